This is an optimization exercise on Yosys and OpenROAD, whose aim is small area, a short achievable clock period and few clock cycles, not a production implementation. Where RTL was checked, it was by simulation tests only, not by an equivalence proof against the original. The runs stand in the order in which they began. Some may have run side by side, so a run need not build on the results above it, and the first need not be the original design. Some runs may be left out. An edit can pass the tests and still lose a function that they never use. For run 2, only the layout was checked, not whether the RTL still works. Power is estimated from default activity; no workload was simulated.

`flow/run.sh`:
```
#!/bin/bash
# synth_recipe.tcl (not shown) runs the flow's synth.tcl, then flattens the netlist and writes it again
# the make line also repeats each setting of config.mk as NAME=value (left out here)
make -C /OpenROAD-flow-scripts/flow DESIGN_CONFIG=/design/flow/config.mk WORK_HOME=/design/flow/orfs CLKGATE_MAP_FILE= SYNTH_SCRIPT=/design/flow/synth_recipe.tcl finish
```
`flow/constraint.sdc`:
```
create_clock -name core_clock -period 8.0 [get_ports {clk}]
set_input_delay 1.6000 -clock core_clock [delete_from_list [all_inputs] [get_ports {clk}]]
set_output_delay 1.6000 -clock core_clock [all_outputs]
set_load 0.01 [all_outputs]
```
`flow/design.v`:
```
module crc8_maxim_byte (
    input  wire [7:0] crc_in,
    input  wire [7:0] data,
    output reg  [7:0] crc_out
);
    integer k;
    reg [7:0] c;
    always @* begin
        c = crc_in ^ data;
        for (k = 0; k < 8; k = k + 1)
            c = c[0] ? ((c >> 1) ^ 8'h8C) : (c >> 1);
        crc_out = c;
    end
endmodule
module balboa_codec (
    input  wire       clk,
    input  wire       rst,
    input  wire       cmd_valid,
    output wire       cmd_ready,
    input  wire [3:0] cmd_op,
    input  wire [8:0] cmd_s,
    input  wire [8:0] cmd_n,
    input  wire [7:0] cmd_e,
    input  wire       cmd_d,
    input  wire [4:0] cmd_r,
    input  wire [7:0] cmd_o,
    input  wire [2:0] cmd_b,
    input  wire [3:0] cmd_w,
    input  wire [7:0] cmd_lid,
    output wire       done,
    output wire [2:0] st,
    output wire [7:0] ck,
    output wire       ckok,
    output wire [7:0] lid,
    input  wire       host_we,
    input  wire [7:0] host_addr,
    input  wire [7:0] host_wdata,
    output reg  [7:0] host_rdata
);
    localparam FB_SIZE = 71;
    localparam PB_SIZE = 64;
    localparam NFR     = 32;
    localparam ST_OK    = 3'd0;
    localparam ST_FRAME = 3'd1;
    localparam ST_CSUM  = 3'd2;
    localparam ST_SIZE  = 3'd3;
    localparam ST_UNK   = 3'd4;
    localparam ST_AMB   = 3'd5;
    localparam ST_ILL   = 3'd6;
    localparam OP_CK_COMPUTE = 4'd1;
    localparam OP_CK_VERIFY  = 4'd2;
    localparam OP_REG_LOOKUP = 4'd3;
    localparam OP_FRAME_ENC  = 4'd4;
    localparam OP_FRAME_DEC  = 4'd5;
    localparam OP_FLD_GET    = 4'd6;
    localparam OP_FLD_PUT    = 4'd7;
    localparam OP_PACK       = 4'd8;
    localparam OP_UNPACK     = 4'd9;
    localparam OP_MSG_DEC    = 4'd10;
    localparam S_IDLE     = 3'd0;
    localparam S_EXEC     = 3'd1;
    localparam S_CSUM     = 3'd2;
    localparam S_ENC_COPY = 3'd3;
    localparam S_ENC_END  = 3'd4;
    localparam S_DEC_CHK  = 3'd5;
    localparam S_DEC_COPY = 3'd6;
    localparam S_DEC_END  = 3'd7;
    reg [7:0] fb [0:FB_SIZE-1];
    reg [7:0] pb [0:PB_SIZE-1];
    reg [7:0] fr [0:NFR-1];
    reg [7:0] type0, type1, type2;
    reg [6:0] flen;
    reg [6:0] plen;
    reg [7:0] ck_r;
    reg       ckok_r;
    reg [2:0] st_r;
    reg [7:0] lid_r;
    reg [2:0] state;
    reg [2:0] csum_ret;    
    reg       done_r;
    reg [3:0] op_r;
    reg [8:0] s_r, n_r;
    reg [7:0] e_r;
    reg       d_r;
    reg [4:0] r_r;
    reg [7:0] o_r;
    reg [2:0] b_r;
    reg [3:0] w_r;
    reg [7:0] lidop_r;
    reg [6:0] idx;         
    reg [6:0] cnt;         
    reg [7:0] crc;
    assign cmd_ready = (state == S_IDLE);
    assign done      = done_r;
    assign st        = st_r;
    assign ck        = ck_r;
    assign ckok      = ckok_r;
    assign lid       = lid_r;
    wire accept = cmd_valid && cmd_ready;
    wire [7:0] fb_idx_byte = fb[idx];
    wire [7:0] crc_next;
    crc8_maxim_byte u_crc (.crc_in(crc), .data(fb_idx_byte), .crc_out(crc_next));
    reg [1:0] lk_res;      
    reg [7:0] lk_lid;
    always @* begin
        lk_res = 2'd1;
        lk_lid = 8'hFF;
        if (type0 == 8'h0A && type1 == 8'hBF) begin
            case (type2)
                8'h04: begin lk_res = 2'd0; lk_lid = 8'd0;  end
                8'h11: begin lk_res = 2'd0; lk_lid = 8'd1;  end
                8'h20: begin lk_res = 2'd0; lk_lid = 8'd2;  end
                8'h21: begin lk_res = 2'd0; lk_lid = 8'd3;  end
                8'h22: begin lk_res = 2'd2; lk_lid = 8'hFF; end
                8'h23: begin lk_res = 2'd0; lk_lid = d_r ? 8'd12 : 8'd6; end
                8'h27: begin lk_res = 2'd0; lk_lid = 8'd7;  end
                8'h92: begin lk_res = 2'd0; lk_lid = 8'd8;  end
                8'h24: begin lk_res = 2'd0; lk_lid = 8'd13; end
                8'h28: begin lk_res = 2'd0; lk_lid = 8'd14; end
                8'h2E: begin lk_res = 2'd0; lk_lid = 8'd15; end
                8'h94: begin lk_res = 2'd0; lk_lid = 8'd16; end
                default: ;
            endcase
        end else if (type0 == 8'h10 && type1 == 8'hBF && type2 == 8'h06) begin
            lk_res = 2'd0; lk_lid = 8'd9;
        end else if (type0 == 8'hFF && type1 == 8'hAF && type2 == 8'h13) begin
            lk_res = 2'd0; lk_lid = 8'd10;
        end else if (type0 == 8'hFF && type1 == 8'hAF && type2 == 8'h26) begin
            lk_res = 2'd0; lk_lid = 8'd11;
        end
    end
    wire [4:0]  ul       = (op_r == OP_MSG_DEC) ? lk_lid[4:0] : lidop_r[4:0];
    reg  [30:0] ul_info;    
    always @* begin
        case (ul)
            5'd0:  ul_info = {1'b0, 6'd0,  24'h0ABF04};
            5'd1:  ul_info = {1'b1, 6'd2,  24'h0ABF11};
            5'd2:  ul_info = {1'b1, 6'd1,  24'h0ABF20};
            5'd3:  ul_info = {1'b1, 6'd2,  24'h0ABF21};
            5'd4:  ul_info = {1'b1, 6'd3,  24'h0ABF22};
            5'd5:  ul_info = {1'b1, 6'd3,  24'h0ABF22};
            5'd6:  ul_info = {1'b0, 6'd0,  24'h0ABF23};
            5'd7:  ul_info = {1'b1, 6'd2,  24'h0ABF27};
            5'd8:  ul_info = {1'b0, 6'd0,  24'h0ABF92};
            5'd9:  ul_info = {1'b0, 6'd0,  24'h10BF06};
            5'd10: ul_info = {1'b1, 6'd24, 24'hFFAF13};
            5'd11: ul_info = {1'b0, 6'd0,  24'hFFAF26};
            5'd12: ul_info = {1'b0, 6'd0,  24'h0ABF23};
            5'd13: ul_info = {1'b0, 6'd0,  24'h0ABF24};
            5'd14: ul_info = {1'b0, 6'd0,  24'h0ABF28};
            5'd15: ul_info = {1'b0, 6'd0,  24'h0ABF2E};
            default: ul_info = {1'b0, 6'd0, 24'h0ABF94};
        endcase
    end
    wire        ul_hasz  = ul_info[30];
    wire [5:0]  ul_size  = ul_info[29:24];
    wire        ul_szbad = ul_hasz && ({1'b0, ul_size} != plen);
    wire [9:0]  ck_end   = {1'b0, s_r} + {1'b0, n_r};
    wire        ck_bad   = ck_end > {3'b0, flen};
    wire [7:0]  fmask    = (w_r >= 4'd8) ? 8'hFF : ((8'h01 << w_r) - 8'h01);
    wire        fld_bad  = (o_r >= {1'b0, plen}) || (w_r == 4'd0) || (w_r > 4'd8) ||
                           ({1'b0, b_r} + w_r > 5'd8);
    wire [7:0]  pb_o     = pb[o_r[5:0]];
    wire [7:0]  fr_r     = fr[r_r];
    wire [7:0]  fld_get  = (pb_o >> b_r) & fmask;
    wire [7:0]  fld_put  = (pb_o & ~(fmask << b_r)) | ((fr_r & fmask) << b_r);
    wire [7:0]  fb_last  = fb[flen - 7'd1];
    wire [7:0]  fb_cks   = fb[flen - 7'd2];
    wire [8:0]  dec_len  = {1'b0, fb[1]} + 9'd3;
    wire        dec_bad  = (flen < 7'd7) || (fb[0] != 8'h7E) || (fb_last != 8'h7E) ||
                           (dec_len != {2'b0, flen});
    integer i;
    always @(posedge clk) begin
        if (rst) begin
            state  <= S_IDLE;
            done_r <= 1'b0;
            st_r   <= ST_OK;
            ckok_r <= 1'b0;
            ck_r   <= 8'h00;
            lid_r  <= 8'hFF;
            flen   <= 7'd0;
            plen   <= 7'd0;
        end else begin
            done_r <= 1'b0;
            case (state)
            S_IDLE: begin
                if (accept) begin
                    op_r    <= cmd_op;
                    s_r     <= cmd_s;
                    n_r     <= cmd_n;
                    e_r     <= cmd_e;
                    d_r     <= cmd_d;
                    r_r     <= cmd_r;
                    o_r     <= cmd_o;
                    b_r     <= cmd_b;
                    w_r     <= cmd_w;
                    lidop_r <= cmd_lid;
                    state   <= S_EXEC;
                end else if (host_we) begin
                    if (host_addr < FB_SIZE)
                        fb[host_addr[6:0]] <= host_wdata;
                    else if (host_addr >= 8'h80 && host_addr < 8'h80 + PB_SIZE)
                        pb[host_addr[5:0]] <= host_wdata;
                    else if (host_addr >= 8'hC0 && host_addr < 8'hC0 + NFR)
                        fr[host_addr[4:0]] <= host_wdata;
                    else case (host_addr)
                        8'hE0: type0 <= host_wdata;
                        8'hE1: type1 <= host_wdata;
                        8'hE2: type2 <= host_wdata;
                        8'hE3: if (host_wdata <= FB_SIZE) flen <= host_wdata[6:0];
                        8'hE4: if (host_wdata <= PB_SIZE) plen <= host_wdata[6:0];
                        default: ;
                    endcase
                end
            end
            S_EXEC: begin
                state <= S_IDLE;    
                case (op_r)
                OP_CK_COMPUTE, OP_CK_VERIFY: begin
                    if (ck_bad) begin
                        st_r   <= ST_ILL;
                        done_r <= 1'b1;
                    end else begin
                        idx      <= s_r[6:0];
                        cnt      <= n_r[6:0];
                        crc      <= 8'h00;
                        csum_ret <= S_IDLE;
                        state    <= S_CSUM;
                    end
                end
                OP_REG_LOOKUP: begin
                    lid_r  <= lk_lid;
                    st_r   <= (lk_res == 2'd0) ? ST_OK : (lk_res == 2'd1) ? ST_UNK : ST_AMB;
                    done_r <= 1'b1;
                end
                OP_FRAME_ENC: begin
                    fb[0] <= 8'h7E;
                    fb[1] <= {1'b0, plen} + 8'd4;
                    fb[2] <= type0;
                    fb[3] <= type1;
                    fb[4] <= type2;
                    idx   <= 7'd0;
                    cnt   <= plen;
                    state <= S_ENC_COPY;
                end
                OP_FRAME_DEC, OP_MSG_DEC: begin
                    if (dec_bad) begin
                        st_r   <= ST_FRAME;
                        done_r <= 1'b1;
                    end else begin
                        idx      <= 7'd1;
                        cnt      <= flen - 7'd3;
                        crc      <= 8'h00;
                        csum_ret <= S_DEC_CHK;
                        state    <= S_CSUM;
                    end
                end
                OP_FLD_GET: begin
                    if (fld_bad) st_r <= ST_ILL;
                    else begin
                        fr[r_r] <= fld_get;
                        st_r    <= ST_OK;
                    end
                    done_r <= 1'b1;
                end
                OP_FLD_PUT: begin
                    if (fld_bad) st_r <= ST_ILL;
                    else begin
                        pb[o_r[5:0]] <= fld_put;
                        st_r         <= ST_OK;
                    end
                    done_r <= 1'b1;
                end
                OP_PACK: begin
                    if (lidop_r > 8'd16) st_r <= ST_ILL;
                    else begin
                        type0 <= ul_info[23:16];
                        type1 <= ul_info[15:8];
                        type2 <= ul_info[7:0];
                        if (ul_hasz) plen <= {1'b0, ul_size};
                        case (ul)
                            5'd1: begin pb[0] <= fr[0]; pb[1] <= 8'h00; end
                            5'd2: begin pb[0] <= fr[0]; end
                            5'd3: begin pb[0] <= {fr[1][0], fr[0][6:0]}; pb[1] <= fr[2]; end
                            5'd4, 5'd5: begin pb[0] <= fr[0]; pb[1] <= fr[1]; pb[2] <= fr[2]; end
                            5'd7: begin pb[0] <= 8'h01; pb[1] <= fr[0]; end
                            default: ;
                        endcase
                        st_r <= ST_OK;
                    end
                    done_r <= 1'b1;
                end
                OP_UNPACK: begin
                    if (lidop_r > 8'd16) st_r <= ST_ILL;
                    else if (ul_szbad)   st_r <= ST_SIZE;
                    else begin
                        case (ul)
                            5'd1, 5'd2: fr[0] <= pb[0];
                            5'd3: begin
                                fr[0] <= {1'b0, pb[0][6:0]};
                                fr[1] <= {7'b0, pb[0][7]};
                                fr[2] <= pb[1];
                            end
                            5'd4, 5'd5: begin fr[0] <= pb[0]; fr[1] <= pb[1]; fr[2] <= pb[2]; end
                            5'd7: fr[0] <= pb[1];
                            default: ;
                        endcase
                        st_r <= ST_OK;
                    end
                    done_r <= 1'b1;
                end
                default: begin
                    st_r   <= ST_ILL;
                    done_r <= 1'b1;
                end
                endcase
            end
            S_CSUM: begin
                if (cnt == 7'd0) begin
                    if (csum_ret == S_IDLE) begin
                        ck_r <= crc;
                        if (op_r == OP_CK_VERIFY) ckok_r <= (crc == e_r);
                        st_r   <= ST_OK;
                        done_r <= 1'b1;
                    end
                    state <= csum_ret;
                end else begin
                    crc <= crc_next;
                    idx <= idx + 7'd1;
                    cnt <= cnt - 7'd1;
                end
            end
            S_ENC_COPY: begin
                if (cnt == 7'd0) begin
                    idx      <= 7'd1;
                    cnt      <= plen + 7'd4;
                    crc      <= 8'h00;
                    csum_ret <= S_ENC_END;
                    state    <= S_CSUM;
                end else begin
                    fb[idx + 7'd5] <= pb[idx[5:0]];
                    idx <= idx + 7'd1;
                    cnt <= cnt - 7'd1;
                end
            end
            S_ENC_END: begin
                fb[plen + 7'd5] <= crc;
                fb[plen + 7'd6] <= 8'h7E;
                flen   <= plen + 7'd7;
                ck_r   <= crc;
                st_r   <= ST_OK;
                done_r <= 1'b1;
                state  <= S_IDLE;
            end
            S_DEC_CHK: begin
                ck_r <= crc;
                if (crc != fb_cks) begin
                    ckok_r <= 1'b0;
                    st_r   <= ST_CSUM;
                    done_r <= 1'b1;
                    state  <= S_IDLE;
                end else begin
                    ckok_r <= 1'b1;
                    type0  <= fb[2];
                    type1  <= fb[3];
                    type2  <= fb[4];
                    plen   <= flen - 7'd7;
                    idx    <= 7'd0;
                    cnt    <= flen - 7'd7;
                    state  <= S_DEC_COPY;
                end
            end
            S_DEC_COPY: begin
                if (cnt == 7'd0) begin
                    if (op_r == OP_MSG_DEC) state <= S_DEC_END;
                    else begin
                        st_r   <= ST_OK;
                        done_r <= 1'b1;
                        state  <= S_IDLE;
                    end
                end else begin
                    pb[idx[5:0]] <= fb[idx + 7'd5];
                    idx <= idx + 7'd1;
                    cnt <= cnt - 7'd1;
                end
            end
            S_DEC_END: begin
                lid_r <= lk_lid;
                if (lk_res == 2'd1)      st_r <= ST_UNK;
                else if (lk_res == 2'd2) st_r <= ST_AMB;
                else if (ul_szbad)       st_r <= ST_SIZE;
                else begin
                    case (ul)
                        5'd1, 5'd2: fr[0] <= pb[0];
                        5'd3: begin
                            fr[0] <= {1'b0, pb[0][6:0]};
                            fr[1] <= {7'b0, pb[0][7]};
                            fr[2] <= pb[1];
                        end
                        5'd7: fr[0] <= pb[1];
                        default: ;
                    endcase
                    st_r <= ST_OK;
                end
                done_r <= 1'b1;
                state  <= S_IDLE;
            end
            endcase
        end
    end
    always @* begin
        host_rdata = 8'h00;
        if (host_addr < FB_SIZE)
            host_rdata = fb[host_addr[6:0]];
        else if (host_addr >= 8'h80 && host_addr < 8'h80 + PB_SIZE)
            host_rdata = pb[host_addr[5:0]];
        else if (host_addr >= 8'hC0 && host_addr < 8'hC0 + NFR)
            host_rdata = fr[host_addr[4:0]];
        else case (host_addr)
            8'hE0: host_rdata = type0;
            8'hE1: host_rdata = type1;
            8'hE2: host_rdata = type2;
            8'hE3: host_rdata = {1'b0, flen};
            8'hE4: host_rdata = {1'b0, plen};
            8'hE5: host_rdata = ck_r;
            8'hE6: host_rdata = {7'b0, ckok_r};
            8'hE7: host_rdata = {5'b0, st_r};
            8'hE8: host_rdata = lid_r;
            default: host_rdata = 8'h00;
        endcase
    end
endmodule
```
`flow/config.mk`:
```
export PLATFORM = sky130hd
export DESIGN_NAME = balboa_codec
export DESIGN_NICKNAME = balboa_codec
export VERILOG_FILES = /design/flow/design.v
export SDC_FILE = /design/flow/constraint.sdc
export NUM_CORES = 4
export LEC_CHECK = 0
export CAP_MARGIN = 20
export CORE_MARGIN = 2
export CORE_UTILIZATION = 40
export PLACE_DENSITY = 0.6
export SLEW_MARGIN = 20
```
==> results of run 1 <==
## flip-flops by register name (all words and copies together), names as in the netlist, 5 cells and up, named ones only
register  cells
fb          576
pb          512
fr          256
n_r           9
s_r           9
ck_r          8
crc           8
e_r           8
lidop_r       8
o_r           8
type0         8
type1         8
type2         8
cnt           7
flen          7
idx           7
plen          7
lid_r         6
r_r           5
## cell type report
class                   instances  area (sq um)  share of cell area
well taps                    3167          3960              0.0372
clock inverters                96          1090              0.0103
flip-flops and latches       1505         38900               0.365
repair buffers                410          3660              0.0343
diodes                         17          42.5            0.000399
inverters                      79           302             0.00283
multi-input cells            5119         54200               0.509
clock buffers                 204          4350              0.0409
## placed cells by master, fill, tap and decap left out, types with 23 or more instances in the layout
cell type                            n
sky130_fd_sc_hd__nand2_1           809
sky130_fd_sc_hd__nor2_1            617
sky130_fd_sc_hd__nand3_1           102
sky130_fd_sc_hd__nand4_1            52
sky130_fd_sc_hd__nand2b_1           36
sky130_fd_sc_hd__clkdlybuf4s50_1   103
sky130_fd_sc_hd__mux2i_1           623
sky130_fd_sc_hd__edfxtp_1          875
sky130_fd_sc_hd__nor3_1             63
sky130_fd_sc_hd__and3_1             23
sky130_fd_sc_hd__nor4_1             33
sky130_fd_sc_hd__a22o_1             31
sky130_fd_sc_hd__clkinv_1           26
sky130_fd_sc_hd__xor2_1             38
sky130_fd_sc_hd__a22oi_1            39
sky130_fd_sc_hd__mux4_2           1332
sky130_fd_sc_hd__nand4b_1           39
sky130_fd_sc_hd__o22ai_1            38
sky130_fd_sc_hd__or3_1              26
sky130_fd_sc_hd__o21ai_0           125
sky130_fd_sc_hd__buf_4             276
sky130_fd_sc_hd__mux2_2             37
sky130_fd_sc_hd__o21ai_1           109
sky130_fd_sc_hd__o211ai_1           46
sky130_fd_sc_hd__ha_1               45
sky130_fd_sc_hd__inv_1              63
sky130_fd_sc_hd__nor2b_1            31
sky130_fd_sc_hd__a31oi_1            36
sky130_fd_sc_hd__xnor2_1            61
sky130_fd_sc_hd__buf_12             23
sky130_fd_sc_hd__clkbuf_16         162
sky130_fd_sc_hd__clkinv_2           28
sky130_fd_sc_hd__clkbuf_1           28
sky130_fd_sc_hd__dfxtp_1           619
sky130_fd_sc_hd__a21oi_1           250
## per-layer routing
metal | part of all wire | routed length (um)
met5 | 0.00097 | 394
met4 | 0.079 | 32100
met3 | 0.15 | 59000
met2 | 0.43 | 173000
met1 | 0.35 | 142000
## report_power, final
part           internal (mW)  switching (mW)  total [mW]
Clock                   4.29            3.55        7.83
Sequential              8.29           0.319        8.61
Combinational          0.956            1.25        2.20
Total                   13.5            5.11        18.6
## worst paths after layout
path                              startpoint             to  slack, ns  cells after the start
worst max register to register        idx[1]      pb[47][6]       1.46                     10
worst min-delay path                  idx[6]           flop       0.56                      1
worst max-delay path            host_addr[0]  host_rdata[1]       0.55                     11
worst min register to register        idx[6]           flop       0.56                      1
## kinds of logic after synthesis
family,Yosys count,share of synthesized area
and+or+nand+nor,2012,0.0953
AOI/OAI and AO/OA,942,0.0644
buffers and inverters,660,0.0279
xor gates and xnor gates,108,0.0104
muxes,2007,0.387
adders and majority gates,50,0.00673
DFF,1505,0.408
==> impl_results.md, run 1 <==
* Crit path buf inv count at 5
* Initial core utilization at 0.401
* Maximum buffer depth of the clock tree at 3
* Dpl hpwl at approximately 290,000 um
* Post-route total power at between 15 and 20 mW
* Flip-flop and latch count after synthesis at 1,505
* Final Slew Violations at 0
* Height of the die at 492 um
* Final worst setup slack at ~0.55 ns
* CORE AREA at roughly 240,000 sq um
* CTS H-tree lvls at 4
* CP top delay family: buffers and inverters
* Critical path's most frequent cell: sky130_fd_sc_hd__buf_4
* DR iter-0 viols at 13,200
* Area of the mapped netlist at between 90,000 and 100,000 sq um
* Pwr per Cell Area at ~180 nW/um^2
* Worst setup skew after layout at 0.0618 ns
* IO Count at 109
* Total nets after synthesis at 7,413
* Gr ovfl total at 0
* Vias in the first global route at roughly 73,000
* Width of the die at slightly below 500 um
* Time the worst path needs with I/O delays and setup at approximately 7.4 ns
* IR Drop Worst-Case VDD at approximately 0.00022 V
* Avg Synthesized Cell Area at about 13 sq um
* Met3 usage in global routing at 0.126
* Drt first pass iters at 9
* Worst setup slack before clock tree synthesis at 0.662 ns
* # resized after CTS at 0
* Initial antenna violation count at 37
* Post-CTS Hold Buffers at 0
* Area of the die at approximately 240,000 sq um
* Smallest hold slack at approximately 0.56 ns
* Max-cap violations at 0
* Met2 usage in global routing at 0.473
* Antenna violation net count after detailed routing at 0
* Clock transition time at the flip-flop clock pins of the worst setup and hold paths at 0.06 ns
* Critical-path maximum fanout at slightly below 60
* Kind of launch point of the worst setup path: input pin
* Largest net degree at the start of global routing at 96
* # rows at 179
* Ys Warns at 2
* Worst Path Arrival at just under 6 ns
* Biggest area contributors in the synthesized netlist: sky130_fd_sc_hd__mux4_2, sky130_fd_sc_hd__edfxtp_1, sky130_fd_sc_hd__dfxtp_1
* Routed wirelength normalized by instance count at between 30 and 40 um
* Final hold vios at 0
* Post-detailed-route DRC marker count at 0
* Count of clock tree sinks at between 1,500 and 2,000
* Met1 Use GR at 0.415
* Final design utilization at 0.449
* Post-layout nets at 7,405
* Share of flip-flops with an asynchronous set or reset after synthesis at 0
* Unrepaired setup endpoints after global routing: no
* Number of cells in the finished layout apart from fillers at between 10,000 and 15,000
* # Post-CTS Setup Buffers at 0
* Critical path's largest stage delay at approximately 0.64 ns
* Number of different library cells in the post-synthesis netlist at around 100
* Clock tree from TritonCTS: built
* Fill cell total of the finished layout at about 21,000
* Required time at the worst-slack endpoint at approximately 6.4 ns
* Dominant cell by count in the synthesized netlist: sky130_fd_sc_hd__mux4_2
* Fraction of synthesized cell area taken by the top area cell type at 0.315
* Ratio of final minimum period to clock period at 0.931
* Final RePlAce weighted congestion at between 1 and 1.5
* Leakage power figure at 39.0 nW
* Number of endpoints failing setup at the final stage at 0
* Achievable clock frequency at between 100 and 150 MHz
* Tightest Pin Transition at about 1.3 ns
* Detail-routed via count per cell at about 7.2
* Clock Tree Root: sky130_fd_sc_hd__clkbuf_16
* Critical path type: in2out
* Post-detailed-routing wire length at around 410,000 um
* Global route hottest layer: met2
* Relative area change from synthesis to final layout at 11.8%
* Number of buffers created by CTS at 161
* First-pass GRT wire length at 568,000 um
* Sequential share of the synthesized area at 0.408
* Count of flip-flops with a built-in enable after synthesis at just under 900
* Final Cell Area at 107,000 sq um
* Clock Latency Late Sink at ~0.89 ns
* Class of the most critical hold timing path: reg2reg
* IO buf count at around 110
* Placed cell count at 10,300
* Area leader, netlist: sky130_fd_sc_hd__mux4_2
* Instance area at placement at about 100,000 sq um
* Global-route usage over all layers at 0.328
* Via Count at about 76,000
* Worst rel slew slack at 0.140
* Outcome: finished clean
* Worst path slowest cell: sky130_fd_sc_hd__mux2i_1
* Endpoint class of the critical path: output pin
* Critical-path cell list: buf_8 > buf_4 > mux4_2 > mux4_2 > mux2i_1 > buf_4 > o211ai_1 > o22ai_1 > buf_4 > o21ai_0 > clkdlybuf4s50_1
* Cell types with the highest counts after synthesis: sky130_fd_sc_hd__mux4_2, sky130_fd_sc_hd__edfxtp_1, sky130_fd_sc_hd__nand2_1
* Number of standard cells after synthesis at 7,284
* TNS Setup at 0 ns
* Most used DFF post-synth: sky130_fd_sc_hd__edfxtp_1
* Fraction of layout instances using a drive strength above 1 at 0.278
Testbench counts, summed over its fixed seeds: cycles 30,081.
==> run 2, diff against run 1 <==
==> flow/design.v (replaced) <==
module balboa_codec (
    input  wire       clk,
    input  wire       rst,
    input  wire       cmd_valid,
    output wire       cmd_ready,
    input  wire [3:0] cmd_op,
    input  wire [8:0] cmd_s,
    input  wire [8:0] cmd_n,
    input  wire [7:0] cmd_e,
    input  wire       cmd_d,
    input  wire [4:0] cmd_r,
    input  wire [7:0] cmd_o,
    input  wire [2:0] cmd_b,
    input  wire [3:0] cmd_w,
    input  wire [7:0] cmd_lid,
    output wire       done,
    output wire [2:0] st,
    output wire [7:0] ck,
    output wire       ckok,
    output wire [7:0] lid,
    input  wire       host_we,
    input  wire [7:0] host_addr,
    input  wire [7:0] host_wdata,
    output wire [7:0] host_rdata
);
    localparam FB_SIZE = 71;
    localparam PB_SIZE = 64;
    localparam NFR     = 32;
    localparam PB_PAR  = 24;    
    localparam ST_OK    = 3'd0;
    localparam ST_FRAME = 3'd1;
    localparam ST_CSUM  = 3'd2;
    localparam ST_SIZE  = 3'd3;
    localparam ST_UNK   = 3'd4;
    localparam ST_AMB   = 3'd5;
    localparam ST_ILL   = 3'd6;
    localparam OP_CK_COMPUTE = 4'd1;
    localparam OP_CK_VERIFY  = 4'd2;
    localparam OP_REG_LOOKUP = 4'd3;
    localparam OP_FRAME_ENC  = 4'd4;
    localparam OP_FRAME_DEC  = 4'd5;
    localparam OP_FLD_GET    = 4'd6;
    localparam OP_FLD_PUT    = 4'd7;
    localparam OP_PACK       = 4'd8;
    localparam OP_UNPACK     = 4'd9;
    localparam OP_MSG_DEC    = 4'd10;
    localparam M_CK    = 3'd0;    
    localparam M_DCMP  = 3'd1;    
    localparam M_DLAST = 3'd2;    
    localparam M_COPY  = 3'd3;    
    localparam M_ENC   = 3'd4;    
    localparam M_GET   = 3'd5;    
    localparam M_PUT1  = 3'd6;    
    localparam M_PUT2  = 3'd7;    
    function [7:0] crc_step;
        input [7:0] c_in;
        input [7:0] x;
        integer k;
        reg [7:0] c;
        begin
            c = c_in ^ x;
            for (k = 0; k < 8; k = k + 1)
                c = c[0] ? ((c >> 1) ^ 8'h8C) : (c >> 1);
            crc_step = c;
        end
    endfunction
    function [9:0] lookup;
        input [7:0] t0, t1, t2;
        input       d;
        begin
            lookup = {2'd1, 8'hFF};
            if (t0 == 8'h0A && t1 == 8'hBF) begin
                case (t2)
                    8'h04: lookup = {2'd0, 8'd0};
                    8'h11: lookup = {2'd0, 8'd1};
                    8'h20: lookup = {2'd0, 8'd2};
                    8'h21: lookup = {2'd0, 8'd3};
                    8'h22: lookup = {2'd2, 8'hFF};
                    8'h23: lookup = {2'd0, d ? 8'd12 : 8'd6};
                    8'h27: lookup = {2'd0, 8'd7};
                    8'h92: lookup = {2'd0, 8'd8};
                    8'h24: lookup = {2'd0, 8'd13};
                    8'h28: lookup = {2'd0, 8'd14};
                    8'h2E: lookup = {2'd0, 8'd15};
                    8'h94: lookup = {2'd0, 8'd16};
                    default: ;
                endcase
            end else if (t0 == 8'h10 && t1 == 8'hBF && t2 == 8'h06)
                lookup = {2'd0, 8'd9};
            else if (t0 == 8'hFF && t1 == 8'hAF && t2 == 8'h13)
                lookup = {2'd0, 8'd10};
            else if (t0 == 8'hFF && t1 == 8'hAF && t2 == 8'h26)
                lookup = {2'd0, 8'd11};
        end
    endfunction
    function [30:0] row_info;
        input [4:0] l;
        begin
            case (l)
                5'd0:  row_info = {1'b0, 6'd0,  24'h0ABF04};
                5'd1:  row_info = {1'b1, 6'd2,  24'h0ABF11};
                5'd2:  row_info = {1'b1, 6'd1,  24'h0ABF20};
                5'd3:  row_info = {1'b1, 6'd2,  24'h0ABF21};
                5'd4:  row_info = {1'b1, 6'd3,  24'h0ABF22};
                5'd5:  row_info = {1'b1, 6'd3,  24'h0ABF22};
                5'd6:  row_info = {1'b0, 6'd0,  24'h0ABF23};
                5'd7:  row_info = {1'b1, 6'd2,  24'h0ABF27};
                5'd8:  row_info = {1'b0, 6'd0,  24'h0ABF92};
                5'd9:  row_info = {1'b0, 6'd0,  24'h10BF06};
                5'd10: row_info = {1'b1, 6'd24, 24'hFFAF13};
                5'd11: row_info = {1'b0, 6'd0,  24'hFFAF26};
                5'd12: row_info = {1'b0, 6'd0,  24'h0ABF23};
                5'd13: row_info = {1'b0, 6'd0,  24'h0ABF24};
                5'd14: row_info = {1'b0, 6'd0,  24'h0ABF28};
                5'd15: row_info = {1'b0, 6'd0,  24'h0ABF2E};
                default: row_info = {1'b0, 6'd0, 24'h0ABF94};
            endcase
        end
    endfunction
    function [7:0] fld_mask;
        input [3:0] w;
        begin
            fld_mask = (w >= 4'd8) ? 8'hFF : ((8'h01 << w) - 8'h01);
        end
    endfunction
    reg [8*FB_SIZE-1:0] fb;
    reg [8*PB_SIZE-1:0] pb;
    reg [8*NFR-1:0]     fr;
    reg [7:0] type0, type1, type2;
    reg [6:0] flen;
    reg [6:0] plen;
    reg [7:0] ck_r;
    reg       ckok_r;
    reg [2:0] st_r;
    reg [7:0] lid_r;
    reg [6:0] pv;
    reg [7:0] r0, r0h1, r0h2;      
    reg [7:0] r1, r1h1, r1h2;      
    reg       lastE;               
    reg       busy;
    reg       done_r;
    reg [2:0] mode;
    reg [7:0] ra;                  
    reg [7:0] wa;                  
    reg [6:0] cnt;
    reg [7:0] tmp;
    reg       okf;
    reg       ver_r;               
    reg       msg_r;               
    reg       dec_r;               
    reg       d_r;
    reg [7:0] e_r;
    reg [2:0] b_r;
    reg [3:0] w_r;
    assign cmd_ready = ~busy;
    assign done      = done_r;
    assign st        = st_r;
    assign ck        = ck_r;
    assign ckok      = ckok_r;
    assign lid       = lid_r;
    wire accept = cmd_valid & ~busy;
    wire [7:0] rd_addr = busy ? ra : host_addr;
    reg  [7:0] rdata;
    always @* begin
        rdata = 8'h00;
        if (rd_addr[7] == 1'b0) begin
            if (rd_addr[6:0] < FB_SIZE) rdata = fb[{rd_addr[6:0], 3'b000} +: 8];
        end else if (rd_addr[6] == 1'b0)
            rdata = pb[{rd_addr[5:0], 3'b000} +: 8];
        else if (rd_addr[5] == 1'b0)
            rdata = fr[{rd_addr[4:0], 3'b000} +: 8];
        else case (rd_addr[4:0])
            5'h00: rdata = type0;
            5'h01: rdata = type1;
            5'h02: rdata = type2;
            5'h03: rdata = {1'b0, flen};
            5'h04: rdata = {1'b0, plen};
            5'h05: rdata = ck_r;
            5'h06: rdata = {7'b0, ckok_r};
            5'h07: rdata = {5'b0, st_r};
            5'h08: rdata = lid_r;
            default: rdata = 8'h00;
        endcase
    end
    assign host_rdata = rdata;
    wire [7:0] fb0 = fb[7:0];
    wire [7:0] fb1 = fb[15:8];
    wire [7:0] fb2 = fb[23:16];
    wire [7:0] fb3 = fb[31:24];
    wire [7:0] fb4 = fb[39:32];
    wire [7:0] fb5 = fb[47:40];
    wire [7:0] fb6 = fb[55:48];
    wire [7:0] fb7 = fb[63:56];
    wire [7:0] pb0 = pb[7:0];
    wire [7:0] pb1 = pb[15:8];
    wire [7:0] pb2 = pb[23:16];
    wire [7:0] fr0 = fr[7:0];
    wire [7:0] fr1 = fr[15:8];
    wire [7:0] fr2 = fr[23:16];
    wire op_ck   = (cmd_op == OP_CK_COMPUTE) | (cmd_op == OP_CK_VERIFY);
    wire op_dec  = (cmd_op == OP_FRAME_DEC) | (cmd_op == OP_MSG_DEC);
    wire [9:0] ck_end  = {1'b0, cmd_s} + {1'b0, cmd_n};
    wire       ck_bad  = ck_end > {3'b0, flen};
    wire       ck_s01  = (cmd_s[8:1] == 8'd0);
    wire [8:0] pv9     = {2'b0, pv};
    wire       e_at0   = ck_end[8:0] == pv9;
    wire       e_at1   = ck_end[8:0] + 9'd1 == pv9;
    wire       e_at2   = ck_end[8:0] + 9'd2 == pv9;
    wire       ck_nz   = (cmd_n == 9'd0);
    wire       ck_fast = ck_nz | ((pv != 7'd0) & ck_s01 & (e_at0 | e_at1 | e_at2));
    reg  [7:0] ck_sel;
    always @* begin
        if (ck_nz) ck_sel = 8'h00;
        else if (cmd_s[0] == 1'b0) ck_sel = e_at0 ? r0 : e_at1 ? r0h1 : r0h2;
        else                       ck_sel = e_at0 ? r1 : e_at1 ? r1h1 : r1h2;
    end
    wire [8:0] dec_len  = {1'b0, fb1} + 9'd3;
    wire       dec_bad0 = (flen < 7'd7) | (fb0 != 8'h7E) | (dec_len != {2'b0, flen});
    wire       dec_fast = (pv == flen);               
    wire       dec_bad1 = dec_fast & ~lastE;          
    wire       dec_ok_f = (r1h1 == 8'h00);            
    wire       fld_bad  = ({1'b0, cmd_o} >= {2'b0, plen}) | (cmd_w == 4'd0) | (cmd_w > 4'd8) |
                          ({2'b0, cmd_b} + {1'b0, cmd_w} > 5'd8);
    wire       cur_msg  = busy ? msg_r : (cmd_op == OP_MSG_DEC);
    wire       cur_d    = busy ? d_r : cmd_d;
    wire [6:0] dec_n    = flen - 7'd7;
    wire       lk_frame = busy | op_dec;
    wire [9:0] lk       = lookup(lk_frame ? fb2 : type0, lk_frame ? fb3 : type1,
                                 lk_frame ? fb4 : type2, cur_d);
    wire [1:0] lk_res   = lk[9:8];
    wire [7:0] lk_lid   = lk[7:0];
    wire [4:0]  ul       = lk_frame ? lk_lid[4:0] : cmd_lid[4:0];
    wire [30:0] ul_info  = row_info(ul);
    wire        ul_hasz  = ul_info[30];
    wire [5:0]  ul_size  = ul_info[29:24];
    wire [6:0]  ul_plen  = lk_frame ? dec_n : plen;
    wire        ul_szbad = ul_hasz & ({1'b0, ul_size} != ul_plen);
    wire        lid_bad  = (cmd_lid > 8'd16);
    wire [7:0]  us0      = lk_frame ? fb5 : pb0;
    wire [7:0]  us1      = lk_frame ? fb6 : pb1;
    wire [7:0]  us2      = lk_frame ? fb7 : pb2;
    reg        wb_we;
    reg  [7:0] wb_addr;
    reg  [7:0] wb_data;
    wire [7:0] fmask   = fld_mask(w_r);
    wire [7:0] fld_get = (rdata >> b_r) & fmask;
    wire [7:0] fld_put = (rdata & ~(fmask << b_r)) | ((tmp & fmask) << b_r);
    always @* begin
        wb_we   = 1'b0;
        wb_addr = wa;
        wb_data = rdata;
        if (!busy) begin
            if (cmd_valid) begin
                wb_we   = (cmd_op == OP_FRAME_ENC);
                wb_addr = 8'h00;
                wb_data = 8'h7E;
            end else begin
                wb_we   = host_we;
                wb_addr = host_addr;
                wb_data = host_wdata;
            end
        end else begin
            case (mode)
                M_COPY: wb_we = 1'b1;
                M_ENC: begin
                    wb_we = 1'b1;
                    case (wa)
                        8'd1: wb_data = {1'b0, plen} + 8'd4;
                        8'd2: wb_data = type0;
                        8'd3: wb_data = type1;
                        8'd4: wb_data = type2;
                        default:
                            if (cnt == 7'd2)      wb_data = r1;
                            else if (cnt == 7'd1) wb_data = 8'h7E;
                            else                  wb_data = rdata;
                    endcase
                end
                M_GET: begin wb_we = 1'b1; wb_data = fld_get; end
                M_PUT2: begin wb_we = 1'b1; wb_data = fld_put; end
                default: ;
            endcase
        end
    end
    wire wb_fb = wb_we & (wb_addr[7] == 1'b0) & (wb_addr[6:0] < FB_SIZE);
    wire wb_pb = wb_we & (wb_addr[7:6] == 2'b10);
    wire wb_fr = wb_we & (wb_addr[7:5] == 3'b110);
    wire wb_rg = wb_we & (wb_addr[7:5] == 3'b111);
    wire [7:0] step0 = crc_step((wb_addr[6:0] == 7'd0) ? 8'h00 : r0, wb_data);
    wire [7:0] step1 = crc_step(r1, wb_data);
    wire [7:0] tstep = crc_step(tmp, rdata);
    wire dec_commit_acc = accept & op_dec & ~dec_bad0 & dec_fast & ~dec_bad1 & dec_ok_f;
    wire dec_commit_bsy = busy & (mode == M_DLAST) & (rdata == 8'h7E) & okf;
    wire dec_commit     = dec_commit_acc | dec_commit_bsy;
    wire [7:0] dec_ck   = busy ? tmp : r1h2;
    wire       copy_more = (dec_n > PB_PAR);
    wire do_pack   = accept & (cmd_op == OP_PACK) & ~lid_bad;
    wire do_unpack = (accept & (cmd_op == OP_UNPACK) & ~lid_bad & ~ul_szbad) |
                     (dec_commit & cur_msg & (lk_res == 2'd0) & ~ul_szbad);
    integer i;
    always @(posedge clk) begin
        for (i = 0; i < FB_SIZE; i = i + 1)
            if (wb_fb && wb_addr[6:0] == i) fb[8*i +: 8] <= wb_data;
        for (i = 0; i < PB_SIZE; i = i + 1)
            if (wb_pb && wb_addr[5:0] == i) pb[8*i +: 8] <= wb_data;
        for (i = 0; i < NFR; i = i + 1)
            if (wb_fr && wb_addr[4:0] == i) fr[8*i +: 8] <= wb_data;
        if (wb_rg) begin
            case (wb_addr[4:0])
                5'h00: type0 <= wb_data;
                5'h01: type1 <= wb_data;
                5'h02: type2 <= wb_data;
                default: ;
            endcase
        end
        if (dec_commit) begin
            type0 <= fb2;
            type1 <= fb3;
            type2 <= fb4;
            for (i = 0; i < PB_PAR; i = i + 1)
                if (i < dec_n) pb[8*i +: 8] <= fb[8*(i+5) +: 8];
        end
        if (do_pack) begin
            type0 <= ul_info[23:16];
            type1 <= ul_info[15:8];
            type2 <= ul_info[7:0];
            case (ul)
                5'd1: begin pb[7:0] <= fr0; pb[15:8] <= 8'h00; end
                5'd2: begin pb[7:0] <= fr0; end
                5'd3: begin pb[7:0] <= {fr1[0], fr0[6:0]}; pb[15:8] <= fr2; end
                5'd4, 5'd5: begin pb[7:0] <= fr0; pb[15:8] <= fr1; pb[23:16] <= fr2; end
                5'd7: begin pb[7:0] <= 8'h01; pb[15:8] <= fr0; end
                default: ;
            endcase
        end
        if (do_unpack) begin
            case (ul)
                5'd1, 5'd2: fr[7:0] <= us0;
                5'd3: begin
                    fr[7:0]   <= {1'b0, us0[6:0]};
                    fr[15:8]  <= {7'b0, us0[7]};
                    fr[23:16] <= us1;
                end
                5'd4, 5'd5: begin fr[7:0] <= us0; fr[15:8] <= us1; fr[23:16] <= us2; end
                5'd7: fr[7:0] <= us1;
                default: ;
            endcase
        end
        if (accept) begin
            d_r   <= cmd_d;
            e_r   <= cmd_e;
            b_r   <= cmd_b;
            w_r   <= cmd_w;
            ver_r <= (cmd_op == OP_CK_VERIFY);
            msg_r <= (cmd_op == OP_MSG_DEC);
            dec_r <= op_dec;
            tmp   <= 8'h00;
            case (cmd_op)
                OP_CK_COMPUTE, OP_CK_VERIFY: begin
                    mode <= M_CK;
                    ra   <= {1'b0, cmd_s[6:0]};
                    cnt  <= cmd_n[6:0];
                end
                OP_FRAME_DEC, OP_MSG_DEC: begin
                    mode <= M_CK;
                    ra   <= 8'd1;
                    cnt  <= flen - 7'd3;
                end
                OP_FRAME_ENC: begin
                    mode <= M_ENC;
                    ra   <= 8'h7C;           
                    wa   <= 8'd1;
                    cnt  <= plen + 7'd6;
                end
                OP_FLD_GET: begin
                    mode <= M_GET;
                    ra   <= {2'b10, cmd_o[5:0]};
                    wa   <= {3'b110, cmd_r};
                end
                default: begin               
                    mode <= M_PUT1;
                    ra   <= {3'b110, cmd_r};
                    wa   <= {2'b10, cmd_o[5:0]};
                end
            endcase
        end else if (busy) begin
            case (mode)
                M_CK: begin
                    tmp <= tstep;
                    ra  <= ra + 8'd1;
                    cnt <= cnt - 7'd1;
                    if (cnt == 7'd1) mode <= M_DCMP;
                end
                M_DCMP: begin
                    okf  <= (rdata == tmp);
                    ra   <= ra + 8'd1;
                    mode <= M_DLAST;
                end
                M_COPY, M_ENC: begin
                    ra  <= ra + 8'd1;
                    wa  <= wa + 8'd1;
                    cnt <= cnt - 7'd1;
                end
                M_PUT1: begin
                    tmp  <= rdata;
                    ra   <= wa;
                    mode <= M_PUT2;
                end
                default: ;
            endcase
        end
        if (dec_commit) begin
            mode <= M_COPY;
            ra   <= 8'd5 + PB_PAR;
            wa   <= 8'h80 + PB_PAR;
            cnt  <= dec_n - PB_PAR;
        end
        if (rst) begin
            pv     <= 7'd0;
            busy   <= 1'b0;
            done_r <= 1'b0;
            st_r   <= ST_OK;
            ckok_r <= 1'b0;
            ck_r   <= 8'h00;
            lid_r  <= 8'hFF;
            flen   <= 7'd0;
            plen   <= 7'd0;
        end else begin
            if (wb_fb) begin
                if (wb_addr[6:0] == 7'd0 || wb_addr[6:0] == pv) begin
                    lastE <= (wb_data == 8'h7E);
                    r0    <= step0;
                    r0h1  <= r0;
                    r0h2  <= r0h1;
                    r1    <= step1;
                    r1h1  <= r1;
                    r1h2  <= r1h1;
                    pv    <= pv + 7'd1;
                    if (wb_addr[6:0] == 7'd0) begin
                        r0h1 <= 8'h00;
                        r1   <= 8'h00;
                        pv   <= 7'd1;
                    end
                end else if (wb_addr[6:0] < pv)
                    pv <= 7'd0;
            end
            if (wb_rg && wb_addr[4:0] == 5'h03 && wb_data <= FB_SIZE) flen <= wb_data[6:0];
            if (wb_rg && wb_addr[4:0] == 5'h04 && wb_data <= PB_SIZE) plen <= wb_data[6:0];
            done_r <= 1'b0;
            if (accept) begin
                busy <= 1'b1;
                case (cmd_op)
                OP_CK_COMPUTE, OP_CK_VERIFY: begin
                    if (ck_bad) begin
                        st_r <= ST_ILL; busy <= 1'b0; done_r <= 1'b1;
                    end else if (ck_fast) begin
                        ck_r <= ck_sel;
                        if (cmd_op == OP_CK_VERIFY) ckok_r <= (ck_sel == cmd_e);
                        st_r <= ST_OK; busy <= 1'b0; done_r <= 1'b1;
                    end
                end
                OP_REG_LOOKUP: begin
                    lid_r <= lk_lid;
                    st_r  <= (lk_res == 2'd0) ? ST_OK : (lk_res == 2'd1) ? ST_UNK : ST_AMB;
                    busy <= 1'b0; done_r <= 1'b1;
                end
                OP_FRAME_ENC: ;
                OP_FRAME_DEC, OP_MSG_DEC: begin
                    if (dec_bad0 | dec_bad1) begin
                        st_r <= ST_FRAME; busy <= 1'b0; done_r <= 1'b1;
                    end else if (dec_fast & ~dec_ok_f) begin
                        ck_r <= r1h2; ckok_r <= 1'b0; st_r <= ST_CSUM; busy <= 1'b0; done_r <= 1'b1;
                    end
                end
                OP_FLD_GET, OP_FLD_PUT: begin
                    if (fld_bad) begin
                        st_r <= ST_ILL; busy <= 1'b0; done_r <= 1'b1;
                    end
                end
                OP_PACK: begin
                    if (lid_bad) st_r <= ST_ILL;
                    else begin
                        if (ul_hasz) plen <= {1'b0, ul_size};
                        st_r <= ST_OK;
                    end
                    busy <= 1'b0; done_r <= 1'b1;
                end
                OP_UNPACK: begin
                    st_r <= lid_bad ? ST_ILL : ul_szbad ? ST_SIZE : ST_OK;
                    busy <= 1'b0; done_r <= 1'b1;
                end
                default: begin
                    st_r <= ST_ILL; busy <= 1'b0; done_r <= 1'b1;
                end
                endcase
            end else if (busy) begin
                case (mode)
                M_CK: if (cnt == 7'd1 && !dec_r) begin
                    ck_r <= tstep;
                    if (ver_r) ckok_r <= (tstep == e_r);
                    st_r <= ST_OK; busy <= 1'b0; done_r <= 1'b1;
                end
                M_DLAST: begin
                    if (rdata != 8'h7E) begin
                        st_r <= ST_FRAME; busy <= 1'b0; done_r <= 1'b1;
                    end else if (!okf) begin
                        ck_r <= tmp; ckok_r <= 1'b0; st_r <= ST_CSUM; busy <= 1'b0; done_r <= 1'b1;
                    end
                end
                M_COPY: if (cnt == 7'd1) begin
                    busy <= 1'b0; done_r <= 1'b1;
                end
                M_ENC: begin
                    if (cnt == 7'd2) ck_r <= r1;
                    if (cnt == 7'd1) begin
                        flen <= plen + 7'd7;
                        st_r <= ST_OK; busy <= 1'b0; done_r <= 1'b1;
                    end
                end
                M_GET, M_PUT2: begin
                    st_r <= ST_OK; busy <= 1'b0; done_r <= 1'b1;
                end
                default: ;
                endcase
            end
            if (dec_commit) begin
                plen   <= dec_n;
                ck_r   <= dec_ck;
                ckok_r <= 1'b1;
                if (cur_msg) begin
                    lid_r <= lk_lid;
                    st_r  <= (lk_res == 2'd1) ? ST_UNK : (lk_res == 2'd2) ? ST_AMB :
                             ul_szbad ? ST_SIZE : ST_OK;
                end else
                    st_r  <= ST_OK;
                busy   <= copy_more;
                done_r <= ~copy_more;
            end
        end
    end
endmodule
==> run 2 against run 1 <==
  * Now fails the layout checks on setup timing
  * Worst setup slack got worse by 0.75 ns
  * Global-route usage fell by 0.31 points
  * Maximum frequency down 9.2%
  * Combinational power increased by 13%
  * Total power is 2.4% higher
  * Routed wire length is 24% lower
  * Cell count is 12% lower
  * Critical path depth up 1
==> impl_results.md, run 2 <==
* Largest registers ranked by flip-flop count: fb: 568 flops, pb: 512 flops, fr: 256 flops
* Outcome: complete, but fails checks
* Fraction of synthesized cell area taken by the top area cell type at 0.506 (+0.191)
* Most frequent standard cell in the layout excluding fill and tap cells: sky130_fd_sc_hd__edfxtp_1
* Maximum buffer depth of the clock tree at 3 (unchanged)
* Dpl hpwl at 217,000 um (-24%)
* Share of total power in combinational logic at 0.130 (+0.012)
* CTS H-tree lvls at 4 (unchanged)
* Leakage power figure at 28.8 nW (-26%)
* Largest net degree at the start of global routing at 142 (+48%)
* Register with the most flip-flops: fb
* Area leader, netlist: sky130_fd_sc_hd__edfxtp_1
* IR Drop Worst-Case VDD at 0.000216 V (-2.0%)
* Worst Path Arrival at 6.60 ns (+0.75 ns)
* CORE AREA at 180,000 sq um (-24%)
* Final design utilization at 0.468 (+0.0197)
* Drt first pass iters at 8 (-1)
* Cell types with the highest counts after synthesis: sky130_fd_sc_hd__edfxtp_1, sky130_fd_sc_hd__nor2_1, sky130_fd_sc_hd__a21oi_1
* Class of the most critical hold timing path: reg2reg
* Antenna violation net count after detailed routing at 0 (unchanged)
* Share of flip-flops with an asynchronous set or reset after synthesis at 0 (unchanged)
* Total net switching power at 5.15 mW (+0.73%)
* Height of the die at 430 um (-13%)
* Clock Latency Late Sink at 0.85 ns (-0.04 ns)
* Number of cells on the worst reg-to-reg path at 17 (+7)
* Placed cell count at 8,989 (-13%)
* Number of cells in the finished layout apart from fillers at 9,289 (-12%)
* Flip-flop count of the largest register, all copies and words added at 568 (-1.4%)
* Clock tree from TritonCTS: built
* Worst rel slew slack at 0.199 (+0.0595)
* Hold_sp: r0h1[3]
* Initial antenna violation count at 16 (-57%)
* Gr ovfl total at 0 (unchanged)
* Register share of total power at 0.461 (about the same)
* Width of the die at 430 um (-13%)
* # Post-CTS Setup Buffers at 0 (unchanged)
* Sequential share of the synthesized area at 0.585 (+0.176)
* Post-detailed-routing wire length at 310,000 um (-24%)
* Max-cap violations at 0 (unchanged)
* Worst setup slack before clock tree synthesis at -0.0859 ns (-0.748 ns)
* Routed wirelength normalized by instance count at 33.3 um (-13%)
* Detail-routed via count per cell at 6.57 (-8.5%)
* Avg Synthesized Cell Area at 11.1 sq um (-15%)
* Minimum setup slack among reg-to-reg paths at 0.93 ns (-0.53 ns)
* Ys Warns at 1 (-1)
* Number of different library cells in the post-synthesis netlist at 120 (+15%)
* Biggest area contributors in the synthesized netlist: sky130_fd_sc_hd__edfxtp_1, sky130_fd_sc_hd__dfxtp_1, sky130_fd_sc_hd__a21oi_1
* Count of flip-flops with a built-in enable after synthesis at 1,220 (+39%)
* Endpoint of the worst hold path: r0h2[3]
* Post-layout nets at 6,930 (-6.4%)
* Global-route usage over all layers at 0.325 (-0.00308)
* Via Count at 61,000 (-20%)
* Switching fraction of total power at 0.270 (-0.00452)
* Kind of launch point of the worst setup path: input pin
* Endpoint class of the critical path: output pin
* DR iter-0 viols at 9,807 (-26%)
* Relative area change from synthesis to final layout at 16.6%
* Achievable clock frequency at 122 MHz (-9.2%)
* Critical path type: in2out
* Area of the mapped netlist at 72,500 sq um (-24%)
* Initial core utilization at 0.402 (+0.000516)
* Fraction of layout instances using a drive strength above 1 at 0.130 (-0.148)
* IO buf count at 108 (unchanged)
* Number of buffers created by CTS at 162 (+0.62%)
* Time the worst path needs with I/O delays and setup at 8.20 ns (+0.752 ns)
* Final Slew Violations at 0 (unchanged)
* Worst setup skew after layout at 0.0606 ns (-0.00114 ns)
* Destination of the worst register-to-register timing path: plen[4]
* Worst hold path stage count at 0 (-1)
* Post-CTS Hold Buffers at 0 (unchanged)
* TNS Setup at -0.198 ns (-0.198 ns)
* Pwr per Cell Area at 226 nW/um^2 (+29%)
* Required time at the worst-slack endpoint at 6.40 ns (about the same)
* Post-route total power at 19.1 mW (+2.4%)
* Number of endpoints failing setup at the final stage at 1 (+1)
* # rows at 156 (-13%)
* Area of the die at 185,000 sq um (-24%)
* Critical-path maximum fanout at 18 (-69%)
* Dominant cell by count in the synthesized netlist: sky130_fd_sc_hd__edfxtp_1
* Final hold vios at 0 (unchanged)
* Most used DFF post-synth: sky130_fd_sc_hd__edfxtp_1
* Clock Power Share at 0.409 (-0.011)
* Final RePlAce weighted congestion at 1.06 (-2.3%)
* Clock transition time at the flip-flop clock pins of the worst setup and hold paths at 0.06 ns (about the same)
* Layout Check Fail Reasons: setup timing
* Final worst setup slack at -0.198 ns (-0.752 ns)
* Post-detailed-route DRC marker count at 0 (unchanged)
* Commonest cells after routing, fill and taps aside: sky130_fd_sc_hd__edfxtp_1, sky130_fd_sc_hd__nor2_1, sky130_fd_sc_hd__a21oi_1
* Number of standard cells after synthesis at 6,533 (-10%)
* Unrepaired setup endpoints after global routing: no
* Clock Tree Root: sky130_fd_sc_hd__clkbuf_16
* Count of clock tree sinks at 1,506 (+0.066%)
* Flip-flop and latch count after synthesis at 1,506 (+0.066%)
* First-pass GRT wire length at 433,000 um (-24%)
* Startpoint of the worst register-to-register path: busy
* Tightest Pin Transition at 1.20 ns (-0.0874 ns)
* Ratio of final minimum period to clock period at 1.02 (+0.0940)
* Total internal power at 13.9 mW (+3.1%)
* IO Count at 109 (unchanged)
* Total nets after synthesis at 6,680 (-9.9%)
* Vias in the first global route at 56,600 (-22%)
-- run 2: through the flow --
| stage | cell area (sq um) | hold slack [ns] |
|---|---|---|
| after floorplan | 72500 | 0.419 |
| after global placement | 78900 | 0.432 |
| after detailed placement | 79000 | 0.435 |
| after CTS | 84400 | 0.434 |
| after global routing | 84500 | 0.456 |
| final | 84500 | 0.430 |
-- run 2: area by class of cell --
class / count / area, sq um
Clock buffer: 218 / 4450
Clock inverter: 77 / 1030
Tap cell: 2370 / 2970
Timing Repair Buffer: 557 / 5340
Antenna cell: 5 / 12.5
Inverter: 97 / 379
Multi-Input combinational cell: 4459 / 27900
Fill cell: 16400 / 95900
Sequential cell: 1506 / 42400
-- run 2: power groups by stage --
stage	combinational [mW]	sequential, mW	clock [mW]
after floorplan	1.32	8.86	0
after global placement	2.37	8.95	0
after detailed placement	2.39	8.95	0
after CTS	2.40	8.78	7.83
after global routing	2.58	8.79	8.14
final	2.49	8.79	7.81
-- run 2: how the worst max path moves through the flow --
stage	startpoint	to	slack, ns	cells past startpoint
CTS	host_addr[1]	host_rdata[0]	0.005	12
global route	host_addr[1]	host_rdata[0]	0.01	11
detailed placement	host_addr[1]	host_rdata[0]	-0.09	11
floorplan	host_addr[0]	fb[101]	0.39	14
finish	host_addr[1]	host_rdata[0]	-0.20	12
global placement	host_addr[1]	host_rdata[0]	-0.08	11
-- run 2: what timing repair did --
action	CTS	global route
endpoints found under the hold margin	0	0
resized for setup	1	1
setup endpoints to repair	1	2
-- run 2: critical path, stage by stage --
cell                              delay [ns]
sky130_fd_sc_hd__clkdlybuf4s50_1        0.63
sky130_fd_sc_hd__nand3b_1               0.22
sky130_fd_sc_hd__and2_4                 0.51
sky130_fd_sc_hd__buf_12                 0.24
sky130_fd_sc_hd__buf_4                  0.16
sky130_fd_sc_hd__buf_4                  0.13
sky130_fd_sc_hd__o22ai_1                0.07
sky130_fd_sc_hd__o21ai_0                0.65
sky130_fd_sc_hd__nand4_1                0.52
sky130_fd_sc_hd__o2111a_1               0.44
sky130_fd_sc_hd__o21ai_2                0.70
sky130_fd_sc_hd__clkdlybuf4s50_1        0.69
-- run 2: kinds of logic after synthesis --
family,share of synthesized area
DFF,0.585
and+or+nand+nor,0.117
xor gates and xnor gates,0.0198
muxes,0.0414
buffers and inverters,0.0328
adders and majority gates,0.0121
AOI/OAI and AO/OA,0.193
-- run 2: metal layers --
metal	vias up	global-route usage	wire length (um)
li1	25600	-	-
met1	30200	0.444	121000
met2	4386	0.478	133000
met3	862	0.0725	35400
met4	12	0.181	20400
met5	-	0	70
==> run 3, diff against run 2 <==
--- a/flow/design.v
+++ b/flow/design.v
@@ -160,26 +160,24 @@
     assign lid       = lid_r;
     wire accept = cmd_valid & ~busy;
+    integer i;
     wire [7:0] rd_addr = busy ? ra : host_addr;
     reg  [7:0] rdata;
     always @* begin
         rdata = 8'h00;
-        if (rd_addr[7] == 1'b0) begin
-            if (rd_addr[6:0] < FB_SIZE) rdata = fb[{rd_addr[6:0], 3'b000} +: 8];
-        end else if (rd_addr[6] == 1'b0)
-            rdata = pb[{rd_addr[5:0], 3'b000} +: 8];
-        else if (rd_addr[5] == 1'b0)
-            rdata = fr[{rd_addr[4:0], 3'b000} +: 8];
-        else case (rd_addr[4:0])
-            5'h00: rdata = type0;
-            5'h01: rdata = type1;
-            5'h02: rdata = type2;
-            5'h03: rdata = {1'b0, flen};
-            5'h04: rdata = {1'b0, plen};
-            5'h05: rdata = ck_r;
-            5'h06: rdata = {7'b0, ckok_r};
-            5'h07: rdata = {5'b0, st_r};
-            5'h08: rdata = lid_r;
-            default: rdata = 8'h00;
-        endcase
+        for (i = 0; i < FB_SIZE; i = i + 1)
+            rdata = rdata | (fb[8*i +: 8] & {8{rd_addr == i}});
+        for (i = 0; i < PB_SIZE; i = i + 1)
+            rdata = rdata | (pb[8*i +: 8] & {8{rd_addr == 8'h80 + i}});
+        for (i = 0; i < NFR; i = i + 1)
+            rdata = rdata | (fr[8*i +: 8] & {8{rd_addr == 8'hC0 + i}});
+        rdata = rdata | (type0 & {8{rd_addr == 8'hE0}});
+        rdata = rdata | (type1 & {8{rd_addr == 8'hE1}});
+        rdata = rdata | (type2 & {8{rd_addr == 8'hE2}});
+        rdata = rdata | ({1'b0, flen} & {8{rd_addr == 8'hE3}});
+        rdata = rdata | ({1'b0, plen} & {8{rd_addr == 8'hE4}});
+        rdata = rdata | (ck_r & {8{rd_addr == 8'hE5}});
+        rdata = rdata | ({7'b0, ckok_r} & {8{rd_addr == 8'hE6}});
+        rdata = rdata | ({5'b0, st_r} & {8{rd_addr == 8'hE7}});
+        rdata = rdata | (lid_r & {8{rd_addr == 8'hE8}});
     end
     assign host_rdata = rdata;
@@ -253,5 +251,5 @@
             if (cmd_valid) begin
                 wb_we   = (cmd_op == OP_FRAME_ENC);
-                wb_addr = 8'h00;
+                wb_addr = {1'b0, plen} + 8'd6;
                 wb_data = 8'h7E;
             end else begin
@@ -265,14 +263,5 @@
                 M_ENC: begin
                     wb_we = 1'b1;
-                    case (wa)
-                        8'd1: wb_data = {1'b0, plen} + 8'd4;
-                        8'd2: wb_data = type0;
-                        8'd3: wb_data = type1;
-                        8'd4: wb_data = type2;
-                        default:
-                            if (cnt == 7'd2)      wb_data = r1;
-                            else if (cnt == 7'd1) wb_data = 8'h7E;
-                            else                  wb_data = rdata;
-                    endcase
+                    if (cnt == 7'd1) wb_data = r1;        
                 end
                 M_GET: begin wb_we = 1'b1; wb_data = fld_get; end
@@ -289,4 +278,9 @@
     wire [7:0] step1 = crc_step(r1, wb_data);
     wire [7:0] tstep = crc_step(tmp, rdata);
+    wire       enc_acc = accept & (cmd_op == OP_FRAME_ENC);
+    wire [7:0] enc_len = {1'b0, plen} + 8'd4;
+    wire [7:0] hdr_c1  = crc_step(crc_step(crc_step(crc_step(8'h00, enc_len), type0), type1), type2);
+    wire [7:0] hdr_k0  = crc_step(crc_step(crc_step(crc_step(crc_step(8'h00, 8'h7E), 8'h00), 8'h00), 8'h00), 8'h00);
+    wire [7:0] hdr_c0  = hdr_c1 ^ hdr_k0;
     wire dec_commit_acc = accept & op_dec & ~dec_bad0 & dec_fast & ~dec_bad1 & dec_ok_f;
     wire dec_commit_bsy = busy & (mode == M_DLAST) & (rdata == 8'h7E) & okf;
@@ -297,5 +291,4 @@
     wire do_unpack = (accept & (cmd_op == OP_UNPACK) & ~lid_bad & ~ul_szbad) |
                      (dec_commit & cur_msg & (lk_res == 2'd0) & ~ul_szbad);
-    integer i;
     always @(posedge clk) begin
         for (i = 0; i < FB_SIZE; i = i + 1)
@@ -313,4 +306,11 @@
             endcase
         end
+        if (enc_acc) begin
+            fb[7:0]   <= 8'h7E;
+            fb[15:8]  <= enc_len;
+            fb[23:16] <= type0;
+            fb[31:24] <= type1;
+            fb[39:32] <= type2;
+        end
         if (dec_commit) begin
             type0 <= fb2;
@@ -368,7 +368,7 @@
                 OP_FRAME_ENC: begin
                     mode <= M_ENC;
-                    ra   <= 8'h7C;           
-                    wa   <= 8'd1;
-                    cnt  <= plen + 7'd6;
+                    ra   <= 8'h80;
+                    wa   <= 8'd5;
+                    cnt  <= plen + 7'd1;
                 end
                 OP_FLD_GET: begin
@@ -426,5 +426,11 @@
             plen   <= 7'd0;
         end else begin
-            if (wb_fb) begin
+            if (enc_acc) begin
+                r0 <= hdr_c0;
+                r1 <= hdr_c1;
+                pv <= 7'd5;
+            end else if (busy && mode == M_ENC && cnt == 7'd1) begin
+                pv <= 7'd0;          
+            end else if (wb_fb) begin
                 if (wb_addr[6:0] == 7'd0 || wb_addr[6:0] == pv) begin
                     lastE <= (wb_data == 8'h7E);
@@ -510,10 +516,8 @@
                     busy <= 1'b0; done_r <= 1'b1;
                 end
-                M_ENC: begin
-                    if (cnt == 7'd2) ck_r <= r1;
-                    if (cnt == 7'd1) begin
-                        flen <= plen + 7'd7;
-                        st_r <= ST_OK; busy <= 1'b0; done_r <= 1'b1;
-                    end
+                M_ENC: if (cnt == 7'd1) begin
+                    ck_r <= r1;
+                    flen <= plen + 7'd7;
+                    st_r <= ST_OK; busy <= 1'b0; done_r <= 1'b1;
                 end
                 M_GET, M_PUT2: begin
--- a/flow/config.mk
+++ b/flow/config.mk
@@ -8,5 +8,6 @@
 export CAP_MARGIN = 20
 export CORE_MARGIN = 2
-export CORE_UTILIZATION = 40
-export PLACE_DENSITY = 0.6
+export CORE_UTILIZATION = 50
+export PLACE_DENSITY = 0.65
+export SETUP_SLACK_MARGIN = 3.0
 export SLEW_MARGIN = 20
==> run 3 against run 2 <==
  * Synthesized cell count rose by 1.6%
  * The run now fails in global routing
  * Synthesized area up 1.8%
==> impl_results.md, run 3 <==
* Avg Synthesized Cell Area at 11.1 sq um (+0.22%)
* Dominant cell by count in the synthesized netlist: sky130_fd_sc_hd__edfxtp_1
* Sequential share of the synthesized area at 0.573 (-0.0114)
* Global-route usage over all layers at 0.827
* Maximum buffer depth of the clock tree at 3 (unchanged)
* Stopping stage: global routing
* Initial core utilization at 0.505 (+0.103)
* Width of the die at 388 um (-9.7%)
* Final RePlAce weighted congestion at 1.40 (+32%)
* Area leader, netlist: sky130_fd_sc_hd__edfxtp_1
* Dpl hpwl at 400,000 um (+85%)
* Vias in the first global route at 84,400
* Number of standard cells after synthesis at 6,636 (+1.6%)
* Gr ovfl total at 727
* Count of flip-flops with a built-in enable after synthesis at 1,212 (-0.66%)
* IO buf count at 108 (unchanged)
* Height of the die at 388 um (-9.7%)
* Flip-flop and latch count after synthesis at 1,506 (unchanged)
* Clock Tree Root: sky130_fd_sc_hd__clkbuf_16
* Largest net degree at the start of global routing at between 90 and 100
* Fraction of synthesized cell area taken by the top area cell type at 0.493 (-0.0122)
* Post-CTS Hold Buffers at 0 (unchanged)
* Biggest area contributors in the synthesized netlist: sky130_fd_sc_hd__edfxtp_1, sky130_fd_sc_hd__dfxtp_1, sky130_fd_sc_hd__nand3_1
* Ys Warns at 1 (unchanged)
* IO Count at 109 (unchanged)
* Most used DFF post-synth: sky130_fd_sc_hd__edfxtp_1
* First-pass GRT wire length at ~850,000 um
* Number of different library cells in the post-synthesis netlist at 123 (+2.5%)
* CTS H-tree lvls at 4 (unchanged)
* # rows at 140 (-10%)
* Outcome: stopped before the end
* Error message: [ERROR GRT-0116] Global routing finished with congestion. Check the congestion regions in the DRC Viewer.
* Cell types with the highest counts after synthesis: sky130_fd_sc_hd__edfxtp_1, sky130_fd_sc_hd__nor2_1, sky130_fd_sc_hd__nand3_1
* Share of flip-flops with an asynchronous set or reset after synthesis at 0 (unchanged)
* Number of buffers created by CTS at 161 (-0.62%)
* Area of the mapped netlist at 73,800 sq um (+1.8%)
* Total nets after synthesis at 6,782 (+1.5%)
* Count of clock tree sinks at 1,506 (unchanged)
## run 3: changes by cell type after synthesis, sizes merged, moves of 49 or more
cell   previous run  this run
nand3           114       503
o22ai           364        81
a21oi           582       317
a21o            234        25
o21ai           448       259
a22oi            40       227
a32oi             5       140
nand4            69       196
and3             39       140
xnor2            89       159
a22o             13        71
nor2            661       609
nor3             97       146
## run 3: what timing repair did
action | in CTS
pin swaps | 213
setup buffers | 308
setup endpoints to repair | 2262
resized for setup | 591
endpoints found under the hold margin | 0
gates cloned | 18
## run 3: power groups by stage
| stage | registers, mW | logic, mW | clock network, mW |
|---|---|---|---|
| after CTS | 8.94 | 2.96 | 7.85 |
| after detailed placement | 9.10 | 2.64 | 0 |
| after floorplan | 8.91 | 1.38 | 0 |
| after global placement | 9.10 | 2.60 | 0 |
## run 3: worst max-delay path by stage
stage | slack, ns | to | from | cells past startpoint
2_1_floorplan | 1.75 | flen[2] | host_addr[0] | 19
3_3_place_gp | -0.71 | host_rdata[5] | host_addr[4] | 14
3_5_place_dp | -0.36 | host_rdata[3] | host_addr[4] | 13
4_1_cts | 1.43 | host_rdata[6] | host_addr[1] | 18
## run 3: metrics by stage
step | area [sq um] | worst slack (ns) | hold WS (ns) | TNS (ns) | instances
3_5_place_dp | 85000 | -0.363 | 0.433 | -5.88 | 9107
4_1_cts | 96400 | 1.43 | 0.450 | 0 | 9737
3_3_place_gp | 85000 | -0.709 | 0.434 | -153.01 | 9103
2_1_floorplan | 75700 | 1.75 | 0.421 | 0 | 6636
## run 3: cell families after synthesis
group,Yosys count,synth area share
adders and majority gates,67,0.0116
xor gates and xnor gates,224,0.0298
AOI/OAI and AO/OA,1613,0.156
and+or+nand+nor,2477,0.169
muxes,186,0.0278
DFF,1506,0.573
buffers and inverters,563,0.0326
## run 3: metal layers
metal  GRT usage  overflow
met5       0.518        10
met4       0.770       281
met3       0.765        56
met2       0.913       332
met1       0.845        48
Testbench counts for the RTL of run 3, summed over its fixed seeds: cycles 17,779.
==> run 4, diff against run 3 <==
--- a/flow/design.v
+++ b/flow/design.v
@@ -165,21 +165,27 @@
     always @* begin
         rdata = 8'h00;
-        for (i = 0; i < FB_SIZE; i = i + 1)
-            rdata = rdata | (fb[8*i +: 8] & {8{rd_addr == i}});
-        for (i = 0; i < PB_SIZE; i = i + 1)
-            rdata = rdata | (pb[8*i +: 8] & {8{rd_addr == 8'h80 + i}});
-        for (i = 0; i < NFR; i = i + 1)
-            rdata = rdata | (fr[8*i +: 8] & {8{rd_addr == 8'hC0 + i}});
-        rdata = rdata | (type0 & {8{rd_addr == 8'hE0}});
-        rdata = rdata | (type1 & {8{rd_addr == 8'hE1}});
-        rdata = rdata | (type2 & {8{rd_addr == 8'hE2}});
-        rdata = rdata | ({1'b0, flen} & {8{rd_addr == 8'hE3}});
-        rdata = rdata | ({1'b0, plen} & {8{rd_addr == 8'hE4}});
-        rdata = rdata | (ck_r & {8{rd_addr == 8'hE5}});
-        rdata = rdata | ({7'b0, ckok_r} & {8{rd_addr == 8'hE6}});
-        rdata = rdata | ({5'b0, st_r} & {8{rd_addr == 8'hE7}});
-        rdata = rdata | (lid_r & {8{rd_addr == 8'hE8}});
+        if (rd_addr[7] == 1'b0) begin
+            if (rd_addr[6:0] < FB_SIZE) rdata = fb[{rd_addr[6:0], 3'b000} +: 8];
+        end else if (rd_addr[6] == 1'b0)
+            rdata = pb[{rd_addr[5:0], 3'b000} +: 8];
+        else if (rd_addr[5] == 1'b0)
+            rdata = fr[{rd_addr[4:0], 3'b000} +: 8];
+        else case (rd_addr[4:0])
+            5'h00: rdata = type0;
+            5'h01: rdata = type1;
+            5'h02: rdata = type2;
+            5'h03: rdata = {1'b0, flen};
+            5'h04: rdata = {1'b0, plen};
+            5'h05: rdata = ck_r;
+            5'h06: rdata = {7'b0, ckok_r};
+            5'h07: rdata = {5'b0, st_r};
+            5'h08: rdata = lid_r;
+            default: rdata = 8'h00;
+        endcase
     end
     assign host_rdata = rdata;
+    reg  [7:0] rdq;
+    reg        rv;                 
+    always @(posedge clk) rdq <= rdata;
     wire [7:0] fb0 = fb[7:0];
     wire [7:0] fb1 = fb[15:8];
@@ -242,10 +248,10 @@
     reg  [7:0] wb_data;
     wire [7:0] fmask   = fld_mask(w_r);
-    wire [7:0] fld_get = (rdata >> b_r) & fmask;
-    wire [7:0] fld_put = (rdata & ~(fmask << b_r)) | ((tmp & fmask) << b_r);
+    wire [7:0] fld_get = (rdq >> b_r) & fmask;
+    wire [7:0] fld_put = (rdq & ~(fmask << b_r)) | ((tmp & fmask) << b_r);
     always @* begin
         wb_we   = 1'b0;
         wb_addr = wa;
-        wb_data = rdata;
+        wb_data = rdq;
         if (!busy) begin
             if (cmd_valid) begin
@@ -260,10 +266,10 @@
         end else begin
             case (mode)
-                M_COPY: wb_we = 1'b1;
+                M_COPY: wb_we = rv;
                 M_ENC: begin
-                    wb_we = 1'b1;
+                    wb_we = rv | (cnt == 7'd1);
                     if (cnt == 7'd1) wb_data = r1;        
                 end
-                M_GET: begin wb_we = 1'b1; wb_data = fld_get; end
+                M_GET: begin wb_we = rv; wb_data = fld_get; end
                 M_PUT2: begin wb_we = 1'b1; wb_data = fld_put; end
                 default: ;
@@ -277,5 +283,5 @@
     wire [7:0] step0 = crc_step((wb_addr[6:0] == 7'd0) ? 8'h00 : r0, wb_data);
     wire [7:0] step1 = crc_step(r1, wb_data);
-    wire [7:0] tstep = crc_step(tmp, rdata);
+    wire [7:0] tstep = crc_step(tmp, rdq);
     wire       enc_acc = accept & (cmd_op == OP_FRAME_ENC);
     wire [7:0] enc_len = {1'b0, plen} + 8'd4;
@@ -284,5 +290,5 @@
     wire [7:0] hdr_c0  = hdr_c1 ^ hdr_k0;
     wire dec_commit_acc = accept & op_dec & ~dec_bad0 & dec_fast & ~dec_bad1 & dec_ok_f;
-    wire dec_commit_bsy = busy & (mode == M_DLAST) & (rdata == 8'h7E) & okf;
+    wire dec_commit_bsy = busy & (mode == M_DLAST) & (rdq == 8'h7E) & okf;
     wire dec_commit     = dec_commit_acc | dec_commit_bsy;
     wire [7:0] dec_ck   = busy ? tmp : r1h2;
@@ -355,4 +361,5 @@
             dec_r <= op_dec;
             tmp   <= 8'h00;
+            rv    <= 1'b0;
             case (cmd_op)
                 OP_CK_COMPUTE, OP_CK_VERIFY: begin
@@ -384,25 +391,39 @@
             endcase
         end else if (busy) begin
+            rv <= 1'b1;
             case (mode)
                 M_CK: begin
-                    tmp <= tstep;
-                    ra  <= ra + 8'd1;
-                    cnt <= cnt - 7'd1;
-                    if (cnt == 7'd1) mode <= M_DCMP;
+                    ra <= ra + 8'd1;
+                    if (rv) begin
+                        tmp <= tstep;
+                        cnt <= cnt - 7'd1;
+                        if (cnt == 7'd1) mode <= M_DCMP;
+                    end
                 end
                 M_DCMP: begin
-                    okf  <= (rdata == tmp);
+                    okf  <= (rdq == tmp);
                     ra   <= ra + 8'd1;
                     mode <= M_DLAST;
                 end
-                M_COPY, M_ENC: begin
-                    ra  <= ra + 8'd1;
-                    wa  <= wa + 8'd1;
-                    cnt <= cnt - 7'd1;
+                M_COPY: begin
+                    ra <= ra + 8'd1;
+                    if (rv) begin
+                        wa  <= wa + 8'd1;
+                        cnt <= cnt - 7'd1;
+                    end
+                end
+                M_ENC: begin
+                    ra <= ra + 8'd1;
+                    if (rv || cnt == 7'd1) begin
+                        wa  <= wa + 8'd1;
+                        cnt <= cnt - 7'd1;
+                    end
                 end
                 M_PUT1: begin
-                    tmp  <= rdata;
-                    ra   <= wa;
-                    mode <= M_PUT2;
+                    if (!rv) ra <= wa;
+                    else begin
+                        tmp  <= rdq;
+                        mode <= M_PUT2;
+                    end
                 end
                 default: ;
@@ -410,4 +431,5 @@
         end
         if (dec_commit) begin
+            rv   <= 1'b0;
             mode <= M_COPY;
             ra   <= 8'd5 + PB_PAR;
@@ -501,5 +523,5 @@
             end else if (busy) begin
                 case (mode)
-                M_CK: if (cnt == 7'd1 && !dec_r) begin
+                M_CK: if (rv && cnt == 7'd1 && !dec_r) begin
                     ck_r <= tstep;
                     if (ver_r) ckok_r <= (tstep == e_r);
@@ -507,5 +529,5 @@
                 end
                 M_DLAST: begin
-                    if (rdata != 8'h7E) begin
+                    if (rdq != 8'h7E) begin
                         st_r <= ST_FRAME; busy <= 1'b0; done_r <= 1'b1;
                     end else if (!okf) begin
@@ -513,5 +535,5 @@
                     end
                 end
-                M_COPY: if (cnt == 7'd1) begin
+                M_COPY: if (rv && cnt == 7'd1) begin
                     busy <= 1'b0; done_r <= 1'b1;
                 end
@@ -521,5 +543,8 @@
                     st_r <= ST_OK; busy <= 1'b0; done_r <= 1'b1;
                 end
-                M_GET, M_PUT2: begin
+                M_GET: if (rv) begin
+                    st_r <= ST_OK; busy <= 1'b0; done_r <= 1'b1;
+                end
+                M_PUT2: begin
                     st_r <= ST_OK; busy <= 1'b0; done_r <= 1'b1;
                 end
--- a/flow/config.mk
+++ b/flow/config.mk
@@ -8,6 +8,6 @@
 export CAP_MARGIN = 20
 export CORE_MARGIN = 2
-export CORE_UTILIZATION = 50
-export PLACE_DENSITY = 0.65
-export SETUP_SLACK_MARGIN = 3.0
+export CORE_UTILIZATION = 40
+export PLACE_DENSITY = 0.6
+export SETUP_SLACK_MARGIN = 2.0
 export SLEW_MARGIN = 20
==> run 4 against run 3 <==
  * The run now finishes clean
  * Synthesized area fell by 1.3%
  * Synthesized cell count fell by 12%
==> impl_results.md, run 4 <==
* Outcome: finished clean
* Worst rel slew slack at 0.221
* Dpl hpwl at 175,000 um (-56%)
* Relative area change from synthesis to final layout at 17.0%
* Number of buffers created by CTS at 158 (-1.9%)
* CORE AREA at ~180,000 sq um
* Leakage power figure at between 20 and 30 nW
* Initial core utilization at 0.403 (-0.102)
* Total nets after synthesis at 6,004 (-11%)
* Area of the mapped netlist at 72,800 sq um (-1.3%)
* CTS H-tree lvls at 4 (unchanged)
* Post-route total power at roughly 19 mW
* Worst setup skew after layout at between 0.04 and 0.05 ns
* Clock transition time at the flip-flop clock pins of the worst setup and hold paths at approximately 0.060 ns
* Most frequent standard cell in the layout excluding fill and tap cells: sky130_fd_sc_hd__edfxtp_1
* Clock Tree Root: sky130_fd_sc_hd__clkbuf_16
* Instance area at placement at 78,000 sq um (-8.3%)
* Simple-gate area share of the yosys netlist at 0.117 (-0.0528)
* Number of standard cells after synthesis at 5,859 (-12%)
* Unrepaired setup endpoints after global routing: yes
* Critical-path maximum fanout at 7
* # rows at 156 (+11%)
* Via Count at about 53,000
* Post-detailed-route DRC marker count at 0
* Area leader, netlist: sky130_fd_sc_hd__edfxtp_1
* Max-cap violations at 0
* Dominant cell by count in the synthesized netlist: sky130_fd_sc_hd__edfxtp_1
* Count of flip-flops with a built-in enable after synthesis at 1,212 (unchanged)
* IO buf count at 108 (unchanged)
* DR iter-0 viols at just over 7,000
* Number of endpoints failing setup at the final stage at 0
* Flip-flop and latch count after synthesis at 1,515 (+0.60%)
* Clock tree from TritonCTS: built
* Global-route usage over all layers at 0.271
* Area of the die at around 190,000 sq um
* Time the worst path needs with I/O delays and setup at between 6 and 7 ns
* Tightest Pin Transition at roughly 1.2 ns
* Largest registers ranked by flip-flop count: fb: 568 flops, pb: 512 flops, fr: 256 flops
* Fraction of synthesized cell area taken by the top area cell type at 0.500 (+0.00648)
* Largest net degree at the start of global routing at ~180
* Maximum buffer depth of the clock tree at 3 (unchanged)
* Count of clock tree sinks at 1,515 (+0.60%)
* Initial antenna violation count at 6
* Routed wirelength normalized by instance count at around 30 um
* Final design utilization at 0.471
* Fraction of layout instances using a drive strength above 1 at 0.187
* Post-CTS Hold Buffers at 0 (unchanged)
* Biggest area contributors in the synthesized netlist: sky130_fd_sc_hd__edfxtp_1, sky130_fd_sc_hd__mux4_2, sky130_fd_sc_hd__dfxtp_1
* Main combinational cell family by area after synthesis: multiplexers
* Post-layout nets at roughly 6,200
* Class of the most critical hold timing path: reg2reg
* Share of flip-flops with an asynchronous set or reset after synthesis at 0 (unchanged)
* Sequential share of the synthesized area at 0.583 (+0.0100)
* Number of different library cells in the post-synthesis netlist at 109 (-11%)
* Compound-cell area share of the yosys netlist at 0.0950 (-0.0605)
* Endpoint class of the critical path: output pin
* Final Slew Violations at 0
* Number of cells in the finished layout apart from fillers at between 8,000 and 9,000
* Gr ovfl total at 0
* Final Cell Area at around 85,000 sq um
* Clock Latency Late Sink at 0.82 ns
* Mux share of post-synthesis cell area at 0.142 (+0.114)
* Cell types with the highest counts after synthesis: sky130_fd_sc_hd__edfxtp_1, sky130_fd_sc_hd__nand2_1, sky130_fd_sc_hd__nor2_1
* Height of the die at 431 um (+11%)
* Most used DFF post-synth: sky130_fd_sc_hd__edfxtp_1
* Register with the most flip-flops: fb
* Width of the die at 431 um (+11%)
* Placed cell count at 8,221 (-9.7%)
* Xor/xnor cell area share of the yosys netlist at 0.0274 (-0.00241)
* Kind of launch point of the worst setup path: input pin
* IO Count at 109 (unchanged)
* Flip-flop count of the largest register, all copies and words added at between 500 and 600
* Final hold vios at 0
* Post-detailed-routing wire length at 256,000 um
* Critical path type: in2out
* Required time at the worst-slack endpoint at 6.40 ns
* Adder-cell area share of the yosys netlist at 0.0115 (-0.0000200)
* Final RePlAce weighted congestion at 1.01 (-28%)
* Antenna violation net count after detailed routing at 0
* Detail-routed via count per cell at about 6.2
* Ys Warns at 1 (unchanged)
* Worst Path Arrival at about 4.7 ns
* Vias in the first global route at about 50,000
* First-pass GRT wire length at around 370,000 um
* Ratio of final minimum period to clock period at 0.784
* Commonest cells after routing, fill and taps aside: sky130_fd_sc_hd__edfxtp_1, sky130_fd_sc_hd__nand2_1, sky130_fd_sc_hd__nor2_1
* Drt first pass iters at 6
* Pwr per Cell Area at ~220 nW/um^2
* IR Drop Worst-Case VDD at about 0.00022 V
* Achievable clock frequency at approximately 160 MHz
* Avg Synthesized Cell Area at 12.4 sq um (+12%)
==> run 4: metal layers <==
metal	global-route usage	wire (um)
met1	0.356	99000
met4	0.136	14900
met5	0	12
met2	0.427	118000
met3	0.0525	24700
==> run 4: layout make-up <==
type,instances,area (sq um)
Multi-Input combinational cell,3896,29800
Clock inverter,88,880
Sequential cell,1515,42500
Fill cell,15900,95500
Clock buffer,206,4220
Antenna cell,7,17.5
Tap cell,2370,2970
Inverter,87,335
Timing Repair Buffer,438,4490
==> run 4: report_power, final <==
part	leakage [nW]	switching (mW)	internal, mW	total (mW)
sequential	13.3	0.195	8.70	8.89
clock	2.49	3.23	4.06	7.29
combinational	13.7	1.55	0.988	2.54
total	29.5	4.98	13.7	18.7
==> run 4: worst paths after layout <==
kind / startpoint / end / slack, ns / cells after the start
max: host_addr[0] / host_rdata[7] / 1.73 / 15
min: r0h1[3] / r0h2[3] / 0.46 / 0
max reg2reg: plen[1] / fb[209] / 2.22 / 12
min reg2reg: r0h1[3] / r0h2[3] / 0.46 / 0
==> run 4: what timing repair did <==
action                     4_1_cts  5_1_grt
setup buffers                   54       15
resized for setup              224       73
pin swaps                       50       26
cloned                          13        1
setup endpoints to repair      125      341
==> run 4: cell families after synthesis <==
group                      after synthesis
xor gates and xnor gates               212
AOI/OAI and AO/OA                     1090
and+or+nand+nor                       1894
buffers and inverters                  455
muxes                                  627
DFF                                   1515
adders and majority gates               66
==> run 4: per-stage QoR <==
stage	worst slack, ns	hold WS [ns]	setup TNS, ns
2_1_floorplan	2.02	0.422	0
3_3_place_gp	-0.0725	0.437	-0.0725
3_5_place_dp	-0.0852	0.442	-0.0852
4_1_cts	1.87	0.461	0
5_1_grt	1.72	0.473	0
6_report	1.73	0.462	0
==> run 4: critical path, stage by stage <==
cell                       delay [ns]
sky130_fd_sc_hd__buf_12          0.11
sky130_fd_sc_hd__mux2i_4         0.17
sky130_fd_sc_hd__buf_12          0.17
sky130_fd_sc_hd__buf_12          0.14
sky130_fd_sc_hd__buf_4           0.11
sky130_fd_sc_hd__mux4_2          0.51
sky130_fd_sc_hd__nand2_2         0.09
sky130_fd_sc_hd__and3_4          0.18
sky130_fd_sc_hd__a311oi_1        0.05
sky130_fd_sc_hd__a311oi_2        0.28
sky130_fd_sc_hd__buf_4           0.19
sky130_fd_sc_hd__nor3_2          0.06
sky130_fd_sc_hd__a311oi_4        0.57
sky130_fd_sc_hd__o22ai_4         0.22
sky130_fd_sc_hd__buf_6           0.18
Testbench counts for the RTL of run 4, summed over its fixed seeds: cycles 18,464.
==> run 5, diff against run 4 <==
--- a/flow/design.v
+++ b/flow/design.v
@@ -248,5 +248,5 @@
     reg  [7:0] wb_data;
     wire [7:0] fmask   = fld_mask(w_r);
-    wire [7:0] fld_get = (rdq >> b_r) & fmask;
+    wire [7:0] fld_get = (rdata >> b_r) & fmask;    
     wire [7:0] fld_put = (rdq & ~(fmask << b_r)) | ((tmp & fmask) << b_r);
     always @* begin
@@ -268,8 +268,9 @@
                 M_COPY: wb_we = rv;
                 M_ENC: begin
-                    wb_we = rv | (cnt == 7'd1);
+                    wb_we = 1'b1;
                     if (cnt == 7'd1) wb_data = r1;        
+                    else if (!rv)    wb_data = pb0;       
                 end
-                M_GET: begin wb_we = rv; wb_data = fld_get; end
+                M_GET: begin wb_we = 1'b1; wb_data = fld_get; end
                 M_PUT2: begin wb_we = 1'b1; wb_data = fld_put; end
                 default: ;
@@ -375,5 +376,5 @@
                 OP_FRAME_ENC: begin
                     mode <= M_ENC;
-                    ra   <= 8'h80;
+                    ra   <= 8'h81;           
                     wa   <= 8'd5;
                     cnt  <= plen + 7'd1;
@@ -414,9 +415,7 @@
                 end
                 M_ENC: begin
-                    ra <= ra + 8'd1;
-                    if (rv || cnt == 7'd1) begin
-                        wa  <= wa + 8'd1;
-                        cnt <= cnt - 7'd1;
-                    end
+                    ra  <= ra + 8'd1;
+                    wa  <= wa + 8'd1;
+                    cnt <= cnt - 7'd1;
                 end
                 M_PUT1: begin
@@ -543,5 +542,5 @@
                     st_r <= ST_OK; busy <= 1'b0; done_r <= 1'b1;
                 end
-                M_GET: if (rv) begin
+                M_GET: begin
                     st_r <= ST_OK; busy <= 1'b0; done_r <= 1'b1;
                 end
==> run 5 against run 4 <==
  * Still clean on timing, DRC and antenna
  * Total power grew 8.0%
  * Flip-flop and latch count is the same
  * Clock power increased by 7.5%
==> impl_results.md, run 5 <==
* Antenna violation net count after detailed routing at 0 (unchanged)
* Worst setup skew after layout at 0.0680 ns (+0.0222 ns)
* IO Count at 109 (unchanged)
* Gr ovfl total at 0 (unchanged)
* Clock transition time at the flip-flop clock pins of the worst setup and hold paths at 0.05 ns (about the same)
* Clock Tree Root: sky130_fd_sc_hd__clkbuf_16
* Register share of total power at 0.447 (-0.028)
* Fraction of synthesized cell area taken by the top area cell type at 0.492 (-0.00778)
* Smallest hold slack at 0.439 ns (-0.0238 ns)
* Kind of launch point of the worst setup path: input pin
* IO buf count at 108 (unchanged)
* Fraction of layout instances using a drive strength above 1 at 0.163 (-0.0245)
* Vias in the first global route at 58,100 (+14%)
* Commonest cells after routing, fill and taps aside: sky130_fd_sc_hd__edfxtp_1, sky130_fd_sc_hd__a21oi_1, sky130_fd_sc_hd__nand2_1
* Required time at the worst-slack endpoint at 6.40 ns (about the same)
* Drt first pass iters at 7 (+1)
* Area of the mapped netlist at 74,000 sq um (+1.6%)
* Avg Synthesized Cell Area at 11.0 sq um (-11%)
* Final RePlAce weighted congestion at 1.02 (+0.92%)
* Endpoint class of the critical path: output pin
* Area of the die at 188,000 sq um (+1.6%)
* Area leader, netlist: sky130_fd_sc_hd__edfxtp_1
* CORE AREA at 183,000 sq um (+1.5%)
* IR Drop Worst-Case VDD at 0.000211 V (-4.5%)
* Sequential share of the synthesized area at 0.574 (-0.00908)
* Cell types with the highest counts after synthesis: sky130_fd_sc_hd__edfxtp_1, sky130_fd_sc_hd__a21oi_1, sky130_fd_sc_hd__nand2_1
* Final Slew Violations at 0 (unchanged)
* Total net switching power at 5.91 mW (+19%)
* Post-detailed-routing wire length at 337,000 um (+32%)
* Switching fraction of total power at 0.292 (+0.0263)
* Endpoint of the worst hold path: r0h2[7]
* Number of cells in the finished layout apart from fillers at 9,646 (+12%)
* Global-route usage over all layers at 0.349 (+0.0781)
* Largest registers ranked by flip-flop count: fb: 568 flops, pb: 512 flops, fr: 256 flops
* Time the worst path needs with I/O delays and setup at 6.09 ns (-0.183 ns)
* Max-cap violations at 0 (unchanged)
* Total internal power at 14.3 mW (+4.1%)
* Ratio of final minimum period to clock period at 0.761 (-0.0228)
* Post-detailed-route DRC marker count at 0 (unchanged)
* Worst hold path stage count at 0 (unchanged)
* Destination of the worst register-to-register timing path: fr[22]
* Flip-flop and latch count after synthesis at 1,515 (unchanged)
* Unrepaired setup endpoints after global routing: yes
* Share of total power in combinational logic at 0.166 (+0.030)
* Most used DFF post-synth: sky130_fd_sc_hd__edfxtp_1
* Hold_sp: r0h1[7]
* Dominant cell by count in the synthesized netlist: sky130_fd_sc_hd__edfxtp_1
* Number of buffers created by CTS at 166 (+5.1%)
* Number of different library cells in the post-synthesis netlist at 112 (+2.8%)
* Maximum buffer depth of the clock tree at 3 (unchanged)
* Fill cell total of the finished layout at 16,600 (+4.2%)
* Number of endpoints failing setup at the final stage at 0 (unchanged)
* Most frequent standard cell in the layout excluding fill and tap cells: sky130_fd_sc_hd__edfxtp_1
* Routed wirelength normalized by instance count at 35.0 um (+17%)
* Biggest area contributors in the synthesized netlist: sky130_fd_sc_hd__edfxtp_1, sky130_fd_sc_hd__dfxtp_1, sky130_fd_sc_hd__a21oi_1
* Pwr per Cell Area at 229 nW/um^2 (+4.0%)
* Clock tree from TritonCTS: built
* Placed cell count at 9,202 (+12%)
* Worst Path Arrival at 4.49 ns (-0.18 ns)
* Instance area at placement at 80,000 sq um (+2.6%)
* Number of standard cells after synthesis at 6,707 (+14%)
* Dpl hpwl at 228,000 um (+30%)
* Class of the most critical hold timing path: reg2reg
* Final hold vios at 0 (unchanged)
* Flip-flop count of the largest register, all copies and words added at 568 (unchanged)
* # rows at 157 (+0.64%)
* Total nets after synthesis at 6,852 (+14%)
* Share of flip-flops with an asynchronous set or reset after synthesis at 0 (unchanged)
* Register with the most flip-flops: fb
* Initial core utilization at 0.403 (about the same)
* Relative area change from synthesis to final layout at 19.7%
* Ys Warns at 1 (unchanged)
* Post-CTS Hold Buffers at 0 (unchanged)
* Startpoint of the worst register-to-register path: busy
* Clock Latency Late Sink at 0.87 ns (+0.05 ns)
* CTS H-tree lvls at 4 (unchanged)
* Critical-path maximum fanout at 13 (+6)
* Clock Power Share at 0.388 (about the same)
* Count of clock tree sinks at 1,515 (unchanged)
* Final design utilization at 0.482 (+0.0109)
* Width of the die at 434 um (+0.78%)
* Minimum setup slack among reg-to-reg paths at 2.33 ns (+0.11 ns)
* First-pass GRT wire length at 462,000 um (+26%)
* Achievable clock frequency at 164 MHz (+3.0%)
* Critical path type: in2out
* Via Count at 62,900 (+18%)
* Tightest Pin Transition at 1.18 ns (+0.0163 ns)
* Leakage power figure at 30.6 nW (+3.8%)
* Height of the die at 434 um (+0.78%)
* Worst rel slew slack at 0.213 (-0.00779)
* Largest net degree at the start of global routing at 81 (-54%)
* Detail-routed via count per cell at 6.52 (+5.5%)
* Number of cells on the worst reg-to-reg path at 23 (+11)
* Final Cell Area at 88,500 sq um (+3.9%)
* Outcome: finished clean
* Post-layout nets at 7,175 (+15%)
* DR iter-0 viols at 10,000 (+40%)
* Count of flip-flops with a built-in enable after synthesis at 1,212 (unchanged)
* Post-route total power at 20.2 mW (+8.0%)
* Initial antenna violation count at 14 (+8)
==> run 5: cell count changes in the layout (fill, tap and decap cells not counted), moves of 117 or more <==
cell,previous run,this run
sky130_fd_sc_hd__a21oi_1,334,684
sky130_fd_sc_hd__mux4_2,322,55
sky130_fd_sc_hd__o22ai_1,38,243
sky130_fd_sc_hd__buf_4,254,414
sky130_fd_sc_hd__a21o_1,22,176
sky130_fd_sc_hd__nand2_1,764,647
==> run 5: through the flow <==
stage	setup WS, ns	TNS [ns]
after floorplan	1.97	0
after global placement	-0.531	-56.70
after detailed placement	0.217	0
after CTS	1.89	0
after global routing	1.92	0
final	1.91	0
==> run 5: cell families after synthesis <==
family / after synthesis / synth area share
XOR/XNOR: 235 / 0.0297
AND/OR/NAND/NOR: 1895 / 0.118
multiplexers: 357 / 0.0587
adder cells (fa/ha/maj): 66 / 0.0114
buffers and inverters: 596 / 0.0350
AO/OA/AOI/OAI: 2043 / 0.173
flip-flops: 1515 / 0.574
==> run 5: worst max path at each step <==
| stage | start | slack [ns] | to | depth (start not counted) |
|---|---|---|---|---|
| floorplan | host_addr[1] | 1.97 | fb[104] | 18 |
| global placement | host_addr[0] | -0.53 | host_rdata[0] | 12 |
| detailed placement | host_addr[0] | 0.22 | host_rdata[0] | 13 |
| CTS | host_addr[6] | 1.89 | host_rdata[3] | 10 |
| global route | cmd_n[1] | 1.92 | ckok_r | 19 |
| finish | host_addr[0] | 1.91 | host_rdata[6] | 10 |
==> run 5: layout make-up <==
class	instances	area, sq um	area share
Inverter	98	382	0.00431
Clock inverter	88	1030	0.0117
Timing Repair Buffer	645	6520	0.0737
Antenna cell	9	22.5	0.000255
Clock buffer	223	4490	0.0507
Multi-Input combinational cell	4604	30500	0.344
Sequential cell	1515	42500	0.480
Tap cell	2464	3080	0.0348
==> run 5: power groups by stage <==
stage,Sequential [mW],Combinational [mW],Clock [mW]
4_1_cts,9.01,3.16,7.86
3_3_place_gp,9.17,2.93,0
6_report,9.03,3.35,7.84
5_1_grt,9.03,3.45,8.19
3_5_place_dp,9.17,2.95,0
2_1_floorplan,9.00,1.72,0
==> run 5: timing repair <==
action / 4_1_cts / 5_1_grt
cloned: 17 / 4
pin swaps: 49 / 50
setup buffers: 82 / 21
gates resized for setup: 256 / 103
endpoints found under the setup margin: 1378 / 47
==> run 5: metal layers <==
layer  track usage  vias to the layer above  share of wire
li1              -                    26100              -
met1         0.464                    31100           0.38
met2         0.507                     4699           0.42
met3        0.0907                     1036           0.12
met4         0.216                       14          0.075
met5             0                        -        0.00027
==> run 5: critical path, stage by stage <==
cell	delay, ns
sky130_fd_sc_hd__buf_16	0.12
sky130_fd_sc_hd__mux2_8	0.35
sky130_fd_sc_hd__buf_12	0.23
sky130_fd_sc_hd__mux4_2	0.65
sky130_fd_sc_hd__o211ai_1	0.52
sky130_fd_sc_hd__nor4_1	0.17
sky130_fd_sc_hd__a311oi_1	0.30
sky130_fd_sc_hd__buf_4	0.27
sky130_fd_sc_hd__o31ai_4	0.08
sky130_fd_sc_hd__buf_2	0.16
Testbench counts for the RTL of run 5, summed over its fixed seeds: cycles 17,902.
==> run 6, diff against run 5 <==
--- a/flow/config.mk
+++ b/flow/config.mk
@@ -9,4 +9,6 @@
 export CORE_MARGIN = 2
 export CORE_UTILIZATION = 40
+export CTS_CLUSTER_DIAMETER = 80
+export CTS_CLUSTER_SIZE = 22
 export PLACE_DENSITY = 0.6
 export SETUP_SLACK_MARGIN = 2.0
==> run 6 against run 5 <==
  * Design area shrank 2.8%
  * First-iteration DRC count shrank 1.9%
  * Hold slack gained 0.0058 ns
  * Clock-buffer cell count shrank 102
  * Register-to-register slack lost 0.04 ns
  * Global-route usage shrank 0.35 points
  * Critical path depth shrank 2
  * Cell count shrank 1.4%
  * Total power shrank 12%
  * Sequential share of layout area grew 1.4 points
==> impl_results.md, run 6 <==
* Outcome: finished clean
* Share of flip-flops with an asynchronous set or reset after synthesis at 0 (unchanged)
* Avg Synthesized Cell Area at 11.0 sq um (unchanged)
* Post-detailed-routing wire length at 334,000 um (-1.1%)
* Number of endpoints failing setup at the final stage at 0 (unchanged)
* Largest registers ranked by flip-flop count: fb: 568 flops, pb: 512 flops, fr: 256 flops
* Worst hold path stage count at 0 (unchanged)
* Initial antenna violation count at 17 (+3)
* Minimum setup slack among reg-to-reg paths at 2.29 ns (-0.04 ns)
* CTS H-tree lvls at 3 (-1)
* First-pass GRT wire length at 459,000 um (-0.77%)
* Largest net degree at the start of global routing at 81 (unchanged)
* Clock transition time at the flip-flop clock pins of the worst setup and hold paths at 0.09 ns (+0.04 ns)
* Total nets after synthesis at 6,852 (unchanged)
* Hold_sp: r0h1[4]
* Clock tree from TritonCTS: built
* Vias in the first global route at 57,300 (-1.3%)
* Width of the die at 434 um (unchanged)
* Endpoint of the worst hold path: r0h2[4]
* Fraction of synthesized cell area taken by the top area cell type at 0.492 (unchanged)
* Final hold vios at 0 (unchanged)
* Number of different library cells in the post-synthesis netlist at 112 (unchanged)
* Time the worst path needs with I/O delays and setup at 6.15 ns (+0.0609 ns)
* Instance area at placement at 80,000 sq um (unchanged)
* Share of total power in combinational logic at 0.187 (+0.021)
* Number of cells on the worst reg-to-reg path at 18 (-22%)
* Critical-path maximum fanout at 16 (+3)
* Post-CTS Hold Buffers at 0 (unchanged)
* Area of the die at 188,000 sq um (unchanged)
* Flip-flop and latch count after synthesis at 1,515 (unchanged)
* # rows at 157 (unchanged)
* Relative area change from synthesis to final layout at 16.2%
* Initial core utilization at 0.403 (unchanged)
* DR iter-0 viols at 9,835 (-1.9%)
* Drt first pass iters at 7 (unchanged)
* Max-cap violations at 0 (unchanged)
* Cell types with the highest counts after synthesis: sky130_fd_sc_hd__edfxtp_1, sky130_fd_sc_hd__a21oi_1, sky130_fd_sc_hd__nand2_1
* Flip-flop count of the largest register, all copies and words added at 568 (unchanged)
* Most frequent standard cell in the layout excluding fill and tap cells: sky130_fd_sc_hd__edfxtp_1
* Final Slew Violations at 0 (unchanged)
* Antenna violation net count after detailed routing at 0 (unchanged)
* Pwr per Cell Area at 207 nW/um^2 (-9.5%)
* Clock Tree Root: sky130_fd_sc_hd__clkbuf_16
* Critical path type: in2reg
* Fraction of layout instances using a drive strength above 1 at 0.151 (-0.0114)
* Class of the most critical hold timing path: reg2reg
* Clock Power Share at 0.306 (-0.082)
* Post-route total power at 17.8 mW (-12%)
* Sequential share of the synthesized area at 0.574 (unchanged)
* Ys Warns at 1 (unchanged)
* Unrepaired setup endpoints after global routing: yes
* Area leader, netlist: sky130_fd_sc_hd__edfxtp_1
* Worst setup slack before clock tree synthesis at 0.217 ns (unchanged)
* Ratio of final minimum period to clock period at 0.769 (+0.00761)
* Count of flip-flops with a built-in enable after synthesis at 1,212 (unchanged)
* Worst Path Arrival at 6.55 ns (+2.06 ns)
* Worst rel slew slack at 0.210 (-0.00284)
* IR Drop Worst-Case VDD at 0.000174 V (-18%)
* Count of clock tree sinks at 1,515 (unchanged)
* Post-layout nets at 7,105 (-0.98%)
* Final Cell Area at 86,000 sq um (-2.8%)
* Maximum buffer depth of the clock tree at 3 (unchanged)
* Total internal power at 12.4 mW (-14%)
* Biggest area contributors in the synthesized netlist: sky130_fd_sc_hd__edfxtp_1, sky130_fd_sc_hd__dfxtp_1, sky130_fd_sc_hd__a21oi_1
* Fill cell total of the finished layout at 16,900 (+1.6%)
* Global-route usage over all layers at 0.345 (-0.00346)
* Area of the mapped netlist at 74,000 sq um (unchanged)
* Required time at the worst-slack endpoint at 8.39 ns (+1.99 ns)
* Dpl hpwl at 228,000 um (unchanged)
* Register with the most flip-flops: fb
* Final RePlAce weighted congestion at 1.02 (unchanged)
* Dominant cell by count in the synthesized netlist: sky130_fd_sc_hd__edfxtp_1
* Number of standard cells after synthesis at 6,707 (unchanged)
* Achievable clock frequency at 163 MHz (-0.99%)
* Startpoint of the worst register-to-register path: ra[0]
* Gr ovfl total at 0 (unchanged)
* Endpoint class of the critical path: flop
* Via Count at 62,600 (-0.51%)
* IO Count at 109 (unchanged)
* Detail-routed via count per cell at 6.59 (+0.95%)
* Clock Latency Late Sink at 0.80 ns (-0.07 ns)
* Destination of the worst register-to-register timing path: plen[1]
* Tightest Pin Transition at 1.18 ns (+0.00574 ns)
* Register share of total power at 0.507 (+0.060)
* Most used DFF post-synth: sky130_fd_sc_hd__edfxtp_1
* IO buf count at 108 (unchanged)
* Smallest hold slack at 0.444 ns (+0.00585 ns)
* Commonest cells after routing, fill and taps aside: sky130_fd_sc_hd__edfxtp_1, sky130_fd_sc_hd__a21oi_1, sky130_fd_sc_hd__nand2_1
* Worst setup skew after layout at 0.0577 ns (-0.0103 ns)
* Routed wirelength normalized by instance count at 35.1 um (+0.38%)
* Final worst setup slack at 1.85 ns (-0.0609 ns)
* Kind of launch point of the worst setup path: input pin
* Height of the die at 434 um (unchanged)
* Switching fraction of total power at 0.306 (+0.0134)
* Post-detailed-route DRC marker count at 0 (unchanged)
* CORE AREA at 183,000 sq um (unchanged)
* Number of buffers created by CTS at 93 (-44%)
* Total net switching power at 5.44 mW (-8.0%)
* Leakage power figure at 29.4 nW (-3.8%)
-- run 6: cell count changes in the layout (fill, tap and decap cells not counted), sizes merged --
cell and delta:
bufbuf +3, inv +15, dlygate4sd2 +2, clkbuf -104
buf +3, clkinvlp -1, bufinv -7, clkinv -47
dlymetal6s2s +1, clkdlybuf4s50 -3, clkdlybuf4s15 -1
-- run 6: routing by layer --
metal | share of wire | wire (um) | global-route usage
met5 | 0.00037 | 125 | 0.000520
met4 | 0.074 | 24900 | 0.213
met3 | 0.12 | 38900 | 0.0816
met2 | 0.42 | 141000 | 0.504
met1 | 0.39 | 129000 | 0.463
-- run 6: timing repair --
item	CTS	global route
setup buffers	95	13
hold endpoints to repair	0	0
gates cloned	18	1
resized for setup	271	70
pin swaps	50	42
setup endpoints to repair	1381	105
-- run 6: cells by family after synthesis --
| group | share of synthesized area |
|---|---|
| xor gates and xnor gates | 0.0297 |
| AOI/OAI and AO/OA | 0.173 |
| buffers and inverters | 0.0350 |
| and+or+nand+nor | 0.118 |
| adders and majority gates | 0.0114 |
| muxes | 0.0587 |
| DFF | 0.574 |
-- run 6: layout make-up --
class                           count  area [sq um]  share of cell area
Antenna cell                        9          22.5            0.000262
Multi-Input combinational cell   4604         30400               0.354
Inverter                           98           382             0.00444
Timing Repair Buffer              648          6490              0.0755
Tap cell                         2464          3080              0.0359
Clock inverter                     48           639             0.00744
Clock buffer                      121          2450              0.0285
Sequential cell                  1515         42500               0.494
-- run 6: worst max-delay path by stage --
stage	start	endpoint	slack [ns]	cells past startpoint
after floorplan	host_addr[1]	fb[104]	1.97	18
after global placement	host_addr[0]	host_rdata[0]	-0.53	12
after detailed placement	host_addr[0]	host_rdata[0]	0.22	13
after CTS	host_addr[0]	host_rdata[0]	1.97	14
after global routing	cmd_valid	fr[197]	1.96	8
final	cmd_valid	fr[213]	1.85	8
-- run 6: worst max-delay path, stage by stage --
cell and delay (ns):
sky130_fd_sc_hd__clkdlybuf4s50_1 1.10, sky130_fd_sc_hd__buf_4 0.34, sky130_fd_sc_hd__a311oi_1 0.10, sky130_fd_sc_hd__a21oi_1 0.48
sky130_fd_sc_hd__inv_2 0.29, sky130_fd_sc_hd__nor2_1 0.49, sky130_fd_sc_hd__nand4_1 0.92, sky130_fd_sc_hd__nor2_1 1.16
-- run 6: stage by stage --
stage | TNS, ns | cells | util
detailed placement | 0 | 9202 | 0.436
global route | 0 | 9499 | 0.468
CTS | 0 | 9484 | 0.466
global placement | -56.70 | 9201 | 0.436
finish | 0 | 9507 | 0.469
floorplan | 0 | 6707 | -
-- run 6: power by group through the flow --
stage | registers [mW] | clock network (mW) | logic, mW
2_1_floorplan | 9.00 | 0 | 1.72
3_3_place_gp | 9.17 | 0 | 2.93
3_5_place_dp | 9.17 | 0 | 2.95
4_1_cts | 9.00 | 5.45 | 3.18
5_1_grt | 9.02 | 5.71 | 3.45
6_report | 9.02 | 5.44 | 3.34
==> run 7, diff against run 6 <==
--- a/flow/config.mk
+++ b/flow/config.mk
@@ -6,5 +6,5 @@
 export NUM_CORES = 4
 export LEC_CHECK = 0
-export CAP_MARGIN = 20
+export CAP_MARGIN = 10
 export CORE_MARGIN = 2
 export CORE_UTILIZATION = 40
@@ -13,3 +13,3 @@
 export PLACE_DENSITY = 0.6
 export SETUP_SLACK_MARGIN = 2.0
-export SLEW_MARGIN = 20
+export SLEW_MARGIN = 10
==> run 7 against run 6 <==
  * Clock power grew 2%
  * Largest power group unchanged
  * Highest routed layer unchanged
  * Via count shrank 0.72%
  * Non-clock buffer count shrank 7
  * Register-to-register slack lost 0.20 ns
==> impl_results.md, run 7 <==
* First-pass GRT wire length at 457,000 um (-0.40%)
* Dominant cell by count in the synthesized netlist: sky130_fd_sc_hd__edfxtp_1
* IO buf count at 108 (unchanged)
* CTS H-tree lvls at 3 (unchanged)
* Fraction of synthesized cell area taken by the top area cell type at 0.492 (unchanged)
* Achievable clock frequency at 163 MHz (+0.35%)
* Clock Latency Late Sink at 0.80 ns (about the same)
* CORE AREA at 183,000 sq um (unchanged)
* Leakage power figure at 29.4 nW (about the same)
* Cell types with the highest counts after synthesis: sky130_fd_sc_hd__edfxtp_1, sky130_fd_sc_hd__a21oi_1, sky130_fd_sc_hd__nand2_1
* Area of the mapped netlist at 74,000 sq um (unchanged)
* Number of endpoints failing setup at the final stage at 0 (unchanged)
* Clock Tree Root: sky130_fd_sc_hd__clkbuf_16
* TNS Setup at 0 ns (unchanged)
* Detail-routed via count per cell at 6.54 (-0.66%)
* Count of clock tree sinks at 1,515 (unchanged)
* Worst Path Arrival at 6.50 ns (-0.05 ns)
* Required time at the worst-slack endpoint at 8.37 ns (-0.02 ns)
* Via Count at 62,200 (-0.72%)
* Final hold vios at 0 (unchanged)
* Width of the die at 434 um (unchanged)
* Post-layout nets at 7,100 (-0.070%)
* Total nets after synthesis at 6,852 (unchanged)
* Number of cells in the finished layout apart from fillers at 9,501 (-0.063%)
* Final worst setup slack at 1.87 ns (+0.0212 ns)
* Count of flip-flops with a built-in enable after synthesis at 1,212 (unchanged)
* Critical path type: in2reg
* Endpoint class of the critical path: flop
* Dpl hpwl at 228,000 um (-0.37%)
* Register share of total power at 0.504 (-0.003)
* Time the worst path needs with I/O delays and setup at 6.13 ns (-0.0212 ns)
* Gr ovfl total at 0 (unchanged)
* Critical path's most frequent cell: sky130_fd_sc_hd__nor2_1
* Most used DFF post-synth: sky130_fd_sc_hd__edfxtp_1
* Vias in the first global route at 57,200 (-0.17%)
* Ratio of final minimum period to clock period at 0.766 (-0.00266)
* Antenna violation net count after detailed routing at 0 (unchanged)
* Clock transition time at the flip-flop clock pins of the worst setup and hold paths at 0.09 ns (about the same)
* Global-route usage over all layers at 0.344 (-0.000864)
* Post-CTS Hold Buffers at 0 (unchanged)
* Register with the most flip-flops: fb
* Most frequent standard cell in the layout excluding fill and tap cells: sky130_fd_sc_hd__edfxtp_1
* Flip-flop and latch count after synthesis at 1,515 (unchanged)
* Sequential share of the synthesized area at 0.574 (unchanged)
* Biggest area contributors in the synthesized netlist: sky130_fd_sc_hd__edfxtp_1, sky130_fd_sc_hd__dfxtp_1, sky130_fd_sc_hd__a21oi_1
* Placed cell count at 9,202 (unchanged)
* Post-detailed-route DRC marker count at 0 (unchanged)
* Largest net degree at the start of global routing at 81 (unchanged)
* Critical-path cell list: clkdlybuf4s50_1 > buf_4 > a311oi_1 > a21oi_1 > inv_2 > nor2_1 > nand4_1 > nor2_1
* Final RePlAce weighted congestion at 1.02 (unchanged)
* Final Slew Violations at 0 (unchanged)
* Number of standard cells after synthesis at 6,707 (unchanged)
* Total internal power at 12.4 mW (+0.62%)
* IO Count at 109 (unchanged)
* Initial core utilization at 0.403 (unchanged)
* Drt first pass iters at 9 (+2)
* Height of the die at 434 um (unchanged)
* Share of total power in combinational logic at 0.185 (-0.002)
* Tightest Pin Transition at 1.30 ns (+0.122 ns)
* Maximum buffer depth of the clock tree at 3 (unchanged)
* Largest registers ranked by flip-flop count: fb: 568 flops, pb: 512 flops, fr: 256 flops
* Initial antenna violation count at 13 (-4)
* Avg Synthesized Cell Area at 11.0 sq um (unchanged)
* Clock tree from TritonCTS: built
* Area of the die at 188,000 sq um (unchanged)
* Routed wirelength normalized by instance count at 35.0 um (-0.28%)
* Worst setup slack before clock tree synthesis at 0.201 ns (-0.0160 ns)
* Pwr per Cell Area at 208 nW/um^2 (+0.67%)
* Ys Warns at 1 (unchanged)
* Critical path's largest stage delay at 1.31 ns (+0.15 ns)
* Worst setup skew after layout at 0.0734 ns (+0.0157 ns)
* Kind of launch point of the worst setup path: input pin
* Flip-flop count of the largest register, all copies and words added at 568 (unchanged)
* Worst path slowest cell: sky130_fd_sc_hd__nor2_1
* Number of buffers created by CTS at 95 (+2.2%)
* Total net switching power at 5.46 mW (+0.42%)
* IR Drop Worst-Case VDD at 0.000187 V (+7.2%)
* Fraction of layout instances using a drive strength above 1 at 0.148 (-0.00296)
* Post-detailed-routing wire length at 333,000 um (-0.34%)
* Relative area change from synthesis to final layout at 16.1%
* Unrepaired setup endpoints after global routing: yes
* Switching fraction of total power at 0.305 (-0.000433)
* Fill cell total of the finished layout at 16,800 (-0.47%)
* Share of flip-flops with an asynchronous set or reset after synthesis at 0 (unchanged)
* Number of different library cells in the post-synthesis netlist at 112 (unchanged)
* Max-cap violations at 0 (unchanged)
* # rows at 157 (unchanged)
* Class of the most critical hold timing path: reg2reg
* Commonest cells after routing, fill and taps aside: sky130_fd_sc_hd__edfxtp_1, sky130_fd_sc_hd__a21oi_1, sky130_fd_sc_hd__nand2_1
* Area leader, netlist: sky130_fd_sc_hd__edfxtp_1
* Critical-path maximum fanout at 16 (unchanged)
* Clock Power Share at 0.311 (+0.005)
* Outcome: finished clean
* DR iter-0 viols at 10,100 (+3.1%)
* Worst rel slew slack at 0.127 (-0.0829)
[run 7: cell count changes in the layout (fill, tap and decap cells not counted), sizes merged]
cell,previous run,this run
clkbuf,126,120
clkinv,24,31
inv,111,109
bufbuf,9,7
dlygate4sd2,4,3
diode,9,11
clkinvlp,6,5
clkdlybuf4s50,86,87
buf,541,537
[run 7: cells by family after synthesis]
family | share of synthesized area
simple gates | 0.118
buf+inv | 0.0350
fa+ha+maj | 0.0114
compound gates | 0.173
flops | 0.574
xor+xnor | 0.0297
mux | 0.0587
[run 7: worst paths after layout]
kind | cells past startpoint | from | to | slack, ns
worst max-delay path | 8 | cmd_valid | fr[173] | 1.87
worst min-delay path | 2 | fb[170] | pb[130] | 0.44
worst max register to register | 23 | busy | fr[22] | 2.09
worst min register to register | 2 | fb[170] | pb[130] | 0.44
[run 7: metal layers]
layer | routed length, um | track usage | up-vias
met1 | 129000 | 0.463 | 30900
met3 | 38700 | 0.0812 | 929
li1 | - | - | 25900
met4 | 24900 | 0.205 | 8
met5 | 100 | 0 | -
met2 | 140000 | 0.505 | 4467
[run 7: through the flow]
stage                      util  total power, mW  area [sq um]  hold WS (ns)
after global placement    0.436             12.1         80000         0.424
after CTS                 0.466             17.7         85400         0.449
after global routing      0.468             18.3         85900         0.463
after detailed placement  0.436             12.1         80000         0.429
after floorplan               -             10.7         74200         0.418
final                     0.468             17.9         85900         0.442
[run 7: what timing repair did]
action                                  in CTS  in global routing
pin swaps                                   45                 37
gates resized for setup                    254                 91
endpoints found under the setup margin    1386                 99
setup buffers                               91                 12
cloned                                      17                  0
[run 7: critical path: cells and delay by family]
kind | cells | cell delay, ns
AO/OA/AOI/OAI | 2 | 0.57
buffers and inverters | 3 | 1.71
AND/OR/NAND/NOR | 3 | 2.58
[run 7: layout make-up]
class,instances,area [sq um],share of cell area
well taps,2464,3080,0.0359
multi-input cells,4604,30300,0.353
inverters,98,382,0.00444
repair buffers,641,6390,0.0744
clock buffers,116,2520,0.0293
clock inverters,52,737,0.00858
diodes,11,27.5,0.000321
flip-flops and latches,1515,42500,0.495
[run 7: power groups by stage]
stage          Sequential (mW)  Combinational, mW  Clock, mW
5_1_grt                   9.02               3.42       5.83
2_1_floorplan             9.00               1.72          0
3_5_place_dp              9.17               2.95          0
3_3_place_gp              9.17               2.93          0
4_1_cts                   8.99               3.16       5.58
6_report                  9.02               3.31       5.56

-- port drivers added, routing unchanged --
The results above use ideal ports. As a check the final layouts listed here were re-extracted and re-timed, cells and wires unchanged. Step 1: set_driving_cell puts a clkbuf_16 on clk and a buf_2 on each other input, an assumption about the parent block. Step 2 times the ports against the registers' clock, not the clock port: input delays grow and output delays shrink by t, the midpoint of the rising clock arrivals with the driver on. Slacks: ideal ports / drivers / drivers and shift; pairs: ideal ports / drivers.
run	t (ns)	setup slack, ns	clock arrival spread, ns	worst register clock-pin slew, ns	worst slew at a driven data input, ns
run 1	0.946	0.554 / 0.506 / 0.506	0.068 / 0.068	0.07 / 0.07	0.11
run 2	0.903	-0.198 / -0.223 / -0.255	0.061 / 0.061	0.07 / 0.07	0.15
run 4	0.885	1.728 / 1.620 / 1.100	0.049 / 0.049	0.07 / 0.07	0.20
run 5	0.927	1.911 / 1.753 / 1.054	0.068 / 0.068	0.07 / 0.07	0.18
run 6	0.857	1.850 / 1.750 / 1.049	0.058 / 0.058	0.10 / 0.10	0.17
run 7	0.861	1.871 / 1.824 / 1.070	0.073 / 0.073	0.10 / 0.10	0.20
The setup slack of run 5, which loses most, moves by -0.158 ns with the drivers and by -0.857 ns with both steps.
